This is an optimization exercise on Yosys and OpenROAD, whose aim is small area, a short achievable clock period and few clock cycles per item, not a production implementation.
Where RTL was checked, it was by simulation tests only, not by an equivalence proof against the original.
Order is by start time. A run may have started before the one above it ended, and the first run may already hold edits.
Some runs may be left out. An edit can pass the tests and still lose a function that they never use.
For runs 2, 3, 8 and 10, only the layout was checked, not whether the RTL still works.
Power figures rest on the tool's default switching activity, not on a simulated workload.

==> flow/design.v <==
module pll_div_encoder (
    input  wire        clk,
    input  wire        rst,
    input  wire        in_valid,
    output wire        in_ready,
    input  wire        in_op,
    input  wire [31:0] in_a,
    input  wire [31:0] in_num,
    input  wire [31:0] in_denom,
    output wire        out_valid,
    input  wire        out_ready,
    output reg  [31:0] out_p1,
    output reg  [31:0] out_p2,
    output reg  [31:0] out_p3
);
    localparam [2:0] S_IDLE = 3'd0,
                     S_CONV = 3'd1,
                     S_DIV  = 3'd2,
                     S_NORM = 3'd3,
                     S_FIN  = 3'd4,
                     S_OUT  = 3'd5;
    reg [2:0]  state;
    reg        op_r;
    reg [31:0] a_r, num_r, denom_r;
    reg [23:0] md;
    reg [5:0]  en, ed;
    reg [24:0] rem;
    reg [25:0] quo;
    reg [4:0]  cnt;
    reg [31:0] frac;
    assign in_ready  = (state == S_IDLE);
    assign out_valid = (state == S_OUT);
    function [29:0] to_b32;             
        input [31:0] x;
        reg   [5:0]  lz;
        reg   [31:0] xn;
        reg   [24:0] m;
        reg   [5:0]  e;
        reg          rnd;
        integer      i;
        begin
            lz = 6'd0;
            for (i = 0; i < 32; i = i + 1)
                if (x[i]) lz = 6'd31 - i[5:0];
            xn  = x << lz;
            rnd = xn[7] & ((|xn[6:0]) | xn[8]);
            m   = {1'b0, xn[31:8]} + {24'd0, rnd};
            e   = 6'd31 - lz;
            if (m[24]) begin
                m = {2'b01, 23'd0};
                e = e + 6'd1;
            end
            to_b32 = {e, m[23:0]};
        end
    endfunction
    wire [29:0] num_f = to_b32(num_r);
    wire [29:0] den_f = to_b32(denom_r);
    wire        q_hi   = quo[25];
    wire [23:0] q_m    = q_hi ? quo[25:2] : quo[24:1];
    wire        q_g    = q_hi ? quo[1]    : quo[0];
    wire        q_s    = (q_hi & quo[0]) | (|rem);
    wire        q_up   = q_g & (q_s | q_m[0]);
    wire [24:0] q_mr   = {1'b0, q_m} + {24'd0, q_up};
    wire [7:0]  q_e0   = {2'b00, en} - {2'b00, ed} + 8'd64 - (q_hi ? 8'd0 : 8'd1);
    wire [7:0]  q_e    = q_mr[24] ? q_e0 + 8'd1 : q_e0;
    wire [23:0] q_mant = q_mr[24] ? 24'h800000 : q_mr[23:0];
    wire [63:0] q_wide = {40'd0, q_mant};
    wire [63:0] frac_w = (q_e >= 8'd80) ? (q_wide << (q_e - 8'd80))
                                        : (q_wide >> (8'd80 - q_e));
    wire [31:0] a_eff   = op_r ? a_r : {24'd0, a_r[7:0]};
    wire [31:0] a128    = a_eff << 7;
    wire [31:0] num128  = num_r << 7;
    wire        is_int  = (num_r == 32'd0);
    wire        is_unit = op_r & (denom_r == 32'd1);
    always @(posedge clk) begin
        if (rst) begin
            state <= S_IDLE;
        end else begin
            case (state)
                S_IDLE: if (in_valid) begin
                    op_r    <= in_op;
                    a_r     <= in_a;
                    num_r   <= in_num;
                    denom_r <= in_denom;
                    state   <= S_CONV;
                end
                S_CONV: begin
                    if (is_int) begin
                        out_p1 <= a128 - 32'd512;
                        out_p2 <= 32'd0;
                        out_p3 <= denom_r;
                        state  <= S_OUT;
                    end else if (is_unit) begin
                        out_p1 <= a128 + num128 - 32'd512;
                        out_p2 <= num128 - 32'd128;
                        out_p3 <= 32'd1;
                        state  <= S_OUT;
                    end else begin
                        rem   <= {1'b0, num_f[23:0]};
                        md    <= den_f[23:0];
                        en    <= num_f[29:24];
                        ed    <= den_f[29:24];
                        quo   <= 26'd0;
                        cnt   <= 5'd0;
                        state <= S_DIV;
                    end
                end
                S_DIV: begin
                    if (rem >= {1'b0, md}) begin
                        quo <= {quo[24:0], 1'b1};
                        rem <= (cnt == 5'd25) ? rem - {1'b0, md}
                                              : (rem - {1'b0, md}) << 1;
                    end else begin
                        quo <= {quo[24:0], 1'b0};
                        rem <= (cnt == 5'd25) ? rem : rem << 1;
                    end
                    cnt <= cnt + 5'd1;
                    if (cnt == 5'd25)
                        state <= S_NORM;
                end
                S_NORM: begin
                    frac  <= frac_w[31:0];
                    state <= S_FIN;
                end
                S_FIN: begin
                    out_p1 <= a128 + frac - 32'd512;
                    out_p2 <= num128 - denom_r * frac;
                    out_p3 <= denom_r;
                    state  <= S_OUT;
                end
                S_OUT: if (out_ready) state <= S_IDLE;
                default: state <= S_IDLE;
            endcase
        end
    end
endmodule
==> flow/run.sh <==
#!/bin/bash
# synth_recipe.tcl (not shown) runs the flow's synth.tcl, then flattens the netlist and writes it again
# the make line also repeats each setting of config.mk as NAME=value (left out here)
make -C /OpenROAD-flow-scripts/flow DESIGN_CONFIG=/design/flow/config.mk WORK_HOME=/design/flow/orfs CLKGATE_MAP_FILE= SYNTH_SCRIPT=/design/flow/synth_recipe.tcl finish
==> flow/config.mk <==
export PLATFORM = sky130hd
export DESIGN_NAME = pll_div_encoder
export DESIGN_NICKNAME = pll_div_encoder
export VERILOG_FILES = /design/flow/design.v
export SDC_FILE = /design/flow/constraint.sdc
export NUM_CORES = 4
export LEC_CHECK = 0
export CAP_MARGIN = 20
export CORE_MARGIN = 2
export CORE_UTILIZATION = 40
export SLEW_MARGIN = 20
==> flow/constraint.sdc <==
create_clock -name core_clock -period 10.0 [get_ports {clk}]
set_input_delay 2.0000 -clock core_clock [delete_from_list [all_inputs] [get_ports {clk}]]
set_output_delay 2.0000 -clock core_clock [all_outputs]
set_load 0.01 [all_outputs]
==> results.yml, run 1 <==
status:
  outcome: "timing/DRC/antenna clean"
drt:
  drtIter0Drc: 4425
  firstDrtPassIters: 6
  post_drt_wl_per_cell_um: 25.5
  antenna_left: 0
  drc: 0
  vias_per_cell: 5.89
  wl_mm: 172
  vias: 39700
clock_tree:
  cts_hold_buf: 0
  postCtsSetupBuffers: 0
  cts_resized: 0
  cts_tree: "built"
  numCtsBuffers: 38
  clkLatencyLatePin_ps: 650
  clk_pin_slew_ps: 60
  clock_sinks: 313
  clock-root-buffer: "clkbuf_16"
  htree_num_levels: 2
  ctsLongestPathBuffers: 3
setup_path:
  worstSetupPathType: "register to register"
  critPathMaxStageDelay_ps: 1060
  start_kind: "register"
  r2r_cells: 26
  cp_data_arrival_time_ps: 9110
  crit_fanout: 17
  cp_common_cell: "fa_1"
  cp_slowest_cell: "edfxtp_1"
  cp-end-kind: "register"
  crit_required_ps: 10280
die:
  die_w_um: 338
  dieArea_mm2: 0.114
  ios: 199
  core_area_mm2: 0.111
  rows: 122
  start_util_pct: 40.3
  die_h_um: 338
timing:
  setup_viol: 0
  hold_viol: 0
  tightest_slew_ps: 1180
  slew_headroom_pct: 21.5
  grt_setup_unrepaired: "no"
  fin_crit_sh_pct: 88.3
  max_clock_freq_ghz: 0.113
  fin_hold_ws_ps: 629
  setup_tns_ps: 0
  drv_slew: 0
  period_minus_slack_ps: 8830
  fin_skew_ps: 70.7
place:
  dp_cells: 6661
  dpl.hpwl_mm: 132
  io_buffers: 191
  place_area_mm2: 0.0481
  gp_congestion: 0.990
cells_and_area:
  syn_to_final_growth_pct: 10.9
  final_nets: 6029
  fin_cells: 6736
  drive_gt1_share_pct: 6.14
  fillers: 11000
  final_area_mm2: 0.0494
power_and_ir_drop:
  p_per_area_mw_per_mm2: 285
  vdd_drop_max_v: 0.000961
  p_leak_nw: 20.1
synthesis:
  ys_seq_area_share_pct: 21.0
  synth_cell_types: 125
  async_flop_share_pct: 0
  synth_cells: 5157
  ys_ff_latch: 313
  yosys.area.top_type: "edfxtp_1"
  avgSynthCellArea_um2: 8.65
  yosys-top-cells-area: "edfxtp_1, fa_1, ha_1"
  yosys.area.top_type_share_pct: 20.9
  synth_top_flop_cell: "edfxtp_1"
  synth_edf_count: 310
  netlist_area_mm2: 0.0446
  synth_fp_nets: 5972
  synth_warnings: 1
global_route:
  grt_pass1_vias: 38500
  antenna_found_initial: 13
  grt_use_total_pct: 29.9
  grt_overflow: 0
  grt_max_degree: 79
  grt_pass1_wl_mm: 253
worst_hold_path:
  min_path_cells: 1
  hold_path_class: "register to register"
run:
  maxCapViolCount: 0
## synth_stat cells (all sizes together), types with 14 or more instances
master / instances
buf: 75
xor2: 85
nor2b: 40
nand3: 146
nor2: 372
and2: 345
clkbuf: 231
o22ai: 46
a32oi: 14
or4: 17
o31ai: 32
edfxtp: 310
a21o: 37
nand2: 547
a21boi: 18
nand4: 36
nand2b: 40
or3: 15
ha: 276
a31oi: 54
a21oi: 274
fa: 438
o21a: 20
a311oi: 16
and3: 57
inv: 589
o211ai: 52
xnor2: 182
o21bai: 18
o21ai: 211
a211oi: 74
nor4: 42
mux2i: 79
a22oi: 14
mux2: 22
nor3: 122
## critical path, delay by kind of cell (launching register included)
kind	cells	cell delay, ps
AOI/OAI and AO/OA	9	2490
buffers and inverters	5	670
adders and majority gates	9	3790
and+or+nand+nor	3	390
DFF	1	1060
## state kept, by name (all words and copies together), names as in the netlist, 6 cells and up
| name | flops |
|---|---|
| a_r | 25 |
| denom_r | 32 |
| ed | 6 |
| en | 6 |
| frac | 32 |
| md | 24 |
| num_r | 32 |
| out_p1 | 32 |
| out_p2 | 32 |
| out_p3 | 32 |
| quo | 26 |
| rem | 25 |
## power by group
group	total (W)	leakage [nW]	switching [W]	internal, W
combinational	0.0110	16.7	0.00660	0.00444
clock	0.00143	0.607	0.000637	0.000791
sequential	0.00161	2.87	0.0000892	0.00152
## logic make-up after synthesis
| logic type | after synthesis | synth area share, % |
|---|---|---|
| compound gates | 1034 | 15.4 |
| xor+xnor | 267 | 5.24 |
| fa+ha+maj | 714 | 27.4 |
| buf+inv | 896 | 7.94 |
| flops | 313 | 21.0 |
| mux | 101 | 2.35 |
| simple gates | 1832 | 20.6 |
## metal layers
layer / GRT usage, % / share of wire (%) / up-vias / wire length [um]
li1: - / - / 17800 / -
met1: 40.2 / 42 / 19600 / 71700
met4: 12.1 / 4.6 / 10 / 7960
met2: 47.1 / 44 / 1951 / 76400
met5: 0 / 0.042 / - / 72
met3: 5.82 / 9.1 / 379 / 15500
## path summary, 6_finish.rpt
check | slack [ps] | start | endpoint
setup reg to reg | 1170 | frac[4] | out_p2[30]
setup / recovery | 1170 | frac[4] | out_p2[30]
hold reg to reg | 630 | cnt[0] | cnt[0]
hold / removal | 630 | cnt[0] | cnt[0]
## layout by cell type, fill, tap and decap left out, types with 35 or more instances in the layout
| master | netlist | routed |
|---|---|---|
| a211oi_1 | 69 | 69 |
| a21o_1 | 37 | 37 |
| a21oi_1 | 271 | 271 |
| a31oi_1 | 54 | 54 |
| and2_1 | 343 | 343 |
| and3_1 | 57 | 56 |
| buf_4 | 7 | 130 |
| clkbuf_16 | 0 | 38 |
| clkdlybuf4s50_1 | 0 | 191 |
| edfxtp_1 | 310 | 310 |
| fa_1 | 438 | 438 |
| ha_1 | 276 | 276 |
| inv_1 | 586 | 586 |
| mux2i_1 | 78 | 78 |
| nand2_1 | 544 | 542 |
| nand2b_1 | 40 | 40 |
| nand3_1 | 145 | 144 |
| nand4_1 | 35 | 35 |
| nor2_1 | 366 | 364 |
| nor2b_1 | 40 | 40 |
| nor3_1 | 117 | 115 |
| o211ai_1 | 52 | 52 |
| o21ai_0 | 199 | 198 |
| o22ai_1 | 44 | 44 |
| xnor2_1 | 182 | 181 |
| xor2_1 | 85 | 83 |
## layout make-up
| cell class | count | area, um2 | share of cell area, % |
|---|---|---|---|
| clock buffer | 43 | 970 | 1.96 |
| tap | 1488 | 1860 | 3.77 |
| inverter | 590 | 2210 | 4.48 |
| timing repair buffer | 323 | 2940 | 5.94 |
| sequential | 313 | 9370 | 19.0 |
| antenna | 4 | 10.0 | 0.0203 |
| clock inverter | 27 | 283 | 0.572 |
| multi-input combinational | 3948 | 31800 | 64.3 |
## stage by stage
| stage | worst slack [ps] | total power [W] | utilization [%] |
|---|---|---|---|
| finish | 1170 | 0.0141 | 44.7 |
| global route | 721 | 0.0152 | 44.7 |
| CTS | 1340 | 0.0139 | 44.6 |
| detailed placement | 1450 | 0.0124 | 43.5 |
| global placement | 1480 | 0.0123 | 43.5 |
| floorplan | 75.1 | 0.00934 | - |
Testbench counts, summed over its fixed seeds: cycles 87,692, items 3,200.
==> inputs of run 2 (changes only) <==
==> flow/design.v (replaced) <==
module pll_div_encoder (
    input  wire        clk,
    input  wire        rst,
    input  wire        in_valid,
    output wire        in_ready,
    input  wire        in_op,
    input  wire [31:0] in_a,
    input  wire [31:0] in_num,
    input  wire [31:0] in_denom,
    output wire        out_valid,
    input  wire        out_ready,
    output wire [31:0] out_p1,
    output wire [31:0] out_p2,
    output wire [31:0] out_p3
);
    localparam [2:0] S_IDLE  = 3'd0,
                     S_RND   = 3'd1,
                     S_DIV   = 3'd2,
                     S_PA1   = 3'd3,
                     S_SHIFT = 3'd4,
                     S_FIN   = 3'd5;
    reg  [2:0]  st;
    reg         rdy, ov;
    reg  [24:0] R;           
    reg  [23:0] md;          
    reg  [6:0]  E;           
    reg  [3:0]  m;           
    reg         b0, b23, b24, b25;
    reg         rn, rd;      
    reg  [1:0]  ps, pd;      
    reg  [4:0]  k;           
    reg  [31:0] P1, P2, P3;
    assign in_ready  = rdy;
    assign out_valid = ov;
    assign out_p1    = P1;
    assign out_p2    = P2;
    assign out_p3    = P3;
    function [4:0] lzc;
        input [31:0] x;
        integer i;
        begin
            lzc = 5'd0;
            for (i = 0; i < 32; i = i + 1)
                if (x[i]) lzc = 5'd31 - i[4:0];
        end
    endfunction
    wire [4:0]  lzn = lzc(in_num);
    wire [4:0]  lzd = lzc(in_denom);
    wire [31:0] xn  = in_num   << lzn;
    wire [31:0] xd  = in_denom << lzd;
    wire        rnd_n = xn[7] & ((|xn[6:0]) | xn[8]);
    wire        rnd_d = xd[7] & ((|xd[6:0]) | xd[8]);
    wire [6:0]  E0    = {2'b00, lzd} - {2'b00, lzn} + 7'd7;
    wire        is_int  = (in_num == 32'd0);
    wire        is_unit = in_op & (in_denom == 32'd1) & ~is_int;
    wire start = (st == S_IDLE) & in_valid & (~ov | out_ready);
    wire [24:0] mn_inc = {1'b0, R[23:0]} + {24'd0, rn};
    wire [24:0] md_inc = {1'b0, md} + {24'd0, rd};
    wire [23:0] mn_r   = mn_inc[24] ? 24'h800000 : mn_inc[23:0];
    wire [23:0] md_r   = md_inc[24] ? 24'h800000 : md_inc[23:0];
    wire [6:0]  E_r    = E + {6'd0, mn_inc[24]} - {6'd0, md_inc[24]};
    wire [24:0] dA  = R - {1'b0, md};
    wire        bA  = ~dA[24];
    wire [23:0] rA  = bA ? dA[23:0] : R[23:0];
    wire [24:0] R1  = {rA, 1'b0};
    wire [24:0] dB  = R1 - {1'b0, md};
    wire        bB  = ~dB[24];
    wire [23:0] rB  = bB ? dB[23:0] : R1[23:0];
    wire [24:0] R2  = {rB, 1'b0};
    wire signed [7:0] Es  = {E[6], E};
    wire signed [7:0] j0  = {3'b000, m, 1'b0};
    wire signed [7:0] j1  = {3'b000, m, 1'b1};
    wire        m12    = (m == 4'd12);
    wire        caseB  = (Es <= 8'sd22) | ((Es == 8'sd23) & ~b0);
    wire        full   = ~m12 & (j1 <= Es);
    wire        half   = m12 ? ((Es >= 8'sd24) & ~b0) : (j0 == Es);
    wire        chkA   = caseB & (Es < j0);
    wire        chkB   = caseB & (Es < j1) & (~m12 | ~b0);
    wire        zero   = (chkA & ~bA) | (chkB & ~bB);
    wire        div_done = zero | m12;
    wire        carry  = m12 & caseB & ~zero;
    wire        L23    = b0;
    wire        g      = L23 ? b24 : b25;
    wire        sticky = (L23 & b25) | (|R);
    wire        bl     = L23 ? b23 : b24;
    wire        up     = g & (sticky | bl);
    wire [6:0]  kE     = E - (L23 ? 7'd23 : 7'd24);
    reg  [31:0] acc_sh, fr_x;
    always @(*) begin
        case (ps)
            2'd1:    begin acc_sh = {P2[30:0], 1'b0};  fr_x = {P1[30:0], pd[0]}; end
            2'd2:    begin acc_sh = {P2[29:0], 2'b00}; fr_x = {P1[29:0], pd};    end
            default: begin acc_sh = P2;                fr_x = P1;                end
        endcase
    end
    wire        fr_cin = (ps == 2'd0) & pd[0];
    wire [31:0] hstep  = acc_sh + ({32{pd[1]}} & {P3[30:0], 1'b0})
                                + ({32{pd[0]}} & P3);
    wire        fin    = (st == S_FIN);
    wire [31:0] a_eff  = in_op ? in_a : {24'd0, in_a[7:0]};
    wire [31:0] kterm  = fin ? ({a_eff[24:0], 7'd0} - 32'd512) : 32'd0;
    wire [31:0] p1_sum = kterm + fr_x + {31'd0, fr_cin};
    wire [31:0] p2_fin = {in_num[24:0], 7'd0} - hstep;
    reg [2:0] st_n;
    always @(*) begin
        st_n = st;
        case (st)
            S_IDLE:  if (start)
                         st_n = (is_int | is_unit) ? S_FIN :
                                (rnd_n | rnd_d)    ? S_RND :
                                ($signed(E0) < -7'sd1) ? S_FIN : S_DIV;
            S_RND:   st_n = ($signed(E_r) < -7'sd1) ? S_FIN : S_DIV;
            S_DIV:   if (div_done) st_n = (m12 & ~caseB) ? S_PA1 : S_FIN;
            S_PA1:   st_n = (kE[4:0] == 5'd0) ? S_FIN : S_SHIFT;
            S_SHIFT: if (k <= 5'd2) st_n = S_FIN;
            default: st_n = S_IDLE;
        endcase
    end
    always @(posedge clk) begin
        if (rst) begin
            st  <= S_IDLE;
            rdy <= 1'b0;
            ov  <= 1'b0;
        end else begin
            st  <= st_n;
            rdy <= (st_n == S_FIN);
            if (fin)
                ov <= 1'b1;
            else if (out_ready)
                ov <= 1'b0;
        end
    end
    always @(posedge clk) begin
        if (start) begin
            R  <= {1'b0, xn[31:8]};
            md <= xd[31:8];
            E  <= E0;
            m  <= 4'd0;
            rn <= rnd_n;
            rd <= rnd_d;
            ps <= 2'd0;
            pd <= 2'd0;
            P3 <= in_denom;
            P1 <= is_unit ? {in_num[24:0], 7'd0} : 32'd0;
            P2 <= is_unit ? 32'd128 : 32'd0;
        end else begin
            case (st)
                S_RND: begin
                    R  <= {1'b0, mn_r};
                    md <= md_r;
                    E  <= E_r;
                end
                S_DIV: begin
                    R  <= R2;
                    m  <= m + 4'd1;
                    if (m == 4'd0)  b0  <= bA;
                    if (m == 4'd11) b23 <= bB;
                    if (m12) begin
                        b24 <= bA;
                        b25 <= bB;
                    end
                    P1 <= p1_sum;
                    P2 <= hstep;
                    if (full)       begin ps <= 2'd2; pd <= {bA, bB}; end
                    else if (half)  begin ps <= 2'd1; pd <= {1'b0, bA}; end
                    else            begin ps <= 2'd0; pd <= {1'b0, carry}; end
                end
                S_PA1: begin
                    P1 <= p1_sum;
                    P2 <= hstep;
                    ps <= 2'd0;
                    pd <= {1'b0, up};
                    k  <= kE[4:0];
                end
                S_SHIFT: begin
                    P1 <= p1_sum;
                    P2 <= hstep;
                    pd <= 2'd0;
                    if (k >= 5'd2) begin ps <= 2'd2; k <= k - 5'd2; end
                    else           begin ps <= 2'd1; k <= k - 5'd1; end
                end
                S_FIN: begin
                    P1 <= p1_sum;
                    P2 <= p2_fin;
                end
                default: ;
            endcase
        end
    end
endmodule
==> results.yml, run 2 <==
status:
  outcome: "timing/DRC/antenna clean"
synthesis:
  ys_seq_area_share_pct: 23.2
  ys_ff_latch: 176
  yosysMostFrequentCell: "nand2_1"
  yosys.area.top_type_share_pct: 22.0
  synth_commonest_cells: "nand2_1, nor2_1, a21oi_1"
  avgSynthCellArea_um2: 7.99
  synth_cells: 2772
  async_flop_share_pct: 0
  synth_top_flop_cell: "edfxtp_1"
  synth_edf_count: 162
  synth_fp_nets: 3079
  synth_warnings: 1
  netlist_area_mm2: 0.0221
  yosys.area.top_type: "edfxtp_1"
  yosys-top-cells-area: "edfxtp_1, ha_1, mux2i_1"
  synth_cell_types: 86
timing:
  slew_headroom_pct: 33.4
  fin_crit_sh_pct: 80.4
  fin_skew_ps: 11.4
  fin_hold_ws_ps: 534
  tightest_slew_ps: 1000
  drv_slew: 0
  hold_viol: 0
  layout_setup_ws_ps: 1960
  max_clock_freq_ghz: 0.124
  grt_setup_unrepaired: "no"
  setup_tns_ps: 0
  period_minus_slack_ps: 8040
  setup_viol: 0
setup_path:
  critPathMaxStageDelay_ps: 630
  crit_required_ps: 10420
  worstSetupPathType: "register to register"
  critPathTopFamily: "compound AO/OA/AOI/OAI gates"
  cp_slowest_cell: "a2111oi_0"
  crit_start: "md[0]"
  crit_fanout: 36
  cp_data_arrival_time_ps: 8460
  start_kind: "register"
  crit_buf_inv: 3
  cp-end-kind: "register"
  worstReg2RegStart: "md[0]"
die:
  die_w_um: 239
  start_util_pct: 40.3
  core_area_mm2: 0.0549
  ios: 199
  die_h_um: 239
  rows: 86
  dieArea_mm2: 0.0572
drt:
  firstDrtPassIters: 5
  wl_mm: 75.7
  antenna_left: 0
  drc: 0
  vias_per_cell: 6.01
  vias: 21600
  drtIter0Drc: 1928
  post_drt_wl_per_cell_um: 21.1
clock_tree:
  postCtsSetupBuffers: 0
  numCtsBuffers: 17
  clk_pin_slew_ps: 70
  cts_hold_buf: 0
  clock_sinks: 176
  clkLatencyLatePin_ps: 500
  cts_tree: "built"
  ctsLongestPathBuffers: 2
  htree_num_levels: 4
  clock-root-buffer: "clkbuf_16"
  cts_resized: 0
global_route:
  grt_overflow: 0
  grt_use_total_pct: 26.4
  grt_max_degree: 70
  grt_pass1_wl_mm: 118
  antenna_found_initial: 0
  grt_pass1_vias: 20800
worst_hold_path:
  hold_path_class: "register to register"
  hp-start: "ov"
cells_and_area:
  top_regs: "P1 x32, P2 x32, P3 x32"
  num_antenna_cells: 0
  syn_to_final_growth_pct: 13.9
  final_common_cell: "nand2_1"
  final_nets: 3184
  fin_util_pct: 45.9
  drive_gt1_share_pct: 4.43
  final_cell_mix: "nand2_1, nor2_1, a21oi_1"
  fillers: 5357
run:
  maxCapViolCount: 0
place:
  io_buffers: 191
  place_ws_ps: 2160
  dpl.hpwl_mm: 58.3
  gp_congestion: 0.904
==> run 2: layer usage <==
metal | wire length (um) | vias to the layer above | GRT usage [%]
li1 | - | 10400 | -
met3 | 4400 | 91 | 3.35
met4 | 1800 | 0 | 7.86
met1 | 33400 | 10500 | 34.5
met5 | 0 | - | 0
met2 | 36100 | 720 | 45.2
==> run 2: path summary, 6_finish.rpt <==
path | to | slack [ps] | depth (start not counted)
max | rdy | 1960 | 25
min | ov | 530 | 2
max reg2reg | rdy | 1960 | 25
min reg2reg | ov | 530 | 2
==> run 2: metrics by stage <==
step | instances | area, um2
global route | 3594 | 25200
finish | 3594 | 25200
floorplan | 2772 | 22100
CTS | 3594 | 25200
detailed placement | 3562 | 24700
global placement | 3562 | 24700
==> run 2: cell families (layout without fill, tap and decap cells) <==
kind of cell | after synthesis | after routing | share of synthesized area [%]
and+or+nand+nor | 926 | 926 | 19.4
AOI/OAI and AO/OA | 799 | 799 | 23.5
buffers and inverters | 294 | 412 | 5.10
adders and majority gates | 207 | 207 | 12.9
xor gates and xnor gates | 188 | 188 | 7.47
muxes | 182 | 182 | 8.38
DFF | 176 | 176 | 23.2
==> run 2: worst min-delay path, delay by kind of cell (launching register included) <==
| kind | cells | cell delay (ps) |
|---|---|---|
| AOI/OAI and AO/OA | 1 | 70 |
| DFF | 1 | 310 |
| and+or+nand+nor | 1 | 100 |
==> run 2: cell type report <==
| class | instances | area (um2) | area share, % |
|---|---|---|---|
| multi-input cells | 2302 | 15900 | 63.1 |
| inverters | 165 | 623 | 2.47 |
| clock inverters | 15 | 135 | 0.536 |
| well taps | 704 | 881 | 3.49 |
| flip-flops and latches | 176 | 5140 | 20.4 |
| clock buffers | 17 | 425 | 1.69 |
| repair buffers | 215 | 2090 | 8.30 |
Power of run 2 is not shown: the default activity estimate is doubtful for this run.
==> inputs of run 3 (changes only) <==
--- a/flow/config.mk
+++ b/flow/config.mk
@@ -6,4 +6,5 @@
 export NUM_CORES = 4
 export LEC_CHECK = 0
+export ABC_CLOCK_PERIOD_IN_PS = 3000
 export CAP_MARGIN = 20
 export CORE_MARGIN = 2
==> results.yml, run 3 <==
status:
  outcome: "timing/DRC/antenna clean"
synthesis:
  yosysMostFrequentCell: "nand2_1"
  avgSynthCellArea_um2: 7.99
  ys_ff_latch: 176
  synth_cell_types: 86
  yosys-top-cells-area: "edfxtp_1, ha_1, mux2i_1"
  synth_cells: 2772
  netlist_area_mm2: 0.0221
  synth_warnings: 1
  yosys.area.top_type: "edfxtp_1"
  synth_fp_nets: 3079
  ys_seq_area_share_pct: 23.2
  synth_edf_count: 162
  async_flop_share_pct: 0
  synth_commonest_cells: "nand2_1, nor2_1, a21oi_1"
  synth_top_flop_cell: "edfxtp_1"
  yosys.area.top_type_share_pct: 22.0
setup_path:
  crit_required_ps: 10420
  cp-end-kind: "register"
  start_kind: "register"
  worstReg2RegStart: "md[0]"
  cp_data_arrival_time_ps: 8460
  worstSetupPathType: "register to register"
  crit_start: "md[0]"
  critPathCapture: "rdy"
  reg2reg_setup_slack_ps: 1960
  crit_fanout: 36
  r2r_end: "rdy"
  cp_slowest_cell: "a2111oi_0"
  r2r_cells: 25
  critPathMaxStageDelay_ps: 630
die:
  die_w_um: 239
  start_util_pct: 40.3
  dieArea_mm2: 0.0572
  ios: 199
  core_area_mm2: 0.0549
  die_h_um: 239
  rows: 86
cells_and_area:
  top_regs: "P1 x32, P2 x32, P3 x32"
  final_common_cell: "nand2_1"
  drive_gt1_share_pct: 4.43
  num_antenna_cells: 0
  fin_cells: 3594
  final_cell_mix: "nand2_1, nor2_1, a21oi_1"
  final_nets: 3184
  syn_to_final_growth_pct: 13.9
  fillers: 5357
  final_area_mm2: 0.0252
worst_hold_path:
  hold_path_class: "register to register"
  min_path_cells: 2
place:
  dpl.hpwl_mm: 58.3
  dp_cells: 3562
  gp_congestion: 0.904
  io_buffers: 191
  place_area_mm2: 0.0247
  place_ws_ps: 2160
timing:
  drv_slew: 0
  slew_headroom_pct: 33.4
  period_minus_slack_ps: 8040
  max_clock_freq_ghz: 0.124
  layout_setup_ws_ps: 1960
  setup_tns_ps: 0
  hold_viol: 0
  fin_skew_ps: 11.4
  tightest_slew_ps: 1000
  grt_setup_unrepaired: "no"
  setup_viol: 0
  fin_crit_sh_pct: 80.4
clock_tree:
  cts_resized: 0
  clock_sinks: 176
  cts_hold_buf: 0
  ctsLongestPathBuffers: 2
  clk_pin_slew_ps: 70
  clock-root-buffer: "clkbuf_16"
  htree_num_levels: 4
  cts_tree: "built"
  postCtsSetupBuffers: 0
  clkLatencyLatePin_ps: 500
  numCtsBuffers: 17
run:
  maxCapViolCount: 0
drt:
  antenna_left: 0
  firstDrtPassIters: 5
  post_drt_wl_per_cell_um: 21.1
  drc: 0
  drtIter0Drc: 1928
  vias_per_cell: 6.01
  vias: 21600
  wl_mm: 75.7
global_route:
  grt_pass1_wl_mm: 118
  grt_max_degree: 70
  antenna_found_initial: 0
  grt_pass1_vias: 20800
  grt_overflow: 0
  grt_use_total_pct: 26.4
==> run 3: cell counts after synthesis <==
No cell type changed its count.
==> run 3: worst min path at each step <==
| stage | end | startpoint | slack (ps) |
|---|---|---|---|
| 2_1_floorplan | m[0] | m[0] | 500 |
| 3_3_place_gp | ov | ov | 530 |
| 3_5_place_dp | ov | ov | 540 |
| 4_1_cts | ov | ov | 550 |
| 5_1_grt | ov | ov | 570 |
| 6_report | ov | ov | 530 |
==> run 3: final cells by class <==
type | instances | area, um2 | area share (%)
multi-input combinational | 2302 | 15900 | 63.1
sequential | 176 | 5140 | 20.4
timing repair buffer | 215 | 2090 | 8.30
tap | 704 | 881 | 3.49
inverter | 165 | 623 | 2.47
clock buffer | 17 | 425 | 1.69
clock inverter | 15 | 135 | 0.536
==> run 3: worst max-delay path: cells and delay by family (launching register included) <==
family	cells	cell delay [ps]
adders and majority gates	3	960
xor gates and xnor gates	1	300
DFF	1	520
muxes	1	400
and+or+nand+nor	4	750
buffers and inverters	3	900
AOI/OAI and AO/OA	13	4110
==> run 3: kinds of logic (layout without fill, tap and decap cells) <==
logic type / count (synthesis) / in the layout / synth area share, %
and+or+nand+nor: 926 / 926 / 19.4
muxes: 182 / 182 / 8.38
DFF: 176 / 176 / 23.2
buffers and inverters: 294 / 412 / 5.10
adders and majority gates: 207 / 207 / 12.9
xor gates and xnor gates: 188 / 188 / 7.47
AOI/OAI and AO/OA: 799 / 799 / 23.5
==> run 3: per-layer routing <==
layer | global-route usage [%] | share of wire [%] | up-vias
met4 | 7.86 | 2.4 | 0
met1 | 34.5 | 44 | 10500
li1 | - | - | 10400
met3 | 3.35 | 5.8 | 91
met2 | 45.2 | 48 | 720
met5 | 0 | 0 | -
==> run 3: stage by stage <==
stage	util (%)	hold slack, ps
final	45.9	534
after global routing	45.9	569
after CTS	45.9	550
after detailed placement	44.9	537
after global placement	44.9	533
after floorplan	-	497
Power of run 3 is not shown: the default activity estimate is doubtful for this run.
==> inputs of run 4 (changes only) <==
--- a/flow/design.v
+++ b/flow/design.v
@@ -109,6 +109,6 @@
                          st_n = (is_int | is_unit) ? S_FIN :
                                 (rnd_n | rnd_d)    ? S_RND :
-                                ($signed(E0) < -7'sd1) ? S_FIN : S_DIV;
-            S_RND:   st_n = ($signed(E_r) < -7'sd1) ? S_FIN : S_DIV;
+                                (E0[6] & (E0 != 7'h7F)) ? S_FIN : S_DIV;
+            S_RND:   st_n = (E_r[6] & (E_r != 7'h7F)) ? S_FIN : S_DIV;
             S_DIV:   if (div_done) st_n = (m12 & ~caseB) ? S_PA1 : S_FIN;
             S_PA1:   st_n = (kE[4:0] == 5'd0) ? S_FIN : S_SHIFT;
--- a/flow/config.mk
+++ b/flow/config.mk
@@ -6,7 +6,7 @@
 export NUM_CORES = 4
 export LEC_CHECK = 0
-export ABC_CLOCK_PERIOD_IN_PS = 3000
+export ABC_AREA = 1
 export CAP_MARGIN = 20
 export CORE_MARGIN = 2
-export CORE_UTILIZATION = 40
+export CORE_UTILIZATION = 65
 export SLEW_MARGIN = 20
==> results.yml, run 4 <==
clock_tree:
  htree_num_levels: 4
  clk_pin_slew_ps: 80
  postCtsSetupBuffers: 0
  cts_resized: 0
  numCtsBuffers: 17
  clkLatencyLatePin_ps: 470
  cts_hold_buf: 0
  clock-root-buffer: "clkbuf_16"
  cts_tree: "built"
  clock_sinks: 176
  ctsLongestPathBuffers: 2
cells_and_area:
  drive_gt1_share_pct: 3.57
  regArea_mm2: 0.00514
  fillers: 2530
  top_regs: "P1 x32, P2 x32, P3 x32"
  multi_input_area_mm2: 0.0143
  final_nets: 3687
  syn_to_final_growth_pct: 13.2
  final_common_cell: "nand2_1"
  final_cell_mix: "nand2_1, inv_1, o21ai_0"
die:
  dieArea_mm2: 0.0347
  die_w_um: 186
  ios: 199
  rows: 66
  die_h_um: 186
  start_util_pct: 66.2
  core_area_mm2: 0.0326
drt:
  vias_per_cell: 6.13
  firstDrtPassIters: 6
  post_drt_wl_per_cell_um: 18.5
  antenna_left: 0
  wl_mm: 70.9
  drc: 0
  drtIter0Drc: 2787
  vias: 23500
timing:
  grt_setup_unrepaired: "no"
  hold_viol: 0
  drv_slew: 0
  setup_viol: 0
  fin_skew_ps: 13.1
  tightest_slew_ps: 1100
  slew_headroom_pct: 26.6
  fin_crit_sh_pct: 86.4
  max_clock_freq_ghz: 0.116
  setup_tns_ps: 0
  period_minus_slack_ps: 8640
place:
  io_buffers: 191
  gp_congestion: 1.04
  dpl.hpwl_mm: 55.2
setup_path:
  start_kind: "register"
  crit_fanout: 18
  worstSetupPathType: "register to register"
  worstReg2RegStart: "R[0]"
  cp_common_cell: "nand2_1"
  reg2reg_setup_slack_ps: 1360
  r2r_cells: 54
  cp_slowest_cell: "nand2_1"
  critPathMaxStageDelay_ps: 490
  cp-end-kind: "register"
  crit_required_ps: 10200
  r2r_end: "R[8]"
  cp_data_arrival_time_ps: 8840
synthesis:
  yosys-top-cells-area: "edfxtp_1, nand2_1, ha_1"
  synth_commonest_cells: "nand2_1, inv_1, o21ai_0"
  avgSynthCellArea_um2: 6.63
  synth_cells: 3261
  synth_cell_types: 59
  yosys.area.top_type_share_pct: 22.5
  yosysMostFrequentCell: "nand2_1"
  synth_edf_count: 162
  yosys.area.top_type: "edfxtp_1"
  netlist_area_mm2: 0.0216
  synth_top_flop_cell: "edfxtp_1"
  synth_fp_nets: 3568
  ys_seq_area_share_pct: 23.8
  ys_ff_latch: 176
  async_flop_share_pct: 0
  synth_warnings: 1
global_route:
  grt_pass1_vias: 21900
  grt_use_total_pct: 40.3
  antenna_found_initial: 1
  grt_pass1_wl_mm: 113
  grt_overflow: 0
  grt_max_degree: 74
worst_hold_path:
  min_path_cells: 2
  hold_end: "m[2]"
  hp-start: "m[2]"
  hold_path_class: "register to register"
status:
  outcome: "timing/DRC/antenna clean"
run:
  maxCapViolCount: 0
[run 4: logic make-up (layout without fill, tap and decap cells)]
family / Yosys count / in the layout / synth area share [%]
simple gates: 1383 / 1383 / 26.7
compound gates: 766 / 766 / 20.0
buf+inv: 583 / 715 / 10.3
fa+ha+maj: 206 / 206 / 13.2
flops: 176 / 176 / 23.8
xor+xnor: 136 / 136 / 5.51
mux: 11 / 11 / 0.510
other cells: 0 / 1 / 0
[run 4: final cells by class]
class	count	share of cell area, %
inverters	463	7.11
multi-input cells	2502	58.4
clock buffers	18	1.80
repair buffers	220	8.79
diodes	1	0.0102
well taps	442	2.26
flip-flops and latches	176	21.0
clock inverters	14	0.583
[run 4: worst max-delay path by stage]
| stage | startpoint | endpoint | slack, ps | depth (start not counted) |
|---|---|---|---|---|
| after detailed placement | R[0] | R[8] | 1580 | 54 |
| final | R[0] | R[8] | 1360 | 54 |
| after floorplan | R[0] | R[7] | 3280 | 57 |
| after global placement | R[0] | R[8] | 1860 | 54 |
| after global routing | R[0] | R[8] | 530 | 54 |
| after CTS | R[0] | R[8] | 1540 | 54 |
[run 4: through the flow]
step | hold WS (ps) | setup WS [ps] | cell area, um2 | utilization, % | std cells
after floorplan | 465 | 3280 | 21600 | - | 3261
after global placement | 482 | 1860 | 23800 | 73.1 | 3802
after detailed placement | 506 | 1580 | 23900 | 73.2 | 3803
after CTS | 516 | 1540 | 24500 | 75.0 | 3835
after global routing | 536 | 527 | 24500 | 75.0 | 3835
final | 518 | 1360 | 24500 | 75.0 | 3836
[run 4: worst max-delay path: cells and delay by family (launching register included)]
family	cells	cell delay [ps]
mux	1	330
flops	1	450
buf+inv	5	520
simple gates	27	3080
fa+ha+maj	3	870
compound gates	18	3080
[run 4: per-layer routing]
metal / wire (um) / up-vias / share of wire [%] / GRT usage [%]
met4: 3410 / 0 / 4.8 / 19.3
met5: 0 / - / 0 / 0
li1: - / 11200 / - / -
met3: 7780 / 230 / 11 / 7.41
met1: 28100 / 10700 / 40 / 52.2
met2: 31600 / 1331 / 45 / 65.2
Testbench counts for the RTL of run 4, summed over its fixed seeds: cycles 20,197, items 3,200.
Power of run 4 is not shown: the default activity estimate is doubtful for this run.
==> inputs of run 5 (changes only) <==
==> flow/flow/run.sh (new file) <==
#!/bin/bash
# Standard layout, except that synthesis leaves adders to ABC instead of
# extracting full/half-adder cells first (ADDER_MAP_FILE empty). Registers,
# names and every later step are those of the standard flow.
set -euo pipefail
bash standard.sh ADDER_MAP_FILE= finish > flow_make.log 2>&1
==> flow/standard.sh (new file) <==
#!/bin/bash
# synth_recipe.tcl (not shown) runs the flow's synth.tcl, then flattens the netlist and writes it again
# the make line also repeats each setting of config.mk as NAME=value (left out here)
make -C /OpenROAD-flow-scripts/flow DESIGN_CONFIG=/design/flow/config.mk WORK_HOME=/design/flow/orfs CLKGATE_MAP_FILE= SYNTH_SCRIPT=/design/flow/synth_recipe.tcl "${@:-finish}"
removed: flow/run.sh
==> results.yml, run 5 <==
status:
  outcome: "timing/DRC/antenna clean"
drt:
  vias: 28500
  wl_mm: 87.5
  antenna_left: 0
  drtIter0Drc: 3569
  firstDrtPassIters: 9
  vias_per_cell: 6.13
  post_drt_wl_per_cell_um: 18.8
  drc: 0
timing:
  layout_setup_ws_ps: 3230
  period_minus_slack_ps: 6770
  drv_slew: 0
  hold_viol: 0
  tightest_slew_ps: 1090
  grt_setup_unrepaired: "no"
  slew_headroom_pct: 27.1
  fin_crit_sh_pct: 67.7
  setup_viol: 0
  fin_skew_ps: 17.4
  setup_tns_ps: 0
  max_clock_freq_ghz: 0.148
die:
  dieArea_mm2: 0.0384
  die_w_um: 196
  start_util_pct: 65.8
  ios: 199
  core_area_mm2: 0.0364
  die_h_um: 196
  rows: 70
cells_and_area:
  top_regs: "P1 x32, P2 x32, P3 x32"
  syn_to_final_growth_pct: 11.2
  final_cell_mix: "nand2_1, inv_1, nor2_1"
  final_area_mm2: 0.0267
  final_common_cell: "nand2_1"
  final_nets: 4264
  drive_gt1_share_pct: 9.08
clock_tree:
  ctsLongestPathBuffers: 2
  clock_sinks: 176
  clkLatencyLatePin_ps: 480
  numCtsBuffers: 17
  postCtsSetupBuffers: 0
  cts_tree: "built"
  cts_hold_buf: 0
  clk_pin_slew_ps: 70
  cts_resized: 0
  clock-root-buffer: "clkbuf_16"
  htree_num_levels: 4
place:
  place_area_mm2: 0.0261
  place_ws_ps: 2970
  dpl.hpwl_mm: 68.4
  io_buffers: 191
  gp_congestion: 1.06
global_route:
  grt_overflow: 0
  grt_pass1_wl_mm: 134
  grt_use_total_pct: 44.5
  antenna_found_initial: 2
  grt_max_degree: 80
  grt_pass1_vias: 25300
synthesis:
  synth_fp_nets: 4146
  avgSynthCellArea_um2: 5.93
  ys_seq_area_share_pct: 21.5
  synth_warnings: 1
  synth_cell_types: 78
  netlist_area_mm2: 0.0240
  synth_cells: 4045
  async_flop_share_pct: 0
  yosysMostFrequentCell: "nand2_1"
  synth_commonest_cells: "nand2_1, inv_1, nor2_1"
  yosys.area.top_type: "edfxtp_1"
  synth_edf_count: 162
  yosys.area.top_type_share_pct: 20.3
  yosys-top-cells-area: "edfxtp_1, nand2_1, inv_1"
  synth_top_flop_cell: "edfxtp_1"
  ys_ff_latch: 176
setup_path:
  crit_required_ps: 10230
  r2r_cells: 32
  start_kind: "input port"
  cp_common_cell: "nand2_1"
  critPathMaxStageDelay_ps: 630
  cp_data_arrival_time_ps: 7000
  worstSetupPathType: "input port to register"
  reg2reg_setup_slack_ps: 4240
  cp_slowest_cell: "clkdlybuf4s50_1"
  cp-end-kind: "register"
  crit_fanout: 39
worst_hold_path:
  min_path_cells: 1
  hold_path_class: "register to register"
run:
  maxCapViolCount: 0
run 5: cell types whose count changed after synthesis, sizes merged, moves of 42 or more:
| cell | delta |
|---|---|
| nand2 | +415 |
| nor2 | +319 |
| ha | -170 |
| inv | +126 |
| a21oi | -49 |
| or2 | +45 |
| nand3 | +42 |
run 5: final cells by class:
type / count / area (um2)
repair buffers: 213 / 2090
fillers: 3092 / 9770
multi-input cells: 3157 / 16000
clock inverters: 12 / 113
inverters: 598 / 2250
clock buffers: 19 / 433
diodes: 2 / 5.00
flip-flops and latches: 176 / 5140
well taps: 468 / 586
run 5: cells by family (layout without fill, tap and decap cells):
kind of cell / after synthesis / in the layout / share of synthesized area (%)
flops: 176 / 176 / 21.5
simple gates: 2244 / 2244 / 41.3
fa+ha+maj: 1 / 1 / 0.0417
buf+inv: 712 / 842 / 11.9
compound gates: 775 / 775 / 19.9
xor+xnor: 115 / 115 / 4.51
mux: 22 / 22 / 0.918
other cells: 0 / 2 / 0
run 5: per-layer routing:
metal,vias to the layer above,GRT usage [%],part of all wire (%)
met3,303,10.3,14
met4,2,19.8,4.8
li1,13600,-,-
met2,1887,68.6,43
met1,12700,59.6,39
met5,-,0,0.016
run 5: path summary, 6_finish.rpt:
check                               start     end
worst min register to register       m[0]    m[0]
worst max-delay path            in_num[0]   R[20]
worst max register to register      ps[1]  P2[18]
worst min-delay path                 m[0]    m[0]
run 5: metrics by stage:
| step | std cells | hold WS [ps] | utilization [%] |
|---|---|---|---|
| CTS | 4642 | 560 | 73.1 |
| floorplan | 4045 | 482 | - |
| global route | 4644 | 596 | 73.2 |
| finish | 4645 | 562 | 73.2 |
| global placement | 4611 | 516 | 71.6 |
| detailed placement | 4611 | 548 | 71.6 |
run 5: critical path: cells and delay by family:
| kind | cells | cell delay, ps |
|---|---|---|
| and+or+nand+nor | 30 | 2480 |
| muxes | 1 | 230 |
| buffers and inverters | 3 | 1240 |
| AOI/OAI and AO/OA | 4 | 1040 |
Power of run 5 is not shown: the default activity estimate is doubtful for this run.
==> inputs of run 6 (changes only) <==
--- a/flow/config.mk
+++ b/flow/config.mk
@@ -10,3 +10,4 @@
 export CORE_MARGIN = 2
 export CORE_UTILIZATION = 65
+export SETUP_SLACK_MARGIN = 5
 export SLEW_MARGIN = 20
==> results.yml, run 6 <==
synthesis:
  netlist_area_mm2: 0.0240
  synth_fp_nets: 4146
  synth_edf_count: 162
  ys_ff_latch: 176
  yosys-top-cells-area: "edfxtp_1, nand2_1, inv_1"
  yosysMostFrequentCell: "nand2_1"
  synth_warnings: 1
  async_flop_share_pct: 0
  synth_cells: 4045
  yosys.area.top_type_share_pct: 20.3
  yosys.area.top_type: "edfxtp_1"
  avgSynthCellArea_um2: 5.93
  ys_seq_area_share_pct: 21.5
  synth_cell_types: 78
  synth_commonest_cells: "nand2_1, inv_1, nor2_1"
  synth_top_flop_cell: "edfxtp_1"
timing:
  endpoint_type: "register data pin"
  grt-worst-endpoint: "P1[31]$_DFFE_PP_/D"
die:
  die_h_um: 196
  rows: 70
  die_w_um: 196
  start_util_pct: 65.8
  ios: 199
global_route:
  grt_overflow: 148
  grt_use_total_pct: 79.6
  grt_max_degree: 55
clock_tree:
  clock-root-buffer: "clkbuf_16"
  clock_sinks: 176
  numCtsBuffers: 17
  htree_num_levels: 4
  cts_hold_buf: 0
  ctsLongestPathBuffers: 2
place:
  dpl.hpwl_mm: 68.4
  io_buffers: 191
  gp_congestion: 1.04
status:
  lastStage: "global routing"
  run.stop_error: "[ERROR GRT-0232] Routing congestion too high. Check the congestion heatmap in the GUI."
  outcome: "aborted with a tool error"
[run 6: cell counts after synthesis]
Identical to the previous run, type by type.
[run 6: routing by layer]
metal	GRT overflow	global-route usage [%]
met1	2	79.9
met3	0	66.5
met2	95	95.0
met5	0	30.3
met4	51	78.1
[run 6: worst max-delay path by stage]
stage,from,endpoint,slack (ps)
2_1_floorplan,in_a[3],P1[31],4760
3_5_place_dp,in_num[0],E[5],2940
4_1_cts,in_a[2],P1[31],4600
3_3_place_gp,in_num[0],E[5],3010
[run 6: cell families after synthesis]
group           Yosys count  share of synthesized area (%)
fa+ha+maj                 1                         0.0417
flops                   176                           21.5
simple gates           2244                           41.3
xor+xnor                115                           4.51
mux                      22                          0.918
compound gates          775                           19.9
buf+inv                 712                           11.9
[run 6: stage by stage]
step / area (um2) / hold slack [ps] / cells / setup WS (ps)
after floorplan: 24000 / 482 / 4045 / 4760
after CTS: 28100 / 573 / 4736 / 4600
after global placement: 26100 / 515 / 4610 / 3010
after detailed placement: 26100 / 555 / 4610 / 2940
[run 6: timing repair]
item | 4_1_cts
setup endpoints to repair | 94
gates cloned | 16
resized for setup | 250
setup buffers | 78
pin swaps | 60
==> inputs of run 7 (changes only) <==
--- a/flow/design.v
+++ b/flow/design.v
@@ -19,5 +19,6 @@
                      S_PA1   = 3'd3,
                      S_SHIFT = 3'd4,
-                     S_FIN   = 3'd5;
+                     S_FIN   = 3'd5,
+                     S_NORM  = 3'd6;
     reg  [2:0]  st;
     reg         rdy, ov;
@@ -31,4 +32,7 @@
     reg  [4:0]  k;           
     reg  [31:0] P1, P2, P3;
+    reg  [31:0] NR;          
+    reg  [24:0] KR;          
+    reg         opr;         
     assign in_ready  = rdy;
     assign out_valid = ov;
@@ -45,14 +49,16 @@
         end
     endfunction
-    wire [4:0]  lzn = lzc(in_num);
-    wire [4:0]  lzd = lzc(in_denom);
-    wire [31:0] xn  = in_num   << lzn;
-    wire [31:0] xd  = in_denom << lzd;
+    wire [4:0]  lzn = lzc(NR);
+    wire [4:0]  lzd = lzc(P3);
+    wire [31:0] xn  = NR << lzn;
+    wire [31:0] xd  = P3 << lzd;
     wire        rnd_n = xn[7] & ((|xn[6:0]) | xn[8]);
     wire        rnd_d = xd[7] & ((|xd[6:0]) | xd[8]);
     wire [6:0]  E0    = {2'b00, lzd} - {2'b00, lzn} + 7'd7;
-    wire        is_int  = (in_num == 32'd0);
-    wire        is_unit = in_op & (in_denom == 32'd1) & ~is_int;
-    wire start = (st == S_IDLE) & in_valid & (~ov | out_ready);
+    wire        big   = (|NR[31:24]) | (|P3[31:24]);
+    wire        is_int  = (NR == 32'd0);
+    wire        is_unit = opr & (P3 == 32'd1) & ~is_int;
+    wire take  = (st == S_IDLE);
+    wire start = take & in_valid & (~ov | out_ready);
     wire [24:0] mn_inc = {1'b0, R[23:0]} + {24'd0, rn};
     wire [24:0] md_inc = {1'b0, md} + {24'd0, rd};
@@ -98,16 +104,16 @@
                                 + ({32{pd[0]}} & P3);
     wire        fin    = (st == S_FIN);
-    wire [31:0] a_eff  = in_op ? in_a : {24'd0, in_a[7:0]};
-    wire [31:0] kterm  = fin ? ({a_eff[24:0], 7'd0} - 32'd512) : 32'd0;
+    wire [24:0] a_eff  = in_op ? in_a[24:0] : {17'd0, in_a[7:0]};
+    wire [31:0] kterm  = fin ? ({KR, 7'd0} - 32'd512) : 32'd0;
     wire [31:0] p1_sum = kterm + fr_x + {31'd0, fr_cin};
-    wire [31:0] p2_fin = {in_num[24:0], 7'd0} - hstep;
+    wire [31:0] p2_fin = {NR[24:0], 7'd0} - hstep;
     reg [2:0] st_n;
     always @(*) begin
         st_n = st;
         case (st)
-            S_IDLE:  if (start)
-                         st_n = (is_int | is_unit) ? S_FIN :
-                                (rnd_n | rnd_d)    ? S_RND :
-                                (E0[6] & (E0 != 7'h7F)) ? S_FIN : S_DIV;
+            S_IDLE:  if (start) st_n = S_NORM;
+            S_NORM:  st_n = (is_int | is_unit) ? S_FIN :
+                            big ? S_RND :
+                            (E0[6] & (E0 != 7'h7F)) ? S_FIN : S_DIV;
             S_RND:   st_n = (E_r[6] & (E_r != 7'h7F)) ? S_FIN : S_DIV;
             S_DIV:   if (div_done) st_n = (m12 & ~caseB) ? S_PA1 : S_FIN;
@@ -132,59 +138,64 @@
     end
     always @(posedge clk) begin
-        if (start) begin
-            R  <= {1'b0, xn[31:8]};
-            md <= xd[31:8];
-            E  <= E0;
-            m  <= 4'd0;
-            rn <= rnd_n;
-            rd <= rnd_d;
-            ps <= 2'd0;
-            pd <= 2'd0;
+        if (take) begin
+            NR  <= in_num;
+            KR  <= a_eff;
+            opr <= in_op;
+        end
+        if (start)
             P3 <= in_denom;
-            P1 <= is_unit ? {in_num[24:0], 7'd0} : 32'd0;
-            P2 <= is_unit ? 32'd128 : 32'd0;
-        end else begin
-            case (st)
-                S_RND: begin
-                    R  <= {1'b0, mn_r};
-                    md <= md_r;
-                    E  <= E_r;
+        case (st)
+            S_NORM: begin
+                m  <= 4'd0;
+                ps <= 2'd0;
+                pd <= 2'd0;
+                P1 <= is_unit ? {NR[24:0], 7'd0} : 32'd0;
+                P2 <= is_unit ? 32'd128 : 32'd0;
+                R  <= {1'b0, xn[31:8]};
+                md <= xd[31:8];
+                E  <= E0;
+                rn <= rnd_n;
+                rd <= rnd_d;
+            end
+            S_RND: begin
+                R  <= {1'b0, mn_r};
+                md <= md_r;
+                E  <= E_r;
+            end
+            S_DIV: begin
+                R  <= R2;
+                m  <= m + 4'd1;
+                if (m == 4'd0)  b0  <= bA;
+                if (m == 4'd11) b23 <= bB;
+                if (m12) begin
+                    b24 <= bA;
+                    b25 <= bB;
                 end
-                S_DIV: begin
-                    R  <= R2;
-                    m  <= m + 4'd1;
-                    if (m == 4'd0)  b0  <= bA;
-                    if (m == 4'd11) b23 <= bB;
-                    if (m12) begin
-                        b24 <= bA;
-                        b25 <= bB;
-                    end
-                    P1 <= p1_sum;
-                    P2 <= hstep;
-                    if (full)       begin ps <= 2'd2; pd <= {bA, bB}; end
-                    else if (half)  begin ps <= 2'd1; pd <= {1'b0, bA}; end
-                    else            begin ps <= 2'd0; pd <= {1'b0, carry}; end
-                end
-                S_PA1: begin
-                    P1 <= p1_sum;
-                    P2 <= hstep;
-                    ps <= 2'd0;
-                    pd <= {1'b0, up};
-                    k  <= kE[4:0];
-                end
-                S_SHIFT: begin
-                    P1 <= p1_sum;
-                    P2 <= hstep;
-                    pd <= 2'd0;
-                    if (k >= 5'd2) begin ps <= 2'd2; k <= k - 5'd2; end
-                    else           begin ps <= 2'd1; k <= k - 5'd1; end
-                end
-                S_FIN: begin
-                    P1 <= p1_sum;
-                    P2 <= p2_fin;
-                end
-                default: ;
-            endcase
-        end
+                P1 <= p1_sum;
+                P2 <= hstep;
+                if (full)       begin ps <= 2'd2; pd <= {bA, bB}; end
+                else if (half)  begin ps <= 2'd1; pd <= {1'b0, bA}; end
+                else            begin ps <= 2'd0; pd <= {1'b0, carry}; end
+            end
+            S_PA1: begin
+                P1 <= p1_sum;
+                P2 <= hstep;
+                ps <= 2'd0;
+                pd <= {1'b0, up};
+                k  <= kE[4:0];
+            end
+            S_SHIFT: begin
+                P1 <= p1_sum;
+                P2 <= hstep;
+                pd <= 2'd0;
+                if (k >= 5'd2) begin ps <= 2'd2; k <= k - 5'd2; end
+                else           begin ps <= 2'd1; k <= k - 5'd1; end
+            end
+            S_FIN: begin
+                P1 <= p1_sum;
+                P2 <= p2_fin;
+            end
+            default: ;
+        endcase
     end
 endmodule
--- a/flow/config.mk
+++ b/flow/config.mk
@@ -9,5 +9,4 @@
 export CAP_MARGIN = 20
 export CORE_MARGIN = 2
-export CORE_UTILIZATION = 65
-export SETUP_SLACK_MARGIN = 5
+export CORE_UTILIZATION = 55
 export SLEW_MARGIN = 20
==> results.yml, run 7 <==
global_route:
  grt_max_degree: 60
  use_met3_pct: 5.23
  grt_use_total_pct: 37.4
  globalRouteMet1Util_pct: 51.7
  grt_overflow: 0
  antenna_found_initial: 0
  grt_pass1_vias: 24500
  grt_use_met2_pct: 59.3
  grt_busiest_layer: "met2"
  grt_pass1_wl_mm: 137
synthesis:
  yosys.area.top_type: "edfxtp_1"
  yosysMostFrequentCell: "nand2_1"
  yosys.area.top_type_share_pct: 27.6
  yosys.area_share.simple_pct: 37.1
  avgSynthCellArea_um2: 6.22
  yosys-top-cells-area: "edfxtp_1, nand2_1, inv_1"
  synthAdderAreaFrac_pct: 0.0802
  synth_mux_area_share_pct: 1.00
  synth_warnings: 1
  ys_ff_latch: 234
  synth_top_flop_cell: "edfxtp_1"
  synth-compound-area-share_pct: 17.8
  async_flop_share_pct: 0
  ys_seq_area_share_pct: 28.0
  synth_xor_area_share_pct: 4.97
  netlist_area_mm2: 0.0250
  synth_edf_count: 229
  synth_commonest_cells: "nand2_1, inv_1, nor2_1"
  synth_comb_area_leader: "simple AND/OR/NAND/NOR gates"
  synth_cell_types: 79
  synth_fp_nets: 4112
  synth_cells: 4011
clock_tree:
  cts_hold_buf: 0
  cts_tree: "built"
  htree_num_levels: 1
  clk_pin_slew_ps: 60
  cts_resized: 0
  clkLatencyLatePin_ps: 610
  clock_sinks: 234
  postCtsSetupBuffers: 0
  numCtsBuffers: 29
  clock-root-buffer: "clkbuf_16"
  ctsLongestPathBuffers: 3
drt:
  vias_per_cell: 5.68
  post_drt_wl_per_cell_um: 18.8
  firstDrtPassIters: 6
  vias: 27200
  antenna_left: 0
  drc: 0
  drtIter0Drc: 2871
  wl_mm: 89.8
cells_and_area:
  drive_gt1_share_pct: 7.39
  final_common_cell: "nand2_1"
  fin_cells: 4784
  syn_to_final_growth_pct: 13.8
  num_antenna_cells: 0
  final_area_mm2: 0.0284
  final_cell_mix: "nand2_1, inv_1, nor2_1"
  fillers: 4419
  final_nets: 4262
  fin_util_pct: 63.0
timing:
  slew_headroom_pct: 37.2
  drv_slew: 0
  fin_crit_sh_pct: 60.1
  setup_viol: 0
  grt_setup_unrepaired: "no"
  fin_skew_ps: 34.5
  tightest_slew_ps: 941
  setup_tns_ps: 0
  max_clock_freq_ghz: 0.166
  hold_viol: 0
  period_minus_slack_ps: 6010
setup_path:
  start_kind: "register"
  worstSetupPathType: "register to register"
  cp_data_arrival_time_ps: 6320
  critPathMaxStageDelay_ps: 520
  cp_common_cell: "nand2_1"
  crit_required_ps: 10310
  crit_fanout: 47
  cp_slowest_cell: "nand2_2"
  cp-end-kind: "register"
die:
  die_w_um: 217
  ios: 199
  start_util_pct: 55.3
  rows: 78
  core_area_mm2: 0.0451
  dieArea_mm2: 0.0471
  die_h_um: 217
place:
  io_buffers: 191
  dpl.hpwl_mm: 70.4
  dp_cells: 4729
  place_area_mm2: 0.0274
  gp_congestion: 1.00
status:
  outcome: "timing/DRC/antenna clean"
worst_hold_path:
  hold_path_class: "register to register"
run:
  maxCapViolCount: 0
-- run 7: cell types whose count changed after synthesis, moves of 14 or more --
cell / previous run / this run
o21ai_0: 243 / 281
nand3_1: 286 / 225
inv_2: 63 / 36
nor2_4: 22 / 7
inv_1: 522 / 554
edfxtp_1: 162 / 229
nand2_2: 59 / 30
nor2_1: 417 / 445
or2_2: 25 / 43
o21ai_1: 83 / 59
nor2_2: 64 / 40
nand2_1: 1176 / 1205
o221ai_1: 44 / 30
-- run 7: kinds of logic (layout without fill, tap and decap cells) --
group | Yosys count | in the layout
simple gates | 2171 | 2171
compound gates | 739 | 739
buf+inv | 707 | 880
flops | 234 | 234
xor+xnor | 133 | 133
mux | 25 | 25
fa+ha+maj | 2 | 2
-- run 7: final timing paths --
kind / from / endpoint / slack, ps / cells past startpoint
setup / recovery: md[13] / R[7] / 3990 / 29
setup reg to reg: md[13] / R[7] / 3990 / 29
hold reg to reg: ov / ov / 560 / 4
hold / removal: ov / ov / 560 / 4
-- run 7: routing by layer --
| metal | wire (um) | vias to the layer above |
|---|---|---|
| li1 | - | 13400 |
| met1 | 38500 | 12300 |
| met2 | 39300 | 1235 |
| met3 | 8260 | 207 |
| met4 | 3860 | 0 |
| met5 | 0 | - |
-- run 7: stage by stage --
| step | hold WS [ps] | setup slack (ps) |
|---|---|---|
| finish | 561 | 3990 |
| global route | 645 | 3710 |
| CTS | 568 | 4120 |
| detailed placement | 553 | 4120 |
| global placement | 540 | 4200 |
| floorplan | 553 | 3780 |
-- run 7: critical path: cells and delay by family, from the launching register on --
family	cells	cell delay, ps
AO/OA/AOI/OAI	6	1490
buffers and inverters	7	1220
flip-flops	1	490
AND/OR/NAND/NOR	16	2450
-- run 7: area by class of cell --
cell class              instances  area (um2)  share of cell area, %
multi-input cells            3070       15200                   53.7
flip-flops and latches        234        6980                   24.6
inverters                     602        2260                   7.97
repair buffers                224        2170                   7.63
well taps                     600         751                   2.64
clock buffers                  30         729                   2.57
clock inverters                24         269                  0.947
Testbench counts for the RTL of run 7, summed over its fixed seeds: cycles 23,397, items 3,200.
Power of run 7 is not shown: default switching activity piles up to over one toggle a cycle in this logic, so the estimate is an artifact.
==> inputs of run 8 (changes only) <==
--- a/flow/design.v
+++ b/flow/design.v
@@ -34,5 +34,4 @@
     reg  [31:0] NR;          
     reg  [24:0] KR;          
-    reg         opr;         
     assign in_ready  = rdy;
     assign out_valid = ov;
@@ -57,6 +56,6 @@
     wire [6:0]  E0    = {2'b00, lzd} - {2'b00, lzn} + 7'd7;
     wire        big   = (|NR[31:24]) | (|P3[31:24]);
-    wire        is_int  = (NR == 32'd0);
-    wire        is_unit = opr & (P3 == 32'd1) & ~is_int;
+    wire        is_int  = (in_num == 32'd0);
+    wire        is_unit = in_op & (in_denom == 32'd1) & ~is_int;
     wire take  = (st == S_IDLE);
     wire start = take & in_valid & (~ov | out_ready);
@@ -112,7 +111,6 @@
         st_n = st;
         case (st)
-            S_IDLE:  if (start) st_n = S_NORM;
-            S_NORM:  st_n = (is_int | is_unit) ? S_FIN :
-                            big ? S_RND :
+            S_IDLE:  if (start) st_n = (is_int | is_unit) ? S_FIN : S_NORM;
+            S_NORM:  st_n = big ? S_RND :
                             (E0[6] & (E0 != 7'h7F)) ? S_FIN : S_DIV;
             S_RND:   st_n = (E_r[6] & (E_r != 7'h7F)) ? S_FIN : S_DIV;
@@ -141,15 +139,15 @@
             NR  <= in_num;
             KR  <= a_eff;
-            opr <= in_op;
         end
-        if (start)
+        if (start) begin
             P3 <= in_denom;
+            P1 <= is_unit ? {in_num[24:0], 7'd0} : 32'd0;
+            P2 <= is_unit ? 32'd128 : 32'd0;
+            ps <= 2'd0;
+            pd <= 2'd0;
+        end
         case (st)
             S_NORM: begin
                 m  <= 4'd0;
-                ps <= 2'd0;
-                pd <= 2'd0;
-                P1 <= is_unit ? {NR[24:0], 7'd0} : 32'd0;
-                P2 <= is_unit ? 32'd128 : 32'd0;
                 R  <= {1'b0, xn[31:8]};
                 md <= xd[31:8];
--- a/flow/config.mk
+++ b/flow/config.mk
@@ -9,4 +9,5 @@
 export CAP_MARGIN = 20
 export CORE_MARGIN = 2
-export CORE_UTILIZATION = 55
+export CORE_UTILIZATION = 50
+export SETUP_SLACK_MARGIN = 5
 export SLEW_MARGIN = 20
==> results.yml, run 8 <==
setup_path:
  r2r_end: "P2[21]"
  reg2reg_setup_slack_ps: 5200
  crit_start: "ps[1]"
  worstReg2RegStart: "ps[1]"
  cp_common_cell: "nand2_1"
  critPathMaxStageDelay_ps: 360
  start_kind: "register"
  cp-end-kind: "register"
  crit_fanout: 25
  r2r_cells: 30
  cp_data_arrival_time_ps: 5120
  cp_slowest_cell: "edfxtp_1"
  critPathCapture: "P2[21]"
  worstSetupPathType: "register to register"
  crit_required_ps: 10320
cells_and_area:
  drive_gt1_share_pct: 10.3
  num_antenna_cells: 0
  final_cell_mix: "nand2_1, inv_1, nor2_1"
  final_common_cell: "nand2_1"
  syn_to_final_growth_pct: 16.7
  final_nets: 4407
  final_area_mm2: 0.0297
drt:
  wl_mm: 97.1
  post_drt_wl_per_cell_um: 19.4
  antenna_left: 0
  vias: 28400
  drc: 0
  drtIter0Drc: 2736
  firstDrtPassIters: 6
  vias_per_cell: 5.69
clock_tree:
  clock-root-buffer: "clkbuf_16"
  clk_pin_slew_ps: 60
  numCtsBuffers: 29
  clkLatencyLatePin_ps: 610
  cts_tree: "built"
  htree_num_levels: 1
  clock_sinks: 233
  ctsLongestPathBuffers: 3
timing:
  setup_viol: 0
  fin_hold_ws_ps: 564
  max_clock_freq_ghz: 0.208
  slew_headroom_pct: 27.6
  grt_setup_unrepaired: "yes"
  hold_viol: 0
  period_minus_slack_ps: 4800
  drv_slew: 0
  tightest_slew_ps: 1080
  fin_crit_sh_pct: 48.0
  fin_skew_ps: 20.1
  setup_tns_ps: 0
synthesis:
  yosys.area.top_type: "edfxtp_1"
  synth_cell_types: 81
  synthAdderAreaFrac_pct: 0.0835
  synth_top_flop_cell: "edfxtp_1"
  yosys.area_share.simple_pct: 39.7
  synth_xor_area_share_pct: 4.25
  ys_seq_area_share_pct: 27.3
  synth_comb_area_leader: "simple AND/OR/NAND/NOR gates"
  yosysMostFrequentCell: "nand2_1"
  synth-compound-area-share_pct: 18.1
  async_flop_share_pct: 0
  synth_commonest_cells: "nand2_1, inv_1, nor2_1"
  synth_mux_area_share_pct: 0.236
  synth_warnings: 1
  avgSynthCellArea_um2: 6.19
  netlist_area_mm2: 0.0255
  synth_cells: 4120
  synth_edf_count: 228
  yosys.area.top_type_share_pct: 26.9
  synth_fp_nets: 4221
  yosys-top-cells-area: "edfxtp_1, nand2_1, inv_1"
  ys_ff_latch: 233
die:
  die_w_um: 230
  rows: 82
  core_area_mm2: 0.0503
  die_h_um: 230
  start_util_pct: 50.7
  ios: 199
  dieArea_mm2: 0.0528
place:
  dpl.hpwl_mm: 75.8
  io_buffers: 191
  gp_congestion: 1.05
  place_area_mm2: 0.0280
global_route:
  grt_max_degree: 61
  antenna_found_initial: 0
  grt_overflow: 0
  grt_use_total_pct: 35.7
  grt_pass1_wl_mm: 148
  grt_pass1_vias: 26100
worst_hold_path:
  hold_path_class: "register to register"
status:
  outcome: "timing/DRC/antenna clean"
run:
  maxCapViolCount: 0
## run 8: changes by cell type in the layout (fill, tap and decap cells not counted), sizes merged, moves of 7 or more
cell	change
nand3	+126
xor2	-7
o21ai	-8
nor4	+15
nor2	-10
inv	-45
o211ai	+40
nand2	+21
nor3	-11
buf	+37
mux2i	-19
o22ai	-10
## run 8: layout make-up
class | instances | area [um2]
fill | 5059 | 20500
multi-input combinational | 3220 | 16300
sequential | 233 | 6950
timing repair buffer | 261 | 2520
inverter | 561 | 2130
tap | 672 | 841
clock buffer | 34 | 764
clock inverter | 18 | 189
## run 8: stage by stage
| step | std cells | setup WS, ps | util [%] |
|---|---|---|---|
| global route | 4999 | 4960 | 59.2 |
| global placement | 4901 | 4210 | 55.7 |
| detailed placement | 4902 | 4210 | 55.7 |
| CTS | 4967 | 5030 | 58.0 |
| finish | 4999 | 5200 | 59.2 |
| floorplan | 4120 | 5600 | - |
## run 8: worst min path at each step
stage | startpoint | to | slack (ps) | depth (start not counted)
after floorplan | ov | ov | 550 | 4
after global placement | ov | ov | 530 | 4
after detailed placement | ov | ov | 550 | 4
after CTS | ov | ov | 560 | 4
after global routing | ov | ov | 600 | 4
final | ov | ov | 560 | 4
## run 8: logic make-up after synthesis
group | after synthesis
AND/OR/NAND/NOR | 2327
buffers and inverters | 673
flip-flops | 233
adder cells (fa/ha/maj) | 2
XOR/XNOR | 122
AO/OA/AOI/OAI | 757
multiplexers | 6
## run 8: worst max-delay path: cells and delay by family (launching register included)
family | cells | cell delay (ps)
AND/OR/NAND/NOR | 20 | 2660
AO/OA/AOI/OAI | 5 | 900
buffers and inverters | 4 | 410
flip-flops | 1 | 360
XOR/XNOR | 1 | 140
## run 8: what timing repair did
item,in CTS,in global routing
pin swaps,4,12
endpoints found under the setup margin,75,57
gates resized for setup,19,83
setup buffers,7,31
gates cloned,6,1
hold buffers,0,0
## run 8: layer usage
metal  part of all wire [%]  up-vias  global-route usage, %
met5                      0        -                      0
met4                    6.0        0                   18.1
met3                    8.0      238                   4.97
met2                     44     1147                   56.9
met1                     42    13000                   47.4
li1                       -    14100                      -
Power of run 8 is left out for the same reason.
==> inputs of run 9 (changes only) <==
--- a/flow/design.v
+++ b/flow/design.v
@@ -34,4 +34,5 @@
     reg  [31:0] NR;          
     reg  [24:0] KR;          
+    reg         opr;         
     assign in_ready  = rdy;
     assign out_valid = ov;
@@ -56,6 +57,6 @@
     wire [6:0]  E0    = {2'b00, lzd} - {2'b00, lzn} + 7'd7;
     wire        big   = (|NR[31:24]) | (|P3[31:24]);
-    wire        is_int  = (in_num == 32'd0);
-    wire        is_unit = in_op & (in_denom == 32'd1) & ~is_int;
+    wire        is_int  = (NR == 32'd0);
+    wire        is_unit = opr & (P3 == 32'd1) & ~is_int;
     wire take  = (st == S_IDLE);
     wire start = take & in_valid & (~ov | out_ready);
@@ -111,6 +112,7 @@
         st_n = st;
         case (st)
-            S_IDLE:  if (start) st_n = (is_int | is_unit) ? S_FIN : S_NORM;
-            S_NORM:  st_n = big ? S_RND :
+            S_IDLE:  if (start) st_n = S_NORM;
+            S_NORM:  st_n = (is_int | is_unit) ? S_FIN :
+                            big ? S_RND :
                             (E0[6] & (E0 != 7'h7F)) ? S_FIN : S_DIV;
             S_RND:   st_n = (E_r[6] & (E_r != 7'h7F)) ? S_FIN : S_DIV;
@@ -139,15 +141,15 @@
             NR  <= in_num;
             KR  <= a_eff;
+            opr <= in_op;
         end
-        if (start) begin
+        if (start)
             P3 <= in_denom;
-            P1 <= is_unit ? {in_num[24:0], 7'd0} : 32'd0;
-            P2 <= is_unit ? 32'd128 : 32'd0;
-            ps <= 2'd0;
-            pd <= 2'd0;
-        end
         case (st)
             S_NORM: begin
                 m  <= 4'd0;
+                ps <= 2'd0;
+                pd <= 2'd0;
+                P1 <= is_unit ? {NR[24:0], 7'd0} : 32'd0;
+                P2 <= is_unit ? 32'd128 : 32'd0;
                 R  <= {1'b0, xn[31:8]};
                 md <= xd[31:8];
--- a/flow/config.mk
+++ b/flow/config.mk
@@ -9,5 +9,5 @@
 export CAP_MARGIN = 20
 export CORE_MARGIN = 2
-export CORE_UTILIZATION = 50
+export CORE_UTILIZATION = 45
 export SETUP_SLACK_MARGIN = 5
 export SLEW_MARGIN = 20
==> results.yml, run 9 <==
drt:
  vias_per_cell: 5.47
  wl_mm: 97.6
  antenna_left: 0
  drc: 0
  post_drt_wl_per_cell_um: 19.4
  firstDrtPassIters: 5
  vias: 27500
  drtIter0Drc: 2705
timing:
  layout_setup_ws_ps: 5100
  fin_skew_ps: 42.5
  setup_tns_ps: 0
  fin_crit_sh_pct: 49.0
  slew_headroom_pct: 45.2
  grt_setup_unrepaired: "yes"
  max_clock_freq_ghz: 0.204
  drv_slew: 0
  hold_viol: 0
  tightest_slew_ps: 814
  period_minus_slack_ps: 4900
  fin_hold_ws_ps: 558
  setup_viol: 0
synthesis:
  async_flop_share_pct: 0
  yosys.area.top_type_share_pct: 27.6
  synth_cells: 4011
  yosysMostFrequentCell: "nand2_1"
  synth_warnings: 1
  avgSynthCellArea_um2: 6.22
  synth_fp_nets: 4112
  yosys-top-cells-area: "edfxtp_1, nand2_1, inv_1"
  ys_seq_area_share_pct: 28.0
  synth_edf_count: 229
  synth_cell_types: 79
  synth_top_flop_cell: "edfxtp_1"
  ys_ff_latch: 234
  netlist_area_mm2: 0.0250
  synth_commonest_cells: "nand2_1, inv_1, nor2_1"
  yosys.area.top_type: "edfxtp_1"
setup_path:
  cp-end-kind: "register"
  crit_start: "ps[0]"
  r2r_end: "P2[31]"
  worstReg2RegStart: "ps[0]"
  crit_required_ps: 10380
  reg2reg_setup_slack_ps: 5100
  crit_fanout: 12
  worstSetupPathType: "register to register"
  critPathMaxStageDelay_ps: 360
  r2r_cells: 34
  cp_common_cell: "nand2_1"
  start_kind: "register"
  critPathCapture: "P2[31]"
  cp_data_arrival_time_ps: 5280
  cp_slowest_cell: "edfxtp_1"
place:
  io_buffers: 191
  place_ws_ps: 3750
  gp_congestion: 1.01
  dp_cells: 4878
  dpl.hpwl_mm: 74.4
run:
  maxCapViolCount: 0
cells_and_area:
  final_common_cell: "nand2_1"
  syn_to_final_growth_pct: 20.5
  multi_input_area_mm2: 0.0159
  final_nets: 4350
  fin_cells: 5021
  fillers: 5655
  regArea_mm2: 0.00698
  final_cell_mix: "nand2_1, inv_1, nor2_1"
  drive_gt1_share_pct: 12.3
clock_tree:
  clock-root-buffer: "clkbuf_16"
  numCtsBuffers: 30
  cts_tree: "built"
  clock_sinks: 234
  clkLatencyLatePin_ps: 630
  htree_num_levels: 1
  clk_pin_slew_ps: 60
  ctsLongestPathBuffers: 3
  cts_hold_buf: 0
global_route:
  grt_overflow: 0
  antenna_found_initial: 0
  grt_max_degree: 60
  grt_pass1_wl_mm: 144
  grt_pass1_vias: 24600
  grt_use_total_pct: 32.8
die:
  die_h_um: 239
  core_area_mm2: 0.0550
  die_w_um: 239
  dieArea_mm2: 0.0574
  rows: 86
  start_util_pct: 45.4
  ios: 199
status:
  outcome: "timing/DRC/antenna clean"
worst_hold_path:
  hold_path_class: "register to register"
## run 9: per-layer routing
metal	routed length (um)	up-vias	GRT usage, %
li1	-	13600	-
met1	44200	12600	47.0
met2	42000	1056	51.0
met3	7500	162	4.07
met4	3880	0	11.3
met5	0	-	0
## run 9: worst min path at each step
| stage | startpoint | end | slack (ps) | depth (start not counted) |
|---|---|---|---|---|
| floorplan | ov | ov | 550 | 4 |
| global placement | ov | ov | 540 | 4 |
| detailed placement | ov | ov | 540 | 4 |
| CTS | ov | ov | 550 | 4 |
| global route | ov | ov | 610 | 4 |
| finish | ov | ov | 560 | 4 |
## run 9: logic make-up (layout without fill, tap and decap cells)
| group | Yosys count | in the layout | share of synthesized area [%] |
|---|---|---|---|
| multiplexers | 25 | 25 | 1.00 |
| buffers and inverters | 707 | 965 | 11.1 |
| adder cells (fa/ha/maj) | 2 | 2 | 0.0802 |
| XOR/XNOR | 133 | 133 | 4.97 |
| flip-flops | 234 | 234 | 28.0 |
| AND/OR/NAND/NOR | 2171 | 2174 | 37.1 |
| AO/OA/AOI/OAI | 739 | 739 | 17.8 |
| other | 0 | 1 | 0 |
## run 9: stage by stage
step	instance area, um2	util [%]
finish	30100	54.7
global route	30100	54.7
CTS	29000	52.7
detailed placement	27600	50.2
global placement	27600	50.2
floorplan	25000	-
## run 9: layout make-up
| class | count | share of cell area [%] |
|---|---|---|
| Antenna cell | 1 | 0.00832 |
| Timing Repair Buffer | 305 | 9.73 |
| Inverter | 602 | 7.72 |
| Multi-Input combinational cell | 3073 | 53.0 |
| Tap cell | 748 | 3.11 |
| Clock inverter | 20 | 0.616 |
| Clock buffer | 35 | 2.56 |
| Timing Repair inverter | 3 | 0.0915 |
| Sequential cell | 234 | 23.2 |
## run 9: what timing repair did
| item | CTS | global route |
|---|---|---|
| setup endpoints to repair | 81 | 76 |
| resized for setup | 39 | 175 |
| pin swaps | 11 | 33 |
| cloned | 4 | 6 |
| setup buffers | 26 | 50 |
## run 9: critical path, delay by kind of cell (launching register included)
kind            cells  cell delay (ps)
simple gates       19             2030
buf+inv             8              970
compound gates      5              690
xor+xnor            2              600
flops               1              360
Testbench counts for the RTL of run 9, summed over its fixed seeds: cycles 23,397, items 3,200.
Power of run 9 is left out for the same reason.
==> inputs of run 10 (changes only) <==
==> flow/design.v (replaced) <==
module pll_div_encoder (
    input  wire        clk,
    input  wire        rst,
    input  wire        in_valid,
    output wire        in_ready,
    input  wire        in_op,
    input  wire [31:0] in_a,
    input  wire [31:0] in_num,
    input  wire [31:0] in_denom,
    output wire        out_valid,
    input  wire        out_ready,
    output wire [31:0] out_p1,
    output wire [31:0] out_p2,
    output wire [31:0] out_p3
);
    localparam [2:0] S_IDLE  = 3'd0,
                     S_RND   = 3'd1,
                     S_DIV   = 3'd2,
                     S_PA1   = 3'd3,
                     S_SHIFT = 3'd4,
                     S_FIN   = 3'd5;
    reg  [2:0]  st;
    reg         rdy, ov;
    reg  [24:0] R;           
    reg  [23:0] md;          
    reg  [6:0]  E;           
    reg  [3:0]  m;           
    reg         b0, b23, b24, b25;
    reg         rn, rd;      
    reg  [1:0]  ps, pd;      
    reg  [4:0]  k;           
    reg  [31:0] P1, P2, P3;
    assign in_ready  = rdy;
    assign out_valid = ov;
    assign out_p1    = P1;
    assign out_p2    = P2;
    assign out_p3    = P3;
    function [4:0] lzc;
        input [31:0] x;
        integer i;
        begin
            lzc = 5'd0;
            for (i = 0; i < 32; i = i + 1)
                if (x[i]) lzc = 5'd31 - i[4:0];
        end
    endfunction
    wire [4:0]  lzn = lzc(in_num);
    wire [4:0]  lzd = lzc(in_denom);
    wire [31:0] xn  = in_num   << lzn;
    wire [31:0] xd  = in_denom << lzd;
    wire        rnd_n = xn[7] & ((|xn[6:0]) | xn[8]);
    wire        rnd_d = xd[7] & ((|xd[6:0]) | xd[8]);
    wire [6:0]  E0    = {2'b00, lzd} - {2'b00, lzn} + 7'd7;
    wire        big   = (|in_num[31:24]) | (|in_denom[31:24]);
    wire        pre   = ~big & (xn[31:26] < xd[31:26]);
    wire        is_int  = (in_num == 32'd0);
    wire        is_unit = in_op & (in_denom == 32'd1) & ~is_int;
    wire start = (st == S_IDLE) & in_valid & (~ov | out_ready);
    wire [24:0] mn_inc = {1'b0, R[23:0]} + {24'd0, rn};
    wire [23:0] mn_r   = mn_inc[24] ? 24'h800000 : mn_inc[23:0];
    wire [6:0]  E_r    = E + {6'd0, mn_inc[24]};
    wire [24:0] dA  = R + {1'b1, ~md} + {24'd0, ~rd};    
    wire        bA  = ~dA[24];
    wire [23:0] rA  = bA ? dA[23:0] : R[23:0];
    wire [24:0] R1  = {rA, 1'b0};
    wire [24:0] dB  = R1 + {1'b1, ~md} + {24'd0, ~rd};
    wire        bB  = ~dB[24];
    wire [23:0] rB  = bB ? dB[23:0] : R1[23:0];
    wire [24:0] R2  = {rB, 1'b0};
    wire signed [7:0] Es  = {E[6], E};
    wire signed [7:0] j0  = {3'b000, m, 1'b0};
    wire signed [7:0] j1  = {3'b000, m, 1'b1};
    wire        m12    = (m == 4'd12);
    wire        caseB  = (Es <= 8'sd22) | ((Es == 8'sd23) & ~b0);
    wire        full   = ~m12 & (j1 <= Es);
    wire        half   = m12 ? ((Es >= 8'sd24) & ~b0) : (j0 == Es);
    wire        chkA   = caseB & (Es < j0);
    wire        chkB   = caseB & (Es < j1) & (~m12 | ~b0);
    wire        zero   = (chkA & ~bA) | (chkB & ~bB);
    wire        div_done = zero | m12;
    wire        carry  = m12 & caseB & ~zero;
    wire        L23    = b0;
    wire        g      = L23 ? b24 : b25;
    wire        sticky = (L23 & b25) | (|R);
    wire        bl     = L23 ? b23 : b24;
    wire        up     = g & (sticky | bl);
    wire [6:0]  kE     = E - (L23 ? 7'd23 : 7'd24);
    reg  [31:0] acc_sh, fr_x;
    always @(*) begin
        case (ps)
            2'd1:    begin acc_sh = {P2[30:0], 1'b0};  fr_x = {P1[30:0], pd[0]}; end
            2'd2:    begin acc_sh = {P2[29:0], 2'b00}; fr_x = {P1[29:0], pd};    end
            default: begin acc_sh = P2;                fr_x = P1;                end
        endcase
    end
    wire        fr_cin = (ps == 2'd0) & pd[0];
    wire [31:0] hstep  = acc_sh + ({32{pd[1]}} & {P3[30:0], 1'b0})
                                + ({32{pd[0]}} & P3);
    wire        fin    = (st == S_FIN);
    wire [31:0] a_eff  = in_op ? in_a : {24'd0, in_a[7:0]};
    wire [31:0] kterm  = fin ? ({a_eff[24:0], 7'd0} - 32'd512) : 32'd0;
    wire [31:0] p1_sum = kterm + fr_x + {31'd0, fr_cin};
    wire [31:0] p2_fin = {in_num[24:0], 7'd0} - hstep;
    reg [2:0] st_n;
    always @(*) begin
        st_n = st;
        case (st)
            S_IDLE:  if (start)
                         st_n = (is_int | is_unit) ? S_FIN :
                                big                ? S_RND :
                                (E0[6] & (E0 != 7'h7F)) ? S_FIN : S_DIV;
            S_RND:   st_n = (E_r[6] & (E_r != 7'h7F)) ? S_FIN : S_DIV;
            S_DIV:   if (div_done) st_n = (m12 & ~caseB) ? S_PA1 : S_FIN;
            S_PA1:   st_n = (kE[4:0] == 5'd0) ? S_FIN : S_SHIFT;
            S_SHIFT: if (k <= 5'd2) st_n = S_FIN;
            default: st_n = S_IDLE;
        endcase
    end
    always @(posedge clk) begin
        if (rst) begin
            st  <= S_IDLE;
            rdy <= 1'b0;
            ov  <= 1'b0;
        end else begin
            st  <= st_n;
            rdy <= (st_n == S_FIN);
            if (fin)
                ov <= 1'b1;
            else if (out_ready)
                ov <= 1'b0;
        end
    end
    always @(posedge clk) begin
        if (start) begin
            R  <= pre ? {xn[31:8], 1'b0} : {1'b0, xn[31:8]};
            md <= xd[31:8];
            E  <= E0 - {6'd0, pre};
            m  <= 4'd0;
            rn <= rnd_n;
            rd <= rnd_d;
            ps <= 2'd0;
            pd <= 2'd0;
            P3 <= in_denom;
            P1 <= is_unit ? {in_num[24:0], 7'd0} : 32'd0;
            P2 <= is_unit ? 32'd128 : 32'd0;
        end else begin
            case (st)
                S_RND: begin
                    R  <= {1'b0, mn_r};
                    E  <= E_r;
                end
                S_DIV: begin
                    R  <= R2;
                    m  <= m + 4'd1;
                    if (m == 4'd0)  b0  <= bA;
                    if (m == 4'd11) b23 <= bB;
                    if (m12) begin
                        b24 <= bA;
                        b25 <= bB;
                    end
                    P1 <= p1_sum;
                    P2 <= hstep;
                    if (full)       begin ps <= 2'd2; pd <= {bA, bB}; end
                    else if (half)  begin ps <= 2'd1; pd <= {1'b0, bA}; end
                    else            begin ps <= 2'd0; pd <= {1'b0, carry}; end
                end
                S_PA1: begin
                    P1 <= p1_sum;
                    P2 <= hstep;
                    ps <= 2'd0;
                    pd <= {1'b0, up};
                    k  <= kE[4:0];
                end
                S_SHIFT: begin
                    P1 <= p1_sum;
                    P2 <= hstep;
                    pd <= 2'd0;
                    if (k >= 5'd2) begin ps <= 2'd2; k <= k - 5'd2; end
                    else           begin ps <= 2'd1; k <= k - 5'd1; end
                end
                S_FIN: begin
                    P1 <= p1_sum;
                    P2 <= p2_fin;
                end
                default: ;
            endcase
        end
    end
endmodule
--- a/flow/config.mk
+++ b/flow/config.mk
@@ -9,5 +9,5 @@
 export CAP_MARGIN = 20
 export CORE_MARGIN = 2
-export CORE_UTILIZATION = 45
+export CORE_UTILIZATION = 50
 export SETUP_SLACK_MARGIN = 5
 export SLEW_MARGIN = 20
==> results.yml, run 10 <==
setup_path:
  start_kind: "input port"
  cp-end-kind: "register"
  worstReg2RegStart: "R[1]"
  r2r_cells: 33
  reg2reg_setup_slack_ps: 4820
  cp_common_cell: "nand2_1"
  cp_slowest_cell: "dlygate4sd2_1"
  crit_required_ps: 10260
  crit_fanout: 5
  cp_data_arrival_time_ps: 6130
  r2r_end: "R[5]"
  critPathMaxStageDelay_ps: 460
  worstSetupPathType: "input port to register"
synthesis:
  avgSynthCellArea_um2: 5.77
  ys_seq_area_share_pct: 22.1
  synth_xor_area_share_pct: 5.18
  synth_comb_area_leader: "simple AND/OR/NAND/NOR gates"
  synth_fp_nets: 4143
  synth_commonest_cells: "nand2_1, inv_1, nor2_1"
  synth_warnings: 1
  ys_ff_latch: 176
  netlist_area_mm2: 0.0233
  synth_edf_count: 163
  synth_cell_types: 72
  synth_cells: 4042
  yosys-top-cells-area: "edfxtp_1, nand2_1, nand3_1"
  yosys.area_share.simple_pct: 42.2
  async_flop_share_pct: 0
  synth-compound-area-share_pct: 18.2
  yosys.area.top_type: "edfxtp_1"
  synth_mux_area_share_pct: 0
  yosysMostFrequentCell: "nand2_1"
  synthAdderAreaFrac_pct: 0
  synth_top_flop_cell: "edfxtp_1"
  yosys.area.top_type_share_pct: 21.0
cells_and_area:
  regArea_mm2: 0.00516
  syn_to_final_growth_pct: 36.2
  top_regs: "P1 x32, P2 x32, P3 x32"
  num_antenna_cells: 0
  multi_input_area_mm2: 0.0188
  final_nets: 4482
  final_cell_mix: "nand2_1, inv_1, nor2_1"
  final_common_cell: "nand2_1"
  drive_gt1_share_pct: 24.9
  fillers: 4206
die:
  start_util_pct: 50.4
  die_w_um: 220
  dieArea_mm2: 0.0484
  die_h_um: 220
  core_area_mm2: 0.0463
  ios: 199
  rows: 79
drt:
  wl_met3_mm: 10.3
  routed-wl-met2_mm: 41.7
  vias: 29500
  wl_mm: 97.5
  antenna_left: 0
  drc: 0
  post_drt_wl_per_cell_um: 19.5
  firstDrtPassIters: 6
  vias_per_cell: 5.90
  m1WireLength_mm: 40.9
  maxUsedRoutingLayer: "met5"
  drtIter0Drc: 3529
global_route:
  grt_pass1_wl_mm: 142
  grt_max_degree: 67
  grt_use_total_pct: 37.9
  grt_pass1_vias: 25400
  antenna_found_initial: 1
  grt_overflow: 0
worst_hold_path:
  min_path_cells: 1
  hp-start: "m[3]"
  hold_end: "m[3]"
  hold_path_class: "register to register"
timing:
  max_clock_freq_ghz: 0.171
  slew_headroom_pct: 31.8
  fin_skew_ps: 14.6
  drv_slew: 0
  setup_viol: 0
  setup_tns_ps: 0
  tightest_slew_ps: 1020
  fin_crit_sh_pct: 58.6
  period_minus_slack_ps: 5860
  grt_setup_unrepaired: "yes"
  hold_viol: 0
clock_tree:
  ctsLongestPathBuffers: 2
  cts_hold_buf: 0
  clkLatencyLatePin_ps: 510
  numCtsBuffers: 17
  cts_tree: "built"
  clock_sinks: 176
  clk_pin_slew_ps: 80
  htree_num_levels: 4
  clock-root-buffer: "clkbuf_16"
place:
  dpl.hpwl_mm: 66.5
  io_buffers: 191
  gp_congestion: 0.990
run:
  maxCapViolCount: 0
status:
  outcome: "timing/DRC/antenna clean"
==> run 10: changes by cell type in the layout (fill, tap and decap cells not counted), moves of 34 or more <==
cell / delta
nand3_2: +100
buf_4: +76
nand3_1: +123
buf_6: +39
nand2_4: +50
nand2_2: +88
inv_1: -42
nand2_1: -261
edfxtp_1: -66
clkdlybuf4s50_1: -34
o21ai_0: -143
==> run 10: routing by layer <==
metal,up-vias,GRT usage [%]
met5,-,0
met4,4,16.0
met3,324,7.87
met2,1551,57.7
met1,13600,52.0
li1,14000,-
==> run 10: through the flow <==
step                setup slack, ps  instances  util, %  instance area [um2]  hold WS (ps)
finish                         4140       5001     68.7                31800           503
global route                   3900       5001     68.7                31800           552
CTS                            4300       4891     62.6                28900           506
detailed placement             1770       4729     56.0                25900           492
global placement               1720       4729     56.0                25900           484
floorplan                      4400       4042        -                23800           455
==> run 10: worst max-delay path, delay by kind of cell <==
family	cells	cell delay, ps
AOI/OAI and AO/OA	2	390
and+or+nand+nor	30	2670
buffers and inverters	4	1030
==> run 10: worst max-delay path by stage <==
stage	startpoint	end	slack, ps	cells after the start
2_1_floorplan	in_a[3]	P1[31]	4400	42
3_3_place_gp	in_denom[1]	E[1]	1720	52
3_5_place_dp	in_denom[1]	E[1]	1770	52
4_1_cts	in_a[2]	P1[31]	4300	43
5_1_grt	in_denom[1]	R[11]	3900	53
6_report	in_num[14]	R[14]	4140	36
==> run 10: cells by family (layout without fill, tap and decap cells) <==
group | Yosys count | count (layout)
AOI/OAI and AO/OA | 697 | 699
xor gates and xnor gates | 137 | 137
buffers and inverters | 729 | 1052
and+or+nand+nor | 2303 | 2330
DFF | 176 | 176
==> run 10: timing repair <==
| item | CTS | global route |
|---|---|---|
| endpoints found under the setup margin | 111 | 98 |
| cloned | 27 | 7 |
| setup buffers | 103 | 102 |
| resized for setup | 451 | 498 |
| pin swaps | 134 | 184 |
==> run 10: layout make-up <==
cell class | count | area share [%]
multi-input cells | 3166 | 59.1
clock inverters | 14 | 0.559
inverters | 595 | 7.40
well taps | 607 | 2.39
flip-flops and latches | 176 | 16.2
repair buffers | 425 | 12.9
clock buffers | 18 | 1.35
Power of run 10 is not shown: the default activity estimate is doubtful for this run.
==> inputs of run 11 (changes only) <==
==> flow/design.v (replaced) <==
module pll_div_encoder (
    input  wire        clk,
    input  wire        rst,
    input  wire        in_valid,
    output wire        in_ready,
    input  wire        in_op,
    input  wire [31:0] in_a,
    input  wire [31:0] in_num,
    input  wire [31:0] in_denom,
    output wire        out_valid,
    input  wire        out_ready,
    output wire [31:0] out_p1,
    output wire [31:0] out_p2,
    output wire [31:0] out_p3
);
    localparam [2:0] S_IDLE  = 3'd0,
                     S_RND   = 3'd1,
                     S_DIV   = 3'd2,
                     S_PA1   = 3'd3,
                     S_SHIFT = 3'd4,
                     S_FIN   = 3'd5,
                     S_NORM  = 3'd6;
    reg  [2:0]  st;
    reg         rdy, ov;
    reg  [24:0] R;           
    reg  [6:0]  E;           
    reg  [3:0]  m;           
    reg         b0, b23, b24, b25;
    reg         rn, rd;      
    reg  [1:0]  ps, pd;      
    reg  [4:0]  k;           
    reg  [31:0] P1, P2, P3;
    reg  [31:0] NR;          
    reg  [31:0] DR;          
    reg  [24:0] KR;          
    reg         opr;         
    assign in_ready  = rdy;
    assign out_valid = ov;
    assign out_p1    = P1;
    assign out_p2    = P2;
    assign out_p3    = P3;
    function [4:0] lzc;
        input [31:0] x;
        integer i;
        begin
            lzc = 5'd0;
            for (i = 0; i < 32; i = i + 1)
                if (x[i]) lzc = 5'd31 - i[4:0];
        end
    endfunction
    wire [23:0] md  = DR[31:8];
    wire [4:0]  lzn = lzc(NR);
    wire [4:0]  lzd = lzc(DR);
    wire [31:0] xn  = NR << lzn;
    wire [31:0] xd  = DR << lzd;
    wire        rnd_n = xn[7] & ((|xn[6:0]) | xn[8]);
    wire        rnd_d = xd[7] & ((|xd[6:0]) | xd[8]);
    wire [6:0]  E0    = {2'b00, lzd} - {2'b00, lzn} + 7'd7;
    wire        big   = (|NR[31:24]) | (|DR[31:24]);
    wire        pre   = ~big & (xn[31:26] < xd[31:26]);
    wire        is_int  = (NR == 32'd0);
    wire        is_unit = opr & (DR == 32'd1) & ~is_int;
    wire take  = (st == S_IDLE) | (st == S_FIN);
    wire free  = ~ov | out_ready;
    wire [24:0] mn_inc = {1'b0, R[23:0]} + {24'd0, rn};
    wire [23:0] mn_r   = mn_inc[24] ? 24'h800000 : mn_inc[23:0];
    wire [6:0]  E_r    = E + {6'd0, mn_inc[24]};
    wire [24:0] dA  = R + {1'b1, ~md} + {24'd0, ~rd};    
    wire        bA  = ~dA[24];
    wire [23:0] rA  = bA ? dA[23:0] : R[23:0];
    wire [24:0] R1  = {rA, 1'b0};
    wire [24:0] dB  = R1 + {1'b1, ~md} + {24'd0, ~rd};
    wire        bB  = ~dB[24];
    wire [23:0] rB  = bB ? dB[23:0] : R1[23:0];
    wire [24:0] R2  = {rB, 1'b0};
    wire signed [7:0] Es  = {E[6], E};
    wire signed [7:0] j0  = {3'b000, m, 1'b0};
    wire signed [7:0] j1  = {3'b000, m, 1'b1};
    wire        m12    = (m == 4'd12);
    wire        caseB  = (Es <= 8'sd22) | ((Es == 8'sd23) & ~b0);
    wire        full   = ~m12 & (j1 <= Es);
    wire        half   = m12 ? ((Es >= 8'sd24) & ~b0) : (j0 == Es);
    wire        chkA   = caseB & (Es < j0);
    wire        chkB   = caseB & (Es < j1) & (~m12 | ~b0);
    wire        zero   = (chkA & ~bA) | (chkB & ~bB);
    wire        div_done = zero | m12;
    wire        carry  = m12 & caseB & ~zero;
    wire        L23    = b0;
    wire        g      = L23 ? b24 : b25;
    wire        sticky = (L23 & b25) | (|R);
    wire        bl     = L23 ? b23 : b24;
    wire        up     = g & (sticky | bl);
    wire [6:0]  kE     = E - (L23 ? 7'd23 : 7'd24);
    reg  [31:0] acc_sh, fr_x;
    always @(*) begin
        case (ps)
            2'd1:    begin acc_sh = {P2[30:0], 1'b0};  fr_x = {P1[30:0], pd[0]}; end
            2'd2:    begin acc_sh = {P2[29:0], 2'b00}; fr_x = {P1[29:0], pd};    end
            default: begin acc_sh = P2;                fr_x = P1;                end
        endcase
    end
    wire        fr_cin = (ps == 2'd0) & pd[0];
    wire [31:0] hstep  = acc_sh + ({32{pd[1]}} & {P3[30:0], 1'b0})
                                + ({32{pd[0]}} & P3);
    wire        fin    = (st == S_FIN);
    wire [24:0] a_eff  = in_op ? in_a[24:0] : {17'd0, in_a[7:0]};
    wire [31:0] kterm  = fin ? ({KR, 7'd0} - 32'd512) : 32'd0;
    wire [31:0] p1_sum = kterm + fr_x + {31'd0, fr_cin};
    wire [31:0] p2_fin = {NR[24:0], 7'd0} - hstep;
    reg [2:0] st_n;
    always @(*) begin
        st_n = st;
        case (st)
            S_IDLE:  if (in_valid) st_n = S_NORM;
            S_NORM:  if (free)
                         st_n = (is_int | is_unit)      ? S_FIN :
                                big                     ? S_RND :
                                (E0[6] & (E0 != 7'h7F)) ? S_FIN : S_DIV;
            S_RND:   st_n = (E_r[6] & (E_r != 7'h7F)) ? S_FIN : S_DIV;
            S_DIV:   if (div_done) st_n = (m12 & ~caseB) ? S_PA1 : S_FIN;
            S_PA1:   st_n = (kE[4:0] == 5'd0) ? S_FIN : S_SHIFT;
            S_SHIFT: if (k <= 5'd2) st_n = S_FIN;
            S_FIN:   st_n = in_valid ? S_NORM : S_IDLE;
            default: st_n = S_IDLE;
        endcase
    end
    always @(posedge clk) begin
        if (rst) begin
            st  <= S_IDLE;
            rdy <= 1'b1;
            ov  <= 1'b0;
        end else begin
            st  <= st_n;
            rdy <= (st_n == S_FIN) | (st_n == S_IDLE);
            if (fin)
                ov <= 1'b1;
            else if (out_ready)
                ov <= 1'b0;
        end
    end
    always @(posedge clk) begin
        if (take) begin
            NR  <= in_num;
            DR  <= in_denom;
            KR  <= a_eff;
            opr <= in_op;
        end
        case (st)
            S_NORM: if (free) begin
                P3 <= DR;
                P1 <= is_unit ? {NR[24:0], 7'd0} : 32'd0;
                P2 <= is_unit ? 32'd128 : 32'd0;
                ps <= 2'd0;
                pd <= 2'd0;
                m  <= 4'd0;
                R  <= pre ? {xn[31:8], 1'b0} : {1'b0, xn[31:8]};
                DR[31:8] <= xd[31:8];
                E  <= E0 - {6'd0, pre};
                rn <= rnd_n;
                rd <= rnd_d;
            end
            S_RND: begin
                R  <= {1'b0, mn_r};
                E  <= E_r;
            end
            S_DIV: begin
                R  <= R2;
                m  <= m + 4'd1;
                if (m == 4'd0)  b0  <= bA;
                if (m == 4'd11) b23 <= bB;
                if (m12) begin
                    b24 <= bA;
                    b25 <= bB;
                end
                P1 <= p1_sum;
                P2 <= hstep;
                if (full)       begin ps <= 2'd2; pd <= {bA, bB}; end
                else if (half)  begin ps <= 2'd1; pd <= {1'b0, bA}; end
                else            begin ps <= 2'd0; pd <= {1'b0, carry}; end
            end
            S_PA1: begin
                P1 <= p1_sum;
                P2 <= hstep;
                ps <= 2'd0;
                pd <= {1'b0, up};
                k  <= kE[4:0];
            end
            S_SHIFT: begin
                P1 <= p1_sum;
                P2 <= hstep;
                pd <= 2'd0;
                if (k >= 5'd2) begin ps <= 2'd2; k <= k - 5'd2; end
                else           begin ps <= 2'd1; k <= k - 5'd1; end
            end
            S_FIN: begin
                P1 <= p1_sum;
                P2 <= p2_fin;
            end
            default: ;
        endcase
    end
endmodule
==> results.yml, run 11 <==
setup_path:
  cp_common_cell: "nand2_1"
  worstSetupPathType: "register to register"
  crit_required_ps: 10310
  cp_slowest_cell: "edfxtp_1"
  cp_data_arrival_time_ps: 5440
  start_kind: "register"
  critPathMaxStageDelay_ps: 680
  crit_fanout: 8
  cp-end-kind: "register"
clock_tree:
  cts_tree: "built"
  clock-root-buffer: "clkbuf_16"
  clkLatencyLatePin_ps: 610
  ctsLongestPathBuffers: 3
  htree_num_levels: 1
  numCtsBuffers: 31
  clk_pin_slew_ps: 70
  cts_hold_buf: 0
  clock_sinks: 242
synthesis:
  synth_top_flop_cell: "edfxtp_1"
  netlist_area_mm2: 0.0254
  synth_cells: 4056
  avgSynthCellArea_um2: 6.26
  synth_cell_types: 86
  ys_seq_area_share_pct: 27.5
  synth_warnings: 1
  yosys.area.top_type_share_pct: 25.2
  synth_commonest_cells: "nand2_1, inv_1, nor2_1"
  async_flop_share_pct: 0
  ys_ff_latch: 242
  synth_edf_count: 213
  synth_fp_nets: 4157
  yosys-top-cells-area: "edfxtp_1, nand2_1, nand3_1"
  yosys.area.top_type: "edfxtp_1"
  yosysMostFrequentCell: "nand2_1"
timing:
  max_clock_freq_ghz: 0.195
  fin_skew_ps: 17.1
  hold_viol: 0
  tightest_slew_ps: 1020
  slew_headroom_pct: 32.0
  setup_tns_ps: 0
  setup_viol: 0
  period_minus_slack_ps: 5130
  fin_crit_sh_pct: 51.3
  drv_slew: 0
  grt_setup_unrepaired: "yes"
die:
  start_util_pct: 50.6
  rows: 82
  dieArea_mm2: 0.0526
  die_w_um: 229
  ios: 199
  die_h_um: 229
  core_area_mm2: 0.0502
drt:
  firstDrtPassIters: 8
  wl_mm: 107
  antenna_left: 0
  vias_per_cell: 5.89
  drtIter0Drc: 3661
  vias: 29700
  post_drt_wl_per_cell_um: 21.3
  drc: 0
worst_hold_path:
  hold_path_class: "register to register"
global_route:
  grt_pass1_vias: 25600
  antenna_found_initial: 1
  grt_use_total_pct: 38.2
  grt_max_degree: 64
  grt_pass1_wl_mm: 154
  grt_overflow: 0
status:
  outcome: "timing/DRC/antenna clean"
place:
  io_buffers: 191
  gp_congestion: 1.03
  dpl.hpwl_mm: 76.3
cells_and_area:
  drive_gt1_share_pct: 20.5
  fillers: 4663
  syn_to_final_growth_pct: 28.6
  num_antenna_cells: 0
  final_nets: 4444
  final_common_cell: "nand2_1"
  final_cell_mix: "nand2_1, inv_1, nor2_1"
run:
  maxCapViolCount: 0
[run 11: layout make-up]
type                    count  area [um2]  area share (%)
clock buffers              32         779            2.39
clock inverters            25         400            1.23
inverters                 537        2100            6.43
multi-input cells        3146       17600            53.9
flip-flops and latches    242        7000            21.5
well taps                 672         841            2.58
repair buffers            381        3880            11.9
repair inverters            4        33.8           0.104
[run 11: worst paths after layout]
check        start  endpoint  slack, ps  cells after the start
min reg2reg  DR[8]     P3[8]        580                      0
min          DR[8]     P3[8]        580                      0
max          DR[4]     R[22]       4870                     44
max reg2reg  DR[4]     R[22]       4870                     44
[run 11: critical path, delay by kind of cell, from the launching register on]
family          cells  cell delay, ps
simple gates       36            2650
flops               1             680
buf+inv             5             680
compound gates      3             830
[run 11: cell families after synthesis]
family | after synthesis | share of synthesized area (%)
flops | 242 | 27.5
buf+inv | 675 | 10.6
xor+xnor | 131 | 4.71
compound gates | 707 | 17.6
simple gates | 2301 | 39.6
[run 11: what timing repair did]
action / in CTS / in global routing
pin swaps: 25 / 108
endpoints found under the setup margin: 74 / 64
setup buffers: 54 / 78
hold endpoints to repair: 0 / 0
cloned: 14 / 11
resized for setup: 115 / 416
[run 11: per-layer routing]
layer  wire (um)  vias up  share of wire [%]  global-route usage [%]
met1       43800    13500                 41                    53.3
met2       44000     1761                 41                    56.0
met5           9        -             0.0084                       0
met4        5730        2                5.3                    15.8
met3       13600      349                 13                    9.84
li1            -    14100                  -                       -
[run 11: per-stage QoR]
step | hold slack, ps | util, % | cell area, um2 | instances | worst slack, ps
final | 575 | 65.1 | 32600 | 5039 | 4870
after CTS | 583 | 60.0 | 30100 | 4949 | 5000
after detailed placement | 610 | 55.5 | 27800 | 4824 | 3490
after global routing | 554 | 65.1 | 32600 | 5039 | 4560
after global placement | 613 | 55.5 | 27800 | 4824 | 3600
after floorplan | 403 | - | 25400 | 4056 | 5950
Testbench counts for the RTL of run 11, summed over its fixed seeds: cycles 19,310, items 3,200.
Power of run 11 is not shown: default switching activity piles up to over one toggle a cycle in this logic, so the estimate is an artifact.
==> inputs of run 12 (changes only) <==
--- a/flow/config.mk
+++ b/flow/config.mk
@@ -9,5 +9,5 @@
 export CAP_MARGIN = 20
 export CORE_MARGIN = 2
-export CORE_UTILIZATION = 50
+export CORE_UTILIZATION = 40
 export SETUP_SLACK_MARGIN = 5
 export SLEW_MARGIN = 20
==> results.yml, run 12 <==
die:
  start_util_pct: 40.4
  ios: 199
  core_area_mm2: 0.0629
  die_h_um: 256
  dieArea_mm2: 0.0655
  rows: 92
  die_w_um: 256
clock_tree:
  numCtsBuffers: 30
  clk_pin_slew_ps: 70
  cts_hold_buf: 0
  cts_tree: "built"
  clock_sinks: 242
  htree_num_levels: 1
  clock-root-buffer: "clkbuf_16"
  clkLatencyLatePin_ps: 610
  ctsLongestPathBuffers: 3
synthesis:
  synth_warnings: 1
  async_flop_share_pct: 0
  netlist_area_mm2: 0.0254
  avgSynthCellArea_um2: 6.26
  ys_seq_area_share_pct: 27.5
  yosysMostFrequentCell: "nand2_1"
  synth_cells: 4056
  yosys-top-cells-area: "edfxtp_1, nand2_1, nand3_1"
  yosys.area.top_type: "edfxtp_1"
  synth_top_flop_cell: "edfxtp_1"
  synth_edf_count: 213
  yosys.area.top_type_share_pct: 25.2
  synth_commonest_cells: "nand2_1, inv_1, nor2_1"
  synth_fp_nets: 4157
  ys_ff_latch: 242
  synth_cell_types: 86
cells_and_area:
  fin_util_pct: 51.1
  final_common_cell: "nand2_1"
  final_cell_mix: "nand2_1, inv_1, nor2_1"
  final_nets: 4433
  fin_cells: 5203
  drive_gt1_share_pct: 18.7
  syn_to_final_growth_pct: 26.5
setup_path:
  worstSetupPathType: "register to register"
  cp-end-kind: "register"
  cp_data_arrival_time_ps: 5600
  critPathMaxStageDelay_ps: 530
  crit_required_ps: 10330
  start_kind: "register"
  crit_fanout: 32
  crit_buf_inv: 8
  reg2reg_setup_slack_ps: 4720
  critPathTopFamily: "buffers and inverters"
  crit_path_cell_trace: "buf_4 > buf_4 > nor2_1 > inv_1 > nor3_2 > inv_1 > a21oi_1 > nor2_1 > o21bai_1 > a21oi_2 > buf_4 > clkinvlp_4 > o211ai_1 > nand2_1 > nand3_4 > nand2_2 > inv_2 > nor2_4 > nor2_4 > a21oi_4 > nand2_8 > clkbuf_16 > o211ai_1 > o311ai_1"
  cp_slowest_cell: "edfxtp_1"
  cp_common_cell: "buf_4"
global_route:
  grt_overflow: 0
  grt_max_degree: 61
  grt_pass1_wl_mm: 153
  antenna_found_initial: 1
  grt_pass1_vias: 25600
  grt_use_total_pct: 30.1
drt:
  wl_mm: 105
  drtIter0Drc: 3136
  firstDrtPassIters: 6
  post_drt_wl_per_cell_um: 20.3
  vias_per_cell: 5.61
  antenna_left: 0
  vias: 29200
  drc: 0
timing:
  fin_crit_sh_pct: 52.8
  max_clock_freq_ghz: 0.190
  period_minus_slack_ps: 5280
  grt_setup_unrepaired: "yes"
  setup_viol: 0
  drv_slew: 0
  hold_viol: 0
  tightest_slew_ps: 1010
  setup_tns_ps: 0
  slew_headroom_pct: 32.5
  fin_skew_ps: 15.7
place:
  dp_cells: 4989
  dpl.hpwl_mm: 75.6
  io_buffers: 191
  gp_congestion: 0.969
worst_hold_path:
  hold_path_class: "register to register"
status:
  outcome: "timing/DRC/antenna clean"
run:
  maxCapViolCount: 0
## run 12: cell counts after synthesis
No cell type changed its count.
## run 12: per-layer routing
layer  GRT usage (%)  share of wire, %  up-vias  wire, um
li1                -                 -    14000         -
met1            42.6                42    13500     44700
met2            45.6                42     1467     44700
met3            5.26                11      240     11200
met4            11.4               4.6        0      4880
met5               0                 0        -         0
## run 12: through the flow
step           hold slack (ps)  setup slack [ps]  cell area [um2]
6_report                   562              4720            32100
5_1_grt                    576              4370            32100
4_1_cts                    560              4960            29900
3_5_place_dp               633              3610            28000
3_3_place_gp               622              3640            28000
2_1_floorplan              403              5950            25400
## run 12: path summary, 6_finish.rpt
check,cells after the start,startpoint,endpoint
setup / recovery,24,NR[1],R[22]
setup reg to reg,24,NR[1],R[22]
hold / removal,0,DR[8],P3[8]
hold reg to reg,0,DR[8],P3[8]
## run 12: repair_timing
item / CTS / global route
setup buffers: 45 / 93
gates cloned: 13 / 6
pin swaps: 17 / 118
resized for setup: 133 / 340
endpoints found under the setup margin: 69 / 63
## run 12: cell type report
cell class	count	area, um2
antenna	2	5.00
clock buffer	36	795
clock inverter	19	174
fill	6404	30800
inverter	537	2100
multi-input combinational	3148	17400
sequential	242	7030
tap	846	1060
timing repair buffer	368	3470
timing repair inverter	5	36.3
## run 12: cell families (layout without fill, tap and decap cells)
group | after synthesis | count (layout) | synth area share [%]
buf+inv | 675 | 965 | 10.6
other cells | 0 | 2 | 0
xor+xnor | 131 | 132 | 4.71
flops | 242 | 242 | 27.5
simple gates | 2301 | 2309 | 39.6
compound gates | 707 | 707 | 17.6
## run 12: worst register-to-register path, cell delays in order, from the launching register on
cell,delay [ps]
edfxtp_1,530
buf_4,200
buf_4,160
nor2_1,100
inv_1,140
nor3_2,470
inv_1,90
a21oi_1,150
nor2_1,70
o21bai_1,250
a21oi_2,80
buf_4,260
clkinvlp_4,490
o211ai_1,190
nand2_1,170
nand3_4,100
nand2_2,120
inv_2,60
nor2_4,120
nor2_4,70
a21oi_4,200
nand2_8,110
clkbuf_16,180
o211ai_1,480
o311ai_1,190
Power of run 12 is left out for the same reason.
==> inputs of run 13 (changes only) <==
--- a/flow/design.v
+++ b/flow/design.v
@@ -61,5 +61,5 @@
     wire        is_int  = (NR == 32'd0);
     wire        is_unit = opr & (DR == 32'd1) & ~is_int;
-    wire take  = (st == S_IDLE) | (st == S_FIN);
+    wire take  = rdy;      
     wire free  = ~ov | out_ready;
     wire [24:0] mn_inc = {1'b0, R[23:0]} + {24'd0, rn};
@@ -92,13 +92,7 @@
     wire        up     = g & (sticky | bl);
     wire [6:0]  kE     = E - (L23 ? 7'd23 : 7'd24);
-    reg  [31:0] acc_sh, fr_x;
-    always @(*) begin
-        case (ps)
-            2'd1:    begin acc_sh = {P2[30:0], 1'b0};  fr_x = {P1[30:0], pd[0]}; end
-            2'd2:    begin acc_sh = {P2[29:0], 2'b00}; fr_x = {P1[29:0], pd};    end
-            default: begin acc_sh = P2;                fr_x = P1;                end
-        endcase
-    end
-    wire        fr_cin = (ps == 2'd0) & pd[0];
+    wire [31:0] acc_sh = ps[1] ? {P2[29:0], 2'b00} : ps[0] ? {P2[30:0], 1'b0} : P2;
+    wire [31:0] fr_x   = ps[1] ? {P1[29:0], pd}    : ps[0] ? {P1[30:0], pd[0]} : P1;
+    wire        fr_cin = ~ps[1] & ~ps[0] & pd[0];
     wire [31:0] hstep  = acc_sh + ({32{pd[1]}} & {P3[30:0], 1'b0})
                                 + ({32{pd[0]}} & P3);
==> results.yml, run 13 <==
setup_path:
  cp_data_arrival_time_ps: 5230
  cp_common_cell: "nand2_1"
  start_kind: "register"
  cp_slowest_cell: "inv_1"
  crit_start: "NR[8]"
  reg2reg_setup_slack_ps: 5070
  crit_required_ps: 10300
  cp-end-kind: "register"
  critPathMaxStageDelay_ps: 470
  worstReg2RegStart: "NR[8]"
  crit_fanout: 16
  worstSetupPathType: "register to register"
cells_and_area:
  final_common_cell: "nand2_1"
  final_area_mm2: 0.0330
  syn_to_final_growth_pct: 31.2
  final_nets: 4522
  multi_input_area_mm2: 0.0175
  final_cell_mix: "nand2_1, inv_1, nor2_1"
  drive_gt1_share_pct: 20.0
  regArea_mm2: 0.00703
  fillers: 6279
drt:
  drc: 0
  drtIter0Drc: 3039
  wl_mm: 104
  vias_per_cell: 5.54
  antenna_left: 0
  vias: 29300
  post_drt_wl_per_cell_um: 19.7
  firstDrtPassIters: 8
die:
  die_w_um: 255
  start_util_pct: 40.6
  rows: 91
  dieArea_mm2: 0.0649
  core_area_mm2: 0.0619
  ios: 199
  die_h_um: 255
timing:
  setup_viol: 0
  grt_setup_unrepaired: "yes"
  drv_slew: 0
  tightest_slew_ps: 1030
  period_minus_slack_ps: 4930
  fin_crit_sh_pct: 49.3
  fin_skew_ps: 20.3
  setup_tns_ps: 0
  hold_viol: 0
  max_clock_freq_ghz: 0.203
  slew_headroom_pct: 31.2
run:
  maxCapViolCount: 0
global_route:
  grt_max_degree: 60
  grt_use_total_pct: 30.0
  grt_pass1_vias: 24900
  antenna_found_initial: 3
  grt_overflow: 0
  grt_pass1_wl_mm: 147
clock_tree:
  numCtsBuffers: 35
  cts_tree: "built"
  clk_pin_slew_ps: 60
  htree_num_levels: 2
  clock_sinks: 242
  ctsLongestPathBuffers: 3
  clock-root-buffer: "clkbuf_16"
  cts_hold_buf: 0
  clkLatencyLatePin_ps: 580
place:
  place_area_mm2: 0.0277
  io_buffers: 191
  dpl.hpwl_mm: 75.2
  gp_congestion: 0.967
synthesis:
  synth_warnings: 1
  yosysMostFrequentCell: "nand2_1"
  netlist_area_mm2: 0.0251
  synth_commonest_cells: "nand2_1, nor2_1, inv_1"
  ys_ff_latch: 242
  avgSynthCellArea_um2: 6.11
  synth_cells: 4116
  synth_fp_nets: 4217
  synth_top_flop_cell: "edfxtp_1"
  yosys.area.top_type_share_pct: 25.4
  ys_seq_area_share_pct: 27.8
  synth_cell_types: 77
  synth_edf_count: 213
  yosys.area.top_type: "edfxtp_1"
  yosys-top-cells-area: "edfxtp_1, nand2_1, nand3_1"
  async_flop_share_pct: 0
status:
  outcome: "timing/DRC/antenna clean"
worst_hold_path:
  hp-start: "DR[10]"
  hold_path_class: "register to register"
run 13: changes by cell type after synthesis, moves of 16 or more:
cell,before,now
o221a_2,23,0
o22ai_1,49,21
nor2_1,461,498
o221ai_1,26,10
inv_1,471,455
a21oi_1,167,193
or2_1,9,27
nand2_1,1135,1209
o21ai_0,193,239
run 13: layer usage:
metal  track usage [%]  share of wire (%)  vias to the layer above
met5                 0              0.099                        -
met4              10.5                3.9                        4
met3              6.32                9.7                      223
met2              46.6                 44                     1388
met1              41.1                 42                    13400
li1                  -                  -                    14200
run 13: what timing repair did:
item | 4_1_cts | 5_1_grt
setup endpoints to repair | 70 | 62
pin swaps | 11 | 119
setup buffers | 31 | 123
resized for setup | 104 | 518
gates cloned | 13 | 13
run 13: final cells by class:
class                   count  area share, %
multi-input cells        3226           53.2
well taps                 837           3.17
inverters                 514           6.32
repair inverters           11          0.394
clock buffers              37           2.74
flip-flops and latches    242           21.3
diodes                      1        0.00759
clock inverters            27           1.18
repair buffers            391           11.7
run 13: stage by stage:
stage | worst slack (ps) | hold WS [ps] | util (%) | cells
finish | 5070 | 532 | 53.3 | 5286
global route | 4810 | 532 | 53.3 | 5286
CTS | 5000 | 572 | 48.2 | 5149
detailed placement | 2880 | 617 | 44.7 | 5041
global placement | 2850 | 623 | 44.7 | 5041
floorplan | 5950 | 403 | - | 4116
run 13: worst max-delay path, delay by kind of cell (launching register included):
| kind | cells | cell delay [ps] |
|---|---|---|
| AND/OR/NAND/NOR | 38 | 2970 |
| AO/OA/AOI/OAI | 1 | 270 |
| buffers and inverters | 4 | 980 |
| flip-flops | 1 | 450 |
run 13: cell families after synthesis:
| family | count (synthesis) | share of synthesized area (%) |
|---|---|---|
| xor gates and xnor gates | 120 | 4.27 |
| adders and majority gates | 1 | 0.0398 |
| DFF | 242 | 27.8 |
| AOI/OAI and AO/OA | 708 | 16.9 |
| and+or+nand+nor | 2392 | 40.5 |
| buffers and inverters | 653 | 10.5 |
run 13: final timing paths:
check	cells past startpoint	to
setup / recovery	43	R[21]
hold / removal	0	P3[10]
setup reg to reg	43	R[21]
hold reg to reg	0	P3[10]
Testbench counts for the RTL of run 13, summed over its fixed seeds: cycles 19,310, items 3,200.
Power of run 13 is left out for the same reason.
==> inputs of run 14 (changes only) <==
--- a/flow/design.v
+++ b/flow/design.v
@@ -61,5 +61,5 @@
     wire        is_int  = (NR == 32'd0);
     wire        is_unit = opr & (DR == 32'd1) & ~is_int;
-    wire take  = rdy;      
+    wire take  = (st == S_IDLE) | (st == S_FIN);
     wire free  = ~ov | out_ready;
     wire [24:0] mn_inc = {1'b0, R[23:0]} + {24'd0, rn};
@@ -92,7 +92,13 @@
     wire        up     = g & (sticky | bl);
     wire [6:0]  kE     = E - (L23 ? 7'd23 : 7'd24);
-    wire [31:0] acc_sh = ps[1] ? {P2[29:0], 2'b00} : ps[0] ? {P2[30:0], 1'b0} : P2;
-    wire [31:0] fr_x   = ps[1] ? {P1[29:0], pd}    : ps[0] ? {P1[30:0], pd[0]} : P1;
-    wire        fr_cin = ~ps[1] & ~ps[0] & pd[0];
+    reg  [31:0] acc_sh, fr_x;
+    always @(*) begin
+        case (ps)
+            2'd1:    begin acc_sh = {P2[30:0], 1'b0};  fr_x = {P1[30:0], pd[0]}; end
+            2'd2:    begin acc_sh = {P2[29:0], 2'b00}; fr_x = {P1[29:0], pd};    end
+            default: begin acc_sh = P2;                fr_x = P1;                end
+        endcase
+    end
+    wire        fr_cin = (ps == 2'd0) & pd[0];
     wire [31:0] hstep  = acc_sh + ({32{pd[1]}} & {P3[30:0], 1'b0})
                                 + ({32{pd[0]}} & P3);
--- a/flow/config.mk
+++ b/flow/config.mk
@@ -10,4 +10,4 @@
 export CORE_MARGIN = 2
 export CORE_UTILIZATION = 40
-export SETUP_SLACK_MARGIN = 5
+export SETUP_SLACK_MARGIN = 3.5
 export SLEW_MARGIN = 20
==> results.yml, run 14 <==
die:
  ios: 199
  die_h_um: 256
  die_w_um: 256
  dieArea_mm2: 0.0655
  start_util_pct: 40.4
  rows: 92
  core_area_mm2: 0.0629
synthesis:
  ys_seq_area_share_pct: 27.5
  async_flop_share_pct: 0
  yosys.area.top_type: "edfxtp_1"
  synth_fp_nets: 4157
  synth_cells: 4056
  synth_commonest_cells: "nand2_1, inv_1, nor2_1"
  yosys-top-cells-area: "edfxtp_1, nand2_1, nand3_1"
  yosysMostFrequentCell: "nand2_1"
  netlist_area_mm2: 0.0254
  avgSynthCellArea_um2: 6.26
  synth_cell_types: 86
  synth_edf_count: 213
  ys_ff_latch: 242
  yosys.area.top_type_share_pct: 25.2
  synth_warnings: 1
  synth_top_flop_cell: "edfxtp_1"
cells_and_area:
  drive_gt1_share_pct: 9.02
  syn_to_final_growth_pct: 14.5
  final_nets: 4278
  final_common_cell: "nand2_1"
  final_cell_mix: "nand2_1, inv_1, nor2_1"
  num_antenna_cells: 0
  fillers: 6709
place:
  io_buffers: 191
  place_ws_ps: 3610
  gp_congestion: 0.969
  dpl.hpwl_mm: 75.6
setup_path:
  cp-end-kind: "register"
  cp_data_arrival_time_ps: 6530
  crit_fanout: 27
  critPathMaxStageDelay_ps: 700
  start_kind: "register"
  cp_slowest_cell: "dfxtp_1"
  worstSetupPathType: "register to register"
  cp_common_cell: "nor2_1"
  crit_required_ps: 10330
clock_tree:
  clk_pin_slew_ps: 60
  cts_hold_buf: 0
  cts_tree: "built"
  numCtsBuffers: 30
  clock_sinks: 242
  cts_resized: 0
  postCtsSetupBuffers: 0
  clkLatencyLatePin_ps: 610
  clock-root-buffer: "clkbuf_16"
  htree_num_levels: 1
  ctsLongestPathBuffers: 3
drt:
  antenna_left: 0
  wl_mm: 98.3
  drc: 0
  vias: 28000
  drtIter0Drc: 3028
  vias_per_cell: 5.54
  post_drt_wl_per_cell_um: 19.5
  firstDrtPassIters: 8
timing:
  fin_skew_ps: 16.6
  drv_slew: 0
  period_minus_slack_ps: 6190
  slew_headroom_pct: 27.4
  max_clock_freq_ghz: 0.161
  grt_setup_unrepaired: "yes"
  setup_tns_ps: 0
  layout_setup_ws_ps: 3810
  tightest_slew_ps: 1090
  hold_viol: 0
  fin_crit_sh_pct: 61.9
  fin_hold_ws_ps: 607
  setup_viol: 0
global_route:
  grt_pass1_wl_mm: 147
  grt_max_degree: 61
  grt_overflow: 0
  antenna_found_initial: 1
  grt_use_total_pct: 28.8
  grt_pass1_vias: 24900
run:
  maxCapViolCount: 0
worst_hold_path:
  hold_path_class: "register to register"
status:
  outcome: "timing/DRC/antenna clean"
==> run 14: logic make-up after synthesis <==
| group | count (synthesis) | share of synthesized area (%) |
|---|---|---|
| AOI/OAI and AO/OA | 707 | 17.6 |
| xor gates and xnor gates | 131 | 4.71 |
| buffers and inverters | 675 | 10.6 |
| DFF | 242 | 27.5 |
| and+or+nand+nor | 2301 | 39.6 |
==> run 14: critical path, delay by kind of cell (launching register included) <==
kind            cells  cell delay, ps
compound gates     12            2500
buf+inv             5            1220
simple gates        7            1090
flops               1             700
xor+xnor            1             390
==> run 14: worst paths after layout <==
path	start	to	slack, ps	cells past startpoint
max reg2reg	DR[19]	R[24]	3810	25
min reg2reg	DR[23]	P3[23]	610	0
min	DR[23]	P3[23]	610	0
max	DR[19]	R[24]	3810	25
==> run 14: layout make-up <==
class                           count  area, um2  share of cell area (%)
Timing Repair Buffer              226       2200                    7.57
Tap cell                          846       1060                    3.64
Multi-Input combinational cell   3140      15800                    54.4
Inverter                          537       2020                    6.97
Clock inverter                     19        174                   0.599
Sequential cell                   242       6980                    24.0
Clock buffer                       36        795                    2.74
==> run 14: metal layers <==
metal	share of wire, %	GRT usage [%]
met2	42	43.9
met1	44	41.2
met5	0	0
met3	9.7	4.60
met4	3.8	9.96
==> run 14: metrics by stage <==
step / utilization, % / instance area (um2) / cells
floorplan: - / 25400 / 4056
global placement: 44.5 / 28000 / 4989
detailed placement: 44.5 / 28000 / 4989
CTS: 46.1 / 29000 / 5044
global route: 46.2 / 29000 / 5046
finish: 46.2 / 29000 / 5046
Testbench counts for the RTL of run 14, summed over its fixed seeds: cycles 19,310, items 3,200.
Power of run 14 is left out for the same reason.
==> inputs of run 15 (changes only) <==
--- a/flow/config.mk
+++ b/flow/config.mk
@@ -10,4 +10,4 @@
 export CORE_MARGIN = 2
 export CORE_UTILIZATION = 40
-export SETUP_SLACK_MARGIN = 3.5
+export SETUP_SLACK_MARGIN = 4.3
 export SLEW_MARGIN = 20
==> results.yml, run 15 <==
drt:
  routed-wl-met2_mm: 42.5
  wl_met3_mm: 10.2
  vias: 28400
  drc: 0
  maxUsedRoutingLayer: "met4"
  vias_per_cell: 5.58
  m1WireLength_mm: 43.9
  antenna_left: 0
  drtIter0Drc: 2910
  wl_mm: 101
  firstDrtPassIters: 6
  post_drt_wl_per_cell_um: 19.8
setup_path:
  reg2reg_setup_slack_ps: 4570
  worstReg2RegStart: "NR[5]"
  cp-end-kind: "register"
  cp_slowest_cell: "edfxtp_1"
  critPathMaxStageDelay_ps: 550
  r2r_end: "R[22]"
  crit_fanout: 15
  cp_common_cell: "nand2_1"
  worstSetupPathType: "register to register"
  crit_required_ps: 10320
  r2r_cells: 43
  start_kind: "register"
  cp_data_arrival_time_ps: 5760
cells_and_area:
  syn_to_final_growth_pct: 17.7
  multi_input_area_mm2: 0.0161
  num_antenna_cells: 0
  regArea_mm2: 0.00700
  final_area_mm2: 0.0299
  final_common_cell: "nand2_1"
  final_nets: 4326
  fillers: 6631
  final_cell_mix: "nand2_1, inv_1, nor2_1"
  drive_gt1_share_pct: 11.4
die:
  dieArea_mm2: 0.0655
  rows: 92
  core_area_mm2: 0.0629
  start_util_pct: 40.4
  ios: 199
  die_h_um: 256
  die_w_um: 256
synthesis:
  netlist_area_mm2: 0.0254
  synth_cell_types: 86
  yosysMostFrequentCell: "nand2_1"
  ys_ff_latch: 242
  synth_commonest_cells: "nand2_1, inv_1, nor2_1"
  synth_edf_count: 213
  synth_top_flop_cell: "edfxtp_1"
  synth_warnings: 1
  async_flop_share_pct: 0
  yosys.area.top_type_share_pct: 25.2
  ys_seq_area_share_pct: 27.5
  yosys-top-cells-area: "edfxtp_1, nand2_1, nand3_1"
  yosys.area.top_type: "edfxtp_1"
  synth_cells: 4056
  avgSynthCellArea_um2: 6.26
  synth_fp_nets: 4157
worst_hold_path:
  hold_path_class: "register to register"
  min_path_cells: 0
  hp-start: "DR[13]"
  hold_end: "P3[13]"
global_route:
  grt_pass1_vias: 25000
  grt_pass1_wl_mm: 148
  grt_use_total_pct: 29.0
  grt_overflow: 0
  grt_max_degree: 61
  antenna_found_initial: 1
clock_tree:
  ctsLongestPathBuffers: 3
  clk_pin_slew_ps: 70
  clock_sinks: 242
  clock-root-buffer: "clkbuf_16"
  numCtsBuffers: 30
  htree_num_levels: 1
  cts_tree: "built"
  clkLatencyLatePin_ps: 600
place:
  dpl.hpwl_mm: 75.6
  gp_congestion: 0.969
  place_area_mm2: 0.0280
  io_buffers: 191
run:
  maxCapViolCount: 0
timing:
  hold_viol: 0
  max_clock_freq_ghz: 0.184
  period_minus_slack_ps: 5430
  slew_headroom_pct: 33.2
  setup_tns_ps: 0
  grt_setup_unrepaired: "no"
  fin_crit_sh_pct: 54.3
  fin_skew_ps: 14.3
  drv_slew: 0
  tightest_slew_ps: 1000
  setup_viol: 0
status:
  outcome: "timing/DRC/antenna clean"
-- run 15: cell counts after synthesis --
No cell type changed its count.
-- run 15: timing repair --
| item | 4_1_cts | 5_1_grt |
|---|---|---|
| hold buffers | 0 | 0 |
| setup buffers | 0 | 40 |
| endpoints found under the setup margin | 54 | 56 |
| cloned | 2 | 8 |
| gates resized for setup | 23 | 94 |
| pin swaps | 2 | 14 |
-- run 15: how the worst max path moves through the flow --
stage | start | end | slack (ps) | cells after the start
6_report | NR[5] | R[22] | 4570 | 43
2_1_floorplan | ps[1] | P2[22] | 5950 | 38
3_3_place_gp | DR[15] | R[24] | 3640 | 24
5_1_grt | NR[1] | R[15] | 4200 | 46
3_5_place_dp | DR[15] | R[24] | 3610 | 24
4_1_cts | DR[10] | R[24] | 4270 | 25
-- run 15: per-layer routing --
metal | vias up | GRT usage, %
met5 | - | 0
met4 | 0 | 10.5
met3 | 201 | 4.49
met2 | 1344 | 44.2
met1 | 13100 | 41.5
li1 | 13800 | -
-- run 15: kinds of logic after synthesis --
logic type | synth area share, %
and+or+nand+nor | 39.6
AOI/OAI and AO/OA | 17.6
buffers and inverters | 10.6
DFF | 27.5
xor gates and xnor gates | 4.71
-- run 15: cell type report --
type	instances	share of cell area, %
Multi-Input combinational cell	3146	54.0
Clock buffer	36	2.66
Sequential cell	242	23.5
Tap cell	846	3.55
Inverter	537	6.97
Timing Repair Buffer	267	8.75
Timing Repair inverter	1	0.0251
Clock inverter	19	0.582
-- run 15: worst max-delay path, delay by kind of cell, from the launching register on --
family	cells	cell delay (ps)
simple gates	34	2660
compound gates	3	840
buf+inv	6	1080
flops	1	550
-- run 15: stage by stage --
step / hold slack (ps) / setup slack (ps) / util (%) / std cells
2_1_floorplan: 403 / 5950 / - / 4056
3_3_place_gp: 622 / 3640 / 44.5 / 4989
3_5_place_dp: 633 / 3610 / 44.5 / 4989
4_1_cts: 592 / 4270 / 46.2 / 5046
5_1_grt: 597 / 4200 / 47.5 / 5094
6_report: 587 / 4570 / 47.5 / 5094
Power of run 15 is left out for the same reason.
==> inputs of run 16 (changes only) <==
--- a/flow/design.v
+++ b/flow/design.v
@@ -61,5 +61,5 @@
     wire        is_int  = (NR == 32'd0);
     wire        is_unit = opr & (DR == 32'd1) & ~is_int;
-    wire take  = (st == S_IDLE) | (st == S_FIN);
+    wire take  = rdy;      
     wire free  = ~ov | out_ready;
     wire [24:0] mn_inc = {1'b0, R[23:0]} + {24'd0, rn};
@@ -92,13 +92,7 @@
     wire        up     = g & (sticky | bl);
     wire [6:0]  kE     = E - (L23 ? 7'd23 : 7'd24);
-    reg  [31:0] acc_sh, fr_x;
-    always @(*) begin
-        case (ps)
-            2'd1:    begin acc_sh = {P2[30:0], 1'b0};  fr_x = {P1[30:0], pd[0]}; end
-            2'd2:    begin acc_sh = {P2[29:0], 2'b00}; fr_x = {P1[29:0], pd};    end
-            default: begin acc_sh = P2;                fr_x = P1;                end
-        endcase
-    end
-    wire        fr_cin = (ps == 2'd0) & pd[0];
+    wire [31:0] acc_sh = ps[1] ? {P2[29:0], 2'b00} : ps[0] ? {P2[30:0], 1'b0} : P2;
+    wire [31:0] fr_x   = ps[1] ? {P1[29:0], pd}    : ps[0] ? {P1[30:0], pd[0]} : P1;
+    wire        fr_cin = ~ps[1] & ~ps[0] & pd[0];
     wire [31:0] hstep  = acc_sh + ({32{pd[1]}} & {P3[30:0], 1'b0})
                                 + ({32{pd[0]}} & P3);
==> results.yml, run 16 <==
setup_path:
  cp_num_cells: 29
  reg2reg_setup_slack_ps: 4570
  critPathTopFamily: "simple AND/OR/NAND/NOR gates"
  worstSetupPathType: "register to register"
  critPathMaxStageDelay_ps: 470
  critPathCapture: "pd[0]"
  crit_fanout: 27
  r2r_cells: 29
  r2r_end: "pd[0]"
  crit_buf_inv: 5
  crit_start: "DR[15]"
  cp_data_arrival_time_ps: 5710
  cp-end-kind: "register"
  worstReg2RegStart: "DR[15]"
  cp_slowest_cell: "dfxtp_1"
  crit_required_ps: 10280
  start_kind: "register"
  cp_common_cell: "nor2_1"
die:
  die_w_um: 255
  core_area_mm2: 0.0619
  ios: 199
  rows: 91
  dieArea_mm2: 0.0649
  die_h_um: 255
  start_util_pct: 40.6
cells_and_area:
  fillers: 6591
  final_cell_mix: "nand2_1, nor2_1, inv_1"
  final_common_cell: "nand2_1"
  final_nets: 4372
  syn_to_final_growth_pct: 17.6
  drive_gt1_share_pct: 8.40
synthesis:
  synth_cells: 4116
  synth_warnings: 1
  async_flop_share_pct: 0
  yosys.area.top_type: "edfxtp_1"
  synth_top_flop_cell: "edfxtp_1"
  yosys.area.top_type_share_pct: 25.4
  ys_ff_latch: 242
  ys_seq_area_share_pct: 27.8
  synth_commonest_cells: "nand2_1, nor2_1, inv_1"
  avgSynthCellArea_um2: 6.11
  yosysMostFrequentCell: "nand2_1"
  synth_cell_types: 77
  synth_fp_nets: 4217
  synth_edf_count: 213
  netlist_area_mm2: 0.0251
  yosys-top-cells-area: "edfxtp_1, nand2_1, nand3_1"
clock_tree:
  cts_hold_buf: 0
  htree_num_levels: 2
  clk_pin_slew_ps: 60
  numCtsBuffers: 35
  clkLatencyLatePin_ps: 570
  ctsLongestPathBuffers: 3
  clock_sinks: 242
  clock-root-buffer: "clkbuf_16"
  cts_tree: "built"
global_route:
  antenna_found_initial: 3
  grt_overflow: 0
  grt_pass1_vias: 24500
  grt_use_total_pct: 29.1
  grt_max_degree: 119
  grt_pass1_wl_mm: 144
timing:
  hold_viol: 0
  tightest_slew_ps: 1060
  grt_setup_unrepaired: "no"
  setup_viol: 0
  max_clock_freq_ghz: 0.184
  fin_skew_ps: 18.9
  period_minus_slack_ps: 5430
  setup_tns_ps: 0
  drv_slew: 0
  fin_crit_sh_pct: 54.3
  slew_headroom_pct: 27.4
drt:
  drtIter0Drc: 2906
  wl_mm: 96.9
  firstDrtPassIters: 6
  drc: 0
  antenna_left: 0
  vias_per_cell: 5.42
  vias: 27900
  post_drt_wl_per_cell_um: 18.9
place:
  gp_congestion: 0.967
  dpl.hpwl_mm: 75.2
  io_buffers: 191
worst_hold_path:
  hold_path_class: "register to register"
  hp-start: "DR[21]"
run:
  maxCapViolCount: 0
status:
  outcome: "timing/DRC/antenna clean"
## run 16: cell count changes after synthesis, sizes merged, moves of 15 or more
cell / before / now
o21ai: 271 / 317
inv: 528 / 506
a21oi: 182 / 204
nand2: 1175 / 1239
o221a: 24 / 0
o22ai: 49 / 21
o221ai: 26 / 10
nor2: 513 / 528
## run 16: metrics by stage
| step | area [um2] | hold WS, ps | instances | utilization, % | worst slack [ps] |
|---|---|---|---|---|---|
| 5_1_grt | 29600 | 578 | 5136 | 47.7 | 4260 |
| 6_report | 29600 | 585 | 5136 | 47.7 | 4570 |
| 4_1_cts | 29100 | 605 | 5108 | 46.9 | 4300 |
| 2_1_floorplan | 25100 | 403 | 4116 | - | 5950 |
| 3_5_place_dp | 27700 | 617 | 5041 | 44.7 | 2880 |
| 3_3_place_gp | 27700 | 623 | 5041 | 44.7 | 2850 |
## run 16: kinds of logic after synthesis
| logic type | Yosys count | share of synthesized area [%] |
|---|---|---|
| buf+inv | 653 | 10.5 |
| simple gates | 2392 | 40.5 |
| compound gates | 708 | 16.9 |
| xor+xnor | 120 | 4.27 |
| fa+ha+maj | 1 | 0.0398 |
| flops | 242 | 27.8 |
## run 16: per-layer routing
| metal | vias to the layer above | track usage (%) | part of all wire [%] |
|---|---|---|---|
| met5 | - | 0.977 | 0.11 |
| met4 | 4 | 10.0 | 3.6 |
| met3 | 159 | 5.80 | 9.1 |
| met2 | 1144 | 45.2 | 43 |
| met1 | 12600 | 40.1 | 44 |
| li1 | 13900 | - | - |
## run 16: final cells by class
type	count	area, um2	area share [%]
multi-input cells	3224	15700	53.3
flip-flops and latches	242	6990	23.6
repair buffers	250	2430	8.21
inverters	514	2030	6.87
well taps	837	1050	3.54
clock buffers	37	905	3.06
clock inverters	27	389	1.32
repair inverters	4	31.3	0.106
diodes	1	2.50	0.00847
## run 16: repair_timing
item | CTS | global route
pin swaps | 0 | 4
setup buffers | 1 | 20
gates cloned | 2 | 7
hold endpoints to repair | 0 | 0
resized for setup | 16 | 54
setup endpoints to repair | 50 | 58
## run 16: worst min path at each step
stage,end,slack [ps],depth (start not counted)
finish,P3[21],580,0
global route,P3[21],580,0
CTS,P3[9],600,0
detailed placement,P3[14],620,0
global placement,P3[26],620,0
floorplan,P3[29],400,0
## run 16: worst register-to-register path: cells and delay by family, from the launching register on
| kind | cells | cell delay, ps |
|---|---|---|
| buf+inv | 5 | 990 |
| flops | 1 | 470 |
| simple gates | 17 | 2270 |
| compound gates | 7 | 1400 |
Testbench counts for the RTL of run 16, summed over its fixed seeds: cycles 19,310, items 3,200.
Power of run 16 is left out for the same reason.

-- separate check: timing with driven ports --
Ports are ideal in the flow. The routed layouts listed here were re-timed in OpenROAD. Step 1 (the two cells are an assumption about what drives the block):
set clk [get_ports {clk}]
set_driving_cell -lib_cell sky130_fd_sc_hd__clkbuf_16 $clk
set_driving_cell -lib_cell sky130_fd_sc_hd__buf_2 [delete_from_list [all_inputs] $clk]
Step 2, shift: input delay + t, output delay - t, t = (earliest + latest rising clock arrival at the registers) / 2. This alone moves slack from input paths to output paths. Three values: ideal, step 1, step 2; two values: the first two.
run | shift t [ns] | slack for setup (ns) | worst hold slack (ns) | worst register clock-pin slew, ns | worst slew at a driven data input, ns
run 1 | 0.690 | 1.173 / 1.173 / 1.173 | 0.629 / 0.629 / 0.629 | 0.07 / 0.07 | 0.07
run 2 | 0.558 | 1.958 / 1.958 / 1.958 | 0.534 / 0.534 / 0.534 | 0.08 / 0.08 | 0.07
run 3 | 0.558 | 1.958 / 1.958 / 1.958 | 0.534 / 0.534 / 0.534 | 0.08 / 0.08 | 0.07
run 4 | 0.514 | 1.357 / 1.357 / 1.357 | 0.518 / 0.518 / 0.518 | 0.08 / 0.08 | 0.08
run 5 | 0.536 | 3.234 / 3.271 / 2.735 | 0.562 / 0.562 / 0.562 | 0.08 / 0.08 | 0.09
run 7 | 0.657 | 3.993 / 3.993 / 3.993 | 0.561 / 0.561 / 0.561 | 0.07 / 0.07 | 0.06
run 8 | 0.659 | 5.200 / 5.200 / 4.886 | 0.564 / 0.564 / 0.564 | 0.07 / 0.07 | 0.06
run 9 | 0.675 | 5.104 / 5.104 / 5.104 | 0.558 / 0.558 / 0.558 | 0.08 / 0.08 | 0.08
run 10 | 0.565 | 4.139 / 4.165 / 3.600 | 0.503 / 0.503 / 0.503 | 0.08 / 0.08 | 0.07
run 11 | 0.659 | 4.871 / 4.871 / 4.871 | 0.575 / 0.575 / 0.575 | 0.07 / 0.07 | 0.05
run 12 | 0.669 | 4.725 / 4.725 / 4.725 | 0.562 / 0.562 / 0.562 | 0.07 / 0.07 | 0.05
run 13 | 0.633 | 5.069 / 5.069 / 5.069 | 0.532 / 0.532 / 0.532 | 0.07 / 0.07 | 0.08
run 14 | 0.662 | 3.805 / 3.805 / 3.805 | 0.607 / 0.607 / 0.607 | 0.07 / 0.07 | 0.05
run 15 | 0.660 | 4.566 / 4.566 / 4.566 | 0.587 / 0.587 / 0.587 | 0.07 / 0.07 | 0.05
run 16 | 0.631 | 4.572 / 4.572 / 4.572 | 0.585 / 0.585 / 0.585 | 0.06 / 0.06 | 0.08
After both steps every run listed still meets setup and hold. For run 10, which loses most, drivers alone change the setup slack by +0.026 ns; drivers and shift together by -0.539 ns.
